From an optimization exercise on the open Yosys and OpenROAD flow, aimed at a short achievable clock period and few clock cycles; shortcuts taken in it are not production practice. Only simulation tests tie the RTL to the original design; equivalence was not proved. Runs are listed by start time; runs that overlapped did not see each other's results, and the first one shown may already differ from the original design. The series may have gaps, and a smaller design here may also do less where the tests do not look. No activity file was given, so power comes from the tool's default toggle rates.

<file path="design/flow/design.v">
module cpu16_alu (
    input  wire        sel_add,    
    input  wire        sel_and,
    input  wire        sel_or,
    input  wire        sel_shf,
    input  wire        cin,
    input  wire [15:0] a,
    input  wire [15:0] b,
    output wire [15:0] result,
    output wire        n,
    output wire        z,
    output wire        c,
    output wire        v
);
    wire [16:0] sum = {1'b0, a} + {1'b0, b} + {16'b0, cin};
    wire [15:0] p = a ^ b;
    wire [15:0] g = a | b;
    wire        z_add = (cin == p[0]) && ((p[15:1] ^ g[14:0]) == 15'h0000);
    wire [3:0]  amt   = b[3:0];
    wire        right = b[15];
    wire [16:0] shl   = {1'b0, a} << amt;    
    wire [16:0] shr   = {a, 1'b0} >> amt;    
    wire [15:0] shf   = right ? shr[16:1] : shl[15:0];
    wire        shf_c = right ? shr[0] : shl[16];
    assign result = ({16{sel_add}} & sum[15:0]) |
                    ({16{sel_and}} & (a & b)) |
                    ({16{sel_or}}  & (a | b)) |
                    ({16{sel_shf}} & shf);
    assign n = result[15];
    assign z = sel_add ? z_add : (result == 16'h0000);
    assign c = (sel_add & sum[16]) | (sel_shf & shf_c);
    assign v = sel_add & (a[15] == b[15]) & (sum[15] != a[15]);
endmodule
module cpu16 (
    input  wire        clk,
    input  wire        rst,           
    output wire [15:0] imem_addr,
    input  wire [15:0] imem_rdata,
    output reg  [15:0] dmem_addr,
    output reg  [15:0] dmem_wdata,
    output reg         dmem_we,
    input  wire [15:0] dmem_rdata,
    input  wire [3:0]  dbg_sel,       
    output wire [15:0] dbg_rdata,
    output wire [15:0] pc_o,
    output wire [15:0] sp_o,
    output wire [15:0] ir_o,
    output wire [3:0]  flags_o,       
    output wire        halted,
    output wire        faulted
);
    localparam [3:0] OP_LOADI = 4'h0, OP_LUI  = 4'h1, OP_LOAD = 4'h2, OP_STORE = 4'h3,
                     OP_ADDI  = 4'h4, OP_ADD  = 4'h5, OP_SUB  = 4'h6, OP_AND   = 4'h7,
                     OP_OR    = 4'h8, OP_SHFT = 4'h9, OP_BEQ  = 4'hA, OP_BNE   = 4'hB,
                     OP_B     = 4'hC, OP_CALL = 4'hD, OP_RET  = 4'hE, OP_HALT  = 4'hF;
    reg [15:0] regs [0:15];
    reg [15:0] sp;
    reg        flag_n, flag_z, flag_c, flag_v;
    reg        faulted_r;
    reg [15:0] pc_f;
    reg [15:0] ras [0:15];    
    reg [3:0]  ras_p;         
    reg [15:0] ir_e;          
    reg [15:0] pcp1_e;        
    reg        ff_e;
    reg        e_loadi, e_lui, e_load, e_store, e_addi, e_add, e_sub, e_and,
               e_or, e_shf, e_call, e_ret, e_halt;
    reg [15:0] ra_oh, rb_oh, rd_oh;
    reg [15:0] base_oh;       
    wire [15:0] imm4_e = {{12{ir_e[3]}}, ir_e[3:0]};
    reg  [15:0] xa, xb, xd, xbas;
    integer k;
    always @(*) begin
        xa   = 16'h0000;
        xb   = 16'h0000;
        xd   = 16'h0000;
        xbas = 16'h0000;
        for (k = 0; k < 16; k = k + 1) begin
            xa   = xa   | ({16{ra_oh[k]}}   & regs[k]);
            xb   = xb   | ({16{rb_oh[k]}}   & regs[k]);
            xd   = xd   | ({16{rd_oh[k]}}   & regs[k]);
            xbas = xbas | ({16{base_oh[k]}} & regs[k]);
        end
    end
    wire        e_alu = e_addi | e_add | e_sub | e_and | e_or | e_shf;
    wire [15:0] alu_result;
    wire        alu_n, alu_z, alu_c, alu_v;
    cpu16_alu u_alu (
        .sel_add (e_addi | e_add | e_sub),
        .sel_and (e_and),
        .sel_or  (e_or),
        .sel_shf (e_shf),
        .cin     (e_sub),
        .a       (xa),
        .b       (e_addi ? imm4_e : e_sub ? ~xb : xb),
        .result  (alu_result),
        .n       (alu_n),
        .z       (alu_z),
        .c       (alu_c),
        .v       (alu_v)
    );
    wire [8:0]  ea_lo  = {1'b0, xbas[7:0]} + {1'b0, {4{ir_e[3]}}, ir_e[3:0]};
    wire [7:0]  hi_inc = xbas[15:8] + 8'd1;
    wire [7:0]  hi_dec = xbas[15:8] - 8'd1;
    wire [7:0]  ea_hi  = ir_e[3] ? (ea_lo[8] ? xbas[15:8] : hi_dec)
                                 : (ea_lo[8] ? hi_inc : xbas[15:8]);
    wire        hi_00  = (xbas[15:8] == 8'h00);
    wire        hi_ff  = (xbas[15:8] == 8'hFF);
    wire        hi_01  = (xbas[15:8] == 8'h01);
    wire        ea_ok  = ir_e[3] ? ((hi_01 & ~ea_lo[8]) | (hi_00 & ea_lo[8]))
                                 : ((hi_00 & ~ea_lo[8]) | (hi_ff & ea_lo[8]));
    wire [15:0] ea     = {ea_hi, ea_lo[7:0]};
    wire [15:0] sp_dec = sp - 16'd1;
    wire [15:0] sp_inc = sp + 16'd1;
    wire        spd_ok = (sp_dec[15:8] == 8'h00);
    wire        sp_ok  = (sp[15:8] == 8'h00);
    wire        done   = faulted_r | e_halt;
    wire        e_fault = ff_e | ((e_load | e_store) & ~ea_ok) | (e_call & ~spd_ok) |
                          (e_ret & ~sp_ok);
    wire        e_end  = done | e_fault;
    always @(*) begin
        dmem_addr  = ea;
        dmem_wdata = xa;
        if (e_call) begin
            dmem_addr  = sp_dec;
            dmem_wdata = pcp1_e;
        end else if (e_ret) begin
            dmem_addr  = sp;
        end
        dmem_we = ~faulted_r & ((e_store & ea_ok) | (e_call & spd_ok));
    end
    wire        ret_miss = ~faulted_r & e_ret & sp_ok & (dmem_rdata != pc_f);
    wire        wen     = e_loadi | e_lui | e_alu | e_load;
    wire [15:0] wb_data = e_load  ? (ea_ok ? dmem_rdata : xd) :
                          e_loadi ? {8'h00, ir_e[7:0]} :
                          e_lui   ? {ir_e[7:0], xd[7:0]} : alu_result;
    wire [15:0] w      = imem_rdata;
    wire [3:0]  op_f   = w[15:12];
    wire        f_oor  = (pc_f[15:8] != 8'h00);
    wire        call_f = (op_f == OP_CALL);
    wire        ret_f  = (op_f == OP_RET);
    wire        z_next = (~faulted_r & e_alu) ? alu_z : flag_z;
    wire        jump_f = (op_f == OP_B) | call_f |
                         ((op_f == OP_BEQ) & z_next) | ((op_f == OP_BNE) & ~z_next);
    wire [15:0] pcp1_f = pc_f + 16'd1;
    wire [8:0]  tlo    = {1'b0, pcp1_f[7:0]} + {1'b0, w[7:0]};
    wire [7:0]  thi_p  = pcp1_f[15:8] + 8'd1;
    wire [7:0]  thi_m  = pcp1_f[15:8] - 8'd1;
    wire [7:0]  thi    = w[7] ? (tlo[8] ? pcp1_f[15:8] : thi_m)
                              : (tlo[8] ? thi_p : pcp1_f[15:8]);
    wire [15:0] target_f = {thi, tlo[7:0]};
    wire [15:0] ras_top  = ras[ras_p];
    assign imem_addr = pc_f;
    integer i;
    always @(posedge clk) begin
        if (rst) begin
            for (i = 0; i < 16; i = i + 1)
                regs[i] <= 16'h0000;
            sp        <= 16'd256;
            flag_n    <= 1'b0;
            flag_z    <= 1'b0;
            flag_c    <= 1'b0;
            flag_v    <= 1'b0;
            faulted_r <= 1'b0;
            pc_f      <= 16'h0000;
            ras_p     <= 4'h0;
            ir_e      <= 16'h0000;
            pcp1_e    <= 16'h0000;
            ff_e      <= 1'b0;
            e_loadi   <= 1'b0;
            e_lui     <= 1'b0;
            e_load    <= 1'b0;
            e_store   <= 1'b0;
            e_addi    <= 1'b0;
            e_add     <= 1'b0;
            e_sub     <= 1'b0;
            e_and     <= 1'b0;
            e_or      <= 1'b0;
            e_shf     <= 1'b0;
            e_call    <= 1'b0;
            e_ret     <= 1'b0;
            e_halt    <= 1'b0;
            ra_oh     <= 16'h0000;
            rb_oh     <= 16'h0000;
            rd_oh     <= 16'h0000;
            base_oh   <= 16'h0000;
        end else if (~done) begin
            for (i = 0; i < 16; i = i + 1)
                if (wen & rd_oh[i])
                    regs[i] <= wb_data;
            if (e_alu) begin
                flag_n <= alu_n;
                flag_z <= alu_z;
                flag_c <= alu_c;
                flag_v <= alu_v;
            end
            if (e_call)
                sp <= sp_dec;
            if (e_ret & sp_ok)
                sp <= sp_inc;
            if (e_fault)
                faulted_r <= 1'b1;
            if (ret_miss) begin
                pc_f    <= dmem_rdata;
                ff_e    <= 1'b0;
                e_loadi <= 1'b0;
                e_lui   <= 1'b0;
                e_load  <= 1'b0;
                e_store <= 1'b0;
                e_addi  <= 1'b0;
                e_add   <= 1'b0;
                e_sub   <= 1'b0;
                e_and   <= 1'b0;
                e_or    <= 1'b0;
                e_shf   <= 1'b0;
                e_call  <= 1'b0;
                e_ret   <= 1'b0;
                e_halt  <= 1'b0;
            end else if (~e_end) begin
                ff_e <= f_oor;
                if (f_oor) begin
                    pcp1_e  <= pc_f;
                    e_loadi <= 1'b0;
                    e_lui   <= 1'b0;
                    e_load  <= 1'b0;
                    e_store <= 1'b0;
                    e_addi  <= 1'b0;
                    e_add   <= 1'b0;
                    e_sub   <= 1'b0;
                    e_and   <= 1'b0;
                    e_or    <= 1'b0;
                    e_shf   <= 1'b0;
                    e_call  <= 1'b0;
                    e_ret   <= 1'b0;
                    e_halt  <= 1'b0;
                end else begin
                    pc_f    <= ret_f ? ras_top : jump_f ? target_f : pcp1_f;
                    if (call_f) begin
                        ras[ras_p + 4'd1] <= pcp1_f;
                        ras_p <= ras_p + 4'd1;
                    end else if (ret_f) begin
                        ras_p <= ras_p - 4'd1;
                    end
                    ir_e    <= w;
                    pcp1_e  <= pcp1_f;
                    for (i = 0; i < 16; i = i + 1) begin
                        ra_oh[i]   <= (w[7:4] == i);
                        rb_oh[i]   <= (w[3:0] == i);
                        rd_oh[i]   <= (w[11:8] == i);
                        base_oh[i] <= ((op_f == OP_STORE) ? w[11:8] : w[7:4]) == i;
                    end
                    e_loadi <= (op_f == OP_LOADI);
                    e_lui   <= (op_f == OP_LUI);
                    e_load  <= (op_f == OP_LOAD);
                    e_store <= (op_f == OP_STORE);
                    e_addi  <= (op_f == OP_ADDI);
                    e_add   <= (op_f == OP_ADD);
                    e_sub   <= (op_f == OP_SUB);
                    e_and   <= (op_f == OP_AND);
                    e_or    <= (op_f == OP_OR);
                    e_shf   <= (op_f == OP_SHFT);
                    e_call  <= call_f;
                    e_ret   <= ret_f;
                    e_halt  <= (op_f == OP_HALT);
                end
            end
        end
    end
    assign dbg_rdata = regs[dbg_sel];
    assign pc_o      = pcp1_e;
    assign sp_o      = sp;
    assign ir_o      = ir_e;
    assign flags_o   = {flag_n, flag_z, flag_c, flag_v};
    assign halted    = e_halt;
    assign faulted   = faulted_r;
endmodule
</file>
<file path="design/flow/config.mk">
export PLATFORM = sky130hd
export DESIGN_NAME = cpu16
export DESIGN_NICKNAME = cpu16
export VERILOG_FILES = /design/flow/design.v
export SDC_FILE = /design/flow/constraint.sdc
export NUM_CORES = 4
export LEC_CHECK = 0
export ABC_CLOCK_PERIOD_IN_PS = 3000
export CAP_MARGIN = 20
export CORE_MARGIN = 2
export CORE_UTILIZATION = 40
export PLACE_DENSITY = 0.6
export SETUP_SLACK_MARGIN = 5
export SLEW_MARGIN = 20
</file>
<file path="design/flow/run.sh">
#!/bin/bash
# synth_recipe.tcl (not shown) runs the flow's synth.tcl, then flattens the netlist and writes it again
# the make line also repeats each setting of config.mk as NAME=value (left out here)
make -C /OpenROAD-flow-scripts/flow DESIGN_CONFIG=/design/flow/config.mk WORK_HOME=/design/flow/orfs CLKGATE_MAP_FILE= SYNTH_SCRIPT=/design/flow/synth_recipe.tcl finish
</file>
<file path="design/flow/constraint.sdc">
create_clock -name core_clock -period 10.0 [get_ports {clk}]
set_input_delay 2.0000 -clock core_clock [delete_from_list [all_inputs] [get_ports {clk}]]
set_output_delay 2.0000 -clock core_clock [all_outputs]
set_load 0.01 [all_outputs]
</file>
==> qor.json, run 1 <==
{
  "post_synth_num_cell_types": 96,
  "synth-seq-area-share": 0.411,
  "detailedRoute.firstIterationViolations": 8300,
  "power.density_cell_area_mw_per_mm2": 195,
  "coreArea_sq_mm": 0.0963,
  "vias_per_cell": 7.13,
  "switching_power_mw": 3.81,
  "cts_buffer_depth": 3,
  "initial_utilization": 0.402,
  "max_slew_margin": -0.0690,
  "worstPathArrival_ns": 4.63,
  "min_period_over_period": 0.663,
  "synth.cell_area_sq_mm": 0.0387,
  "height_of_the_die_microns": 315,
  "count_of_h_tree_levels_built_during_cts": 3,
  "globalRouteOverflowTotal": 0,
  "tritoncts": "built",
  "final-hold-violation-count": 0,
  "clock-root-buffer": "sky130_fd_sc_hd__clkbuf_16",
  "cts.clk_slew.worst_paths_ns": 0.06,
  "post_synth_net_total": 4238,
  "synth-edff-count": 256,
  "row_count": 114,
  "max_slew.worst_pin.slew_ns": 1.60,
  "area_growth_syn_to_layout_pct": 30.1,
  "syn-mean-instance-area_sq_um": 9.37,
  "cts_num_sinks": 667,
  "drt_pass1_iterations": 22,
  "place.gp.congestion": 1.04,
  "timing.fmax_ghz": 0.151,
  "timing.clock.skew_ns": 0.0407,
  "worst-endpoint-required_ns": 8.00,
  "p_clk_frac": 0.298,
  "initial_antenna_violation_count": 6,
  "worst_hold_slack_ns": 0.464,
  "critPathLaunchType": "flip-flop",
  "cp_max_fo": 9,
  "timing_max_transition_violations_final": 19,
  "yosys_register_bits": 667,
  "p_int_mw": 6.02,
  "worst_skew_pair.late_latency_ns": 0.69,
  "timing.max_cap.violations": 1,
  "synthCells": 4133,
  "wire_per_inst_microns": 35.7,
  "yosys_warnings": 2,
  "final_period_minus_worst_setup_slack_ns": 6.63,
  "drc": 0,
  "grt_first_pass_wirelength_mm": 279,
  "finalNetCount": 4497,
  "power_switching_share": 0.387,
  "first_global_vias": 37300,
  "hp-class": "flip-flop to flip-flop",
  "cts-buffers-inserted": 76,
  "mostFrequentLayoutCells": "sky130_fd_sc_hd__nor2_1, sky130_fd_sc_hd__dfxtp_1, sky130_fd_sc_hd__a22oi_1, sky130_fd_sc_hd__buf_4, sky130_fd_sc_hd__edfxtp_1",
  "part_of_the_total_power_dissipated_in_sequential_elements": 0.337,
  "maximum_number_of_pins_on_one_net_before_global_route_repair": 218,
  "endpoint_kind": "primary output",
  "drive_above_1_share": 0.255,
  "vdd_ir_drop_max_mv": 0.252,
  "layout_commonest_cell": "sky130_fd_sc_hd__nor2_1",
  "postSynth.asyncResetShare": 0,
  "sum_of_negative_setup_slack_ns": 0,
  "post-dp-hpwl_mm": 124,
  "status": "failed layout checks",
  "die_area_sq_mm": 0.0993,
  "setup-violations-final": 0,
  "rsz0062_at_grt": "yes",
  "cts_hold_buffers": 0,
  "checkFailReasons": "max-capacitance violations, max-slew violations",
  "floorplan.die.width_microns": 315,
  "power.combinational.fraction": 0.365,
  "vias": 40900,
  "route.antenna.remaining_nets": 0,
  "grt_use_total": 0.388,
  "boundaryPins": 157,
  "total_wire_length_after_detailed_routing_mm": 204,
  "ys.flop_type": "sky130_fd_sc_hd__dfxtp_1",
  "cellLeakagePower_nw": 17.4,
  "worst-setup-path-type": "flip-flop to primary output",
  "port_buffers": 156
}
## synth_stat cells (7+ instances only)
cell | count | share of area
sky130_fd_sc_hd__a211oi_1 | 266 | 0.052
sky130_fd_sc_hd__a21o_1 | 12 | 0.0023
sky130_fd_sc_hd__a21oi_1 | 213 | 0.028
sky130_fd_sc_hd__a221oi_1 | 186 | 0.042
sky130_fd_sc_hd__a22o_1 | 187 | 0.042
sky130_fd_sc_hd__a22oi_1 | 271 | 0.053
sky130_fd_sc_hd__a2bb2oi_1 | 8 | 0.0018
sky130_fd_sc_hd__a311oi_1 | 8 | 0.0018
sky130_fd_sc_hd__a31oi_1 | 15 | 0.0024
sky130_fd_sc_hd__and2_0 | 15 | 0.0024
sky130_fd_sc_hd__and2_1 | 7 | 0.0011
sky130_fd_sc_hd__and3_1 | 41 | 0.0066
sky130_fd_sc_hd__buf_1 | 36 | 0.0035
sky130_fd_sc_hd__buf_2 | 39 | 0.0050
sky130_fd_sc_hd__buf_4 | 8 | 0.0016
sky130_fd_sc_hd__buf_6 | 14 | 0.0041
sky130_fd_sc_hd__clkbuf_1 | 321 | 0.031
sky130_fd_sc_hd__dfxtp_1 | 411 | 0.21
sky130_fd_sc_hd__edfxtp_1 | 256 | 0.20
sky130_fd_sc_hd__ha_1 | 63 | 0.020
sky130_fd_sc_hd__inv_1 | 77 | 0.0075
sky130_fd_sc_hd__mux2_2 | 25 | 0.0073
sky130_fd_sc_hd__mux2i_1 | 56 | 0.014
sky130_fd_sc_hd__mux4_2 | 80 | 0.047
sky130_fd_sc_hd__nand2_1 | 203 | 0.020
sky130_fd_sc_hd__nand2b_1 | 66 | 0.011
sky130_fd_sc_hd__nand3_1 | 83 | 0.011
sky130_fd_sc_hd__nand4_1 | 76 | 0.012
sky130_fd_sc_hd__nor2_1 | 497 | 0.048
sky130_fd_sc_hd__nor2b_1 | 16 | 0.0026
sky130_fd_sc_hd__nor3_1 | 89 | 0.012
sky130_fd_sc_hd__nor4_1 | 34 | 0.0055
sky130_fd_sc_hd__o211ai_1 | 14 | 0.0027
sky130_fd_sc_hd__o21ai_0 | 104 | 0.013
sky130_fd_sc_hd__o21ai_1 | 9 | 0.0012
sky130_fd_sc_hd__o21bai_1 | 11 | 0.0021
sky130_fd_sc_hd__o221ai_1 | 8 | 0.0018
sky130_fd_sc_hd__o22a_1 | 18 | 0.0041
sky130_fd_sc_hd__o22ai_1 | 17 | 0.0027
sky130_fd_sc_hd__or2_2 | 9 | 0.0015
sky130_fd_sc_hd__or3_1 | 17 | 0.0027
sky130_fd_sc_hd__or4_1 | 9 | 0.0017
sky130_fd_sc_hd__xnor2_1 | 78 | 0.018
sky130_fd_sc_hd__xor2_1 | 47 | 0.011
## final timing paths
kind / endpoint / slack, ns / depth (start not counted) / start
setup / recovery: dmem_addr[13] / 3.37 / 16 / base_oh[6]
hold / removal: ir_e[8] / 0.46 / 2 / ir_e[8]
setup reg to reg: pc_f[8] / 4.42 / 24 / base_oh[6]
hold reg to reg: ir_e[8] / 0.46 / 2 / ir_e[8]
## metal layers
layer,track usage,part of all wire,up-vias
met2,0.547,0.41,3531
met3,0.136,0.14,1134
met1,0.497,0.37,19700
li1,-,-,16500
met5,0.00435,0.00053,-
met4,0.260,0.090,12
## area by class of cell
cell class,count,area [sq um]
Timing Repair Buffer,590,6510
Multi-Input combinational cell,2977,23300
Inverter,80,343
Tap cell,1276,1600
Antenna cell,2,5.00
Clock buffer,99,2120
Fill cell,8479,45900
Clock inverter,41,504
Sequential cell,667,16000
## sequential cells by signal, indices dropped and copies added (netlist names), 4 cells and up, named ones only
register  cells
pcp1_e       16
rb_oh        16
regs        256
base_oh      16
ras         256
ra_oh        16
rd_oh        16
ras_p         4
pc_f         16
sp           16
ir_e         16
## worst max-delay path, stage by stage, from the launching register on
cell and delay (ns):
sky130_fd_sc_hd__dfxtp_2 0.33, sky130_fd_sc_hd__buf_12 0.15, sky130_fd_sc_hd__buf_4 0.15, sky130_fd_sc_hd__a22o_1 0.22, sky130_fd_sc_hd__a221oi_1 0.26, sky130_fd_sc_hd__nand4_1 0.54
sky130_fd_sc_hd__ha_1 0.53, sky130_fd_sc_hd__inv_1 0.09, sky130_fd_sc_hd__o21bai_2 0.19, sky130_fd_sc_hd__a21o_2 0.23, sky130_fd_sc_hd__nand4_1 0.16, sky130_fd_sc_hd__or3_1 0.35
sky130_fd_sc_hd__o21ai_1 0.11, sky130_fd_sc_hd__xnor2_1 0.20, sky130_fd_sc_hd__mux2i_1 0.12, sky130_fd_sc_hd__o21ai_1 0.12, sky130_fd_sc_hd__buf_2 0.17
## through the flow
stage / util / cell area, sq um / cells / worst slack (ns) / power [mW]
final: 0.523 / 50400 / 5732 / 3.37 / 9.83
after global routing: 0.523 / 50400 / 5730 / 3.34 / 10.1
after CTS: 0.496 / 47700 / 5629 / 3.59 / 8.98
after detailed placement: 0.432 / 41600 / 5273 / 2.67 / 5.77
after global placement: 0.432 / 41600 / 5273 / 2.69 / 5.76
after floorplan: - / 39500 / 4133 / 4.53 / 4.76
## power by group through the flow
stage | clock network, mW | registers [mW] | logic, mW
3_5_place_dp | 0 | 3.34 | 2.43
5_1_grt | 3.07 | 3.32 | 3.68
4_1_cts | 2.95 | 3.29 | 2.74
6_report | 2.93 | 3.31 | 3.59
3_3_place_gp | 0 | 3.34 | 2.42
2_1_floorplan | 0 | 3.20 | 1.56
## timing repair
action,4_1_cts,5_1_grt
hold endpoints to repair,0,0
pin swaps,143,136
resized for setup,491,314
gates cloned,7,16
setup buffers,209,85
endpoints found under the setup margin,683,660
## kinds of logic after synthesis
kind of cell | count (synthesis) | synth area share
AOI/OAI and AO/OA | 1426 | 0.273
xor gates and xnor gates | 125 | 0.0283
adders and majority gates | 67 | 0.0224
buffers and inverters | 499 | 0.0534
DFF | 667 | 0.411
muxes | 165 | 0.0700
and+or+nand+nor | 1184 | 0.142
Testbench counts, summed over its fixed seeds: cycles 61,232.
==> run 2, diff against run 1 <==
==> design/flow/design.v (replaced) <==
module cpu16_alu (
    input  wire        sel_add,    
    input  wire        sel_and,
    input  wire        sel_or,
    input  wire        sel_shf,
    input  wire        cin,
    input  wire [15:0] a,
    input  wire [15:0] b,
    output wire [15:0] result,
    output wire        n,
    output wire        z,
    output wire        c,
    output wire        v
);
    wire [15:0] p = a ^ b;
    wire [15:0] g = a | b;
    wire [15:0] gk [0:4];
    wire [15:0] pk [0:4];
    assign gk[0] = a & b;
    assign pk[0] = p;
    genvar lv, bt;
    generate
        for (lv = 0; lv < 4; lv = lv + 1) begin : pfx
            for (bt = 0; bt < 16; bt = bt + 1) begin : bit_
                if (bt >= (1 << lv)) begin : comb
                    assign gk[lv+1][bt] = gk[lv][bt] | (pk[lv][bt] & gk[lv][bt - (1 << lv)]);
                    assign pk[lv+1][bt] = pk[lv][bt] & pk[lv][bt - (1 << lv)];
                end else begin : pass
                    assign gk[lv+1][bt] = gk[lv][bt];
                    assign pk[lv+1][bt] = pk[lv][bt];
                end
            end
        end
    endgenerate
    wire [15:0] cout = gk[4] | (pk[4] & {16{cin}});
    wire [16:0] sum  = {cout[15], p ^ {cout[14:0], cin}};
    wire        z_add = (cin == p[0]) && ((p[15:1] ^ g[14:0]) == 15'h0000);
    wire [3:0]  amt   = b[3:0];
    wire        right = b[15];
    wire [16:0] shl   = {1'b0, a} << amt;    
    wire [16:0] shr   = {a, 1'b0} >> amt;    
    wire [15:0] shf   = right ? shr[16:1] : shl[15:0];
    wire        shf_c = right ? shr[0] : shl[16];
    wire [15:0] logic_r = ({16{sel_and}} & (a & b)) |
                          ({16{sel_or}}  & (a | b)) |
                          ({16{sel_shf}} & shf);
    assign result = ({16{sel_add}} & sum[15:0]) | logic_r;
    assign n = result[15];
    assign z = sel_add ? z_add : (logic_r == 16'h0000);
    assign c = (sel_add & sum[16]) | (sel_shf & shf_c);
    assign v = sel_add & (a[15] == b[15]) & (sum[15] != a[15]);
endmodule
module cpu16 (
    input  wire        clk,
    input  wire        rst,           
    output wire [15:0] imem_addr,
    input  wire [15:0] imem_rdata,
    output reg  [15:0] dmem_addr,
    output reg  [15:0] dmem_wdata,
    output reg         dmem_we,
    input  wire [15:0] dmem_rdata,
    input  wire [3:0]  dbg_sel,       
    output wire [15:0] dbg_rdata,
    output wire [15:0] pc_o,
    output wire [15:0] sp_o,
    output wire [15:0] ir_o,
    output wire [3:0]  flags_o,       
    output wire        halted,
    output wire        faulted
);
    localparam [3:0] OP_LOADI = 4'h0, OP_LUI  = 4'h1, OP_LOAD = 4'h2, OP_STORE = 4'h3,
                     OP_ADDI  = 4'h4, OP_ADD  = 4'h5, OP_SUB  = 4'h6, OP_AND   = 4'h7,
                     OP_OR    = 4'h8, OP_SHFT = 4'h9, OP_BEQ  = 4'hA, OP_BNE   = 4'hB,
                     OP_B     = 4'hC, OP_CALL = 4'hD, OP_RET  = 4'hE, OP_HALT  = 4'hF;
    reg [15:0] regs [0:15];
    reg [15:0] sp;
    reg        flag_n, flag_z, flag_c, flag_v;
    reg        faulted_r;
    reg [15:0] pc_last;       
    reg [15:0] ir_last;       
    reg [15:0] pc_f;
    reg [15:0] ras [0:15];    
    reg [3:0]  ras_p;         
    reg [15:0] ic_data [0:31];
    reg [2:0]  ic_tag  [0:31];
    reg [31:0] ic_val;
    reg        v0;
    reg [15:0] ir0, pcp1_0;
    reg        e0_loadi, e0_lui, e0_load, e0_addi, e0_add, e0_sub, e0_and, e0_or,
               e0_shf, e0_halt;
    reg [15:0] ra0_oh, rb0_oh, rd0_oh;
    reg        v1;
    reg [15:0] ir1, pcp1_1;
    reg        e1_loadi, e1_lui, e1_load, e1_addi, e1_add, e1_sub, e1_and, e1_or,
               e1_shf;
    reg [15:0] ra1_oh, rb1_oh, rd1_oh;
    reg        f1a, f1b, f1d;     
    reg        c1_chk;            
    reg        c1_beq, c1_pred;
    reg [15:0] c1_alt;            
    reg        m_load, m_store, m_call, m_ret;
    reg        m_slot;            
    reg [3:0]  m_imm;
    reg [15:0] m_base_oh, m_wd_oh;
    reg [15:0] m_pcp1;
    reg        ff_e;
    reg [15:0] ff_pc;
    reg  [15:0] xa0, xb0, xd0, xa1r, xb1r, xd1r, xbas, xwd;
    integer k;
    always @(*) begin
        xa0 = 16'h0000; xb0 = 16'h0000; xd0 = 16'h0000;
        xa1r = 16'h0000; xb1r = 16'h0000; xd1r = 16'h0000;
        xbas = 16'h0000; xwd = 16'h0000;
        for (k = 0; k < 16; k = k + 1) begin
            xa0  = xa0  | ({16{ra0_oh[k]}}    & regs[k]);
            xb0  = xb0  | ({16{rb0_oh[k]}}    & regs[k]);
            xd0  = xd0  | ({16{rd0_oh[k]}}    & regs[k]);
            xa1r = xa1r | ({16{ra1_oh[k]}}    & regs[k]);
            xb1r = xb1r | ({16{rb1_oh[k]}}    & regs[k]);
            xd1r = xd1r | ({16{rd1_oh[k]}}    & regs[k]);
            xbas = xbas | ({16{m_base_oh[k]}} & regs[k]);
            xwd  = xwd  | ({16{m_wd_oh[k]}}   & regs[k]);
        end
    end
    wire [8:0]  ea_lo  = {1'b0, xbas[7:0]} + {1'b0, {4{m_imm[3]}}, m_imm};
    wire [7:0]  hi_inc = xbas[15:8] + 8'd1;
    wire [7:0]  hi_dec = xbas[15:8] - 8'd1;
    wire [7:0]  ea_hi  = m_imm[3] ? (ea_lo[8] ? xbas[15:8] : hi_dec)
                                  : (ea_lo[8] ? hi_inc : xbas[15:8]);
    wire        hi_00  = (xbas[15:8] == 8'h00);
    wire        hi_ff  = (xbas[15:8] == 8'hFF);
    wire        hi_01  = (xbas[15:8] == 8'h01);
    wire        ea_ok  = m_imm[3] ? ((hi_01 & ~ea_lo[8]) | (hi_00 & ea_lo[8]))
                                  : ((hi_00 & ~ea_lo[8]) | (hi_ff & ea_lo[8]));
    wire [15:0] ea     = {ea_hi, ea_lo[7:0]};
    wire [15:0] sp_dec = sp - 16'd1;
    wire [15:0] sp_inc = sp + 16'd1;
    wire        spd_ok = (sp_dec[15:8] == 8'h00);
    wire        sp_ok  = (sp[15:8] == 8'h00);
    wire        m_fault = ((m_load | m_store) & ~ea_ok) | (m_call & ~spd_ok) | (m_ret & ~sp_ok);
    wire        fault0  = m_fault & ~m_slot;
    wire        fault1  = m_fault & m_slot;
    always @(*) begin
        dmem_addr  = ea;
        dmem_wdata = xwd;
        if (m_call) begin
            dmem_addr  = sp_dec;
            dmem_wdata = m_pcp1;
        end else if (m_ret) begin
            dmem_addr  = sp;
        end
        dmem_we = ~faulted_r & ((m_store & ea_ok) | (m_call & spd_ok));
    end
    wire [15:0] ld_data = dmem_rdata;
    wire        e0_alu = e0_addi | e0_add | e0_sub | e0_and | e0_or | e0_shf;
    wire [15:0] imm4_0 = {{12{ir0[3]}}, ir0[3:0]};
    wire [15:0] alu0_r;
    wire        alu0_n, alu0_z, alu0_c, alu0_v;
    cpu16_alu u_alu0 (
        .sel_add (e0_addi | e0_add | e0_sub),
        .sel_and (e0_and),
        .sel_or  (e0_or),
        .sel_shf (e0_shf),
        .cin     (e0_sub),
        .a       (xa0),
        .b       (e0_addi ? imm4_0 : e0_sub ? ~xb0 : xb0),
        .result  (alu0_r),
        .n       (alu0_n),
        .z       (alu0_z),
        .c       (alu0_c),
        .v       (alu0_v)
    );
    wire        we0   = e0_loadi | e0_lui | e0_alu | (e0_load & ea_ok);
    wire [15:0] res0  = e0_load  ? ld_data :
                        e0_loadi ? {8'h00, ir0[7:0]} :
                        e0_lui   ? {ir0[7:0], xd0[7:0]} : alu0_r;
    wire [15:0] xa1 = f1a ? res0 : xa1r;
    wire [15:0] xb1 = f1b ? res0 : xb1r;
    wire [15:0] xd1 = f1d ? res0 : xd1r;
    wire        e1_alu = e1_addi | e1_add | e1_sub | e1_and | e1_or | e1_shf;
    wire [15:0] imm4_1 = {{12{ir1[3]}}, ir1[3:0]};
    wire [15:0] alu1_r;
    wire        alu1_n, alu1_z, alu1_c, alu1_v;
    cpu16_alu u_alu1 (
        .sel_add (e1_addi | e1_add | e1_sub),
        .sel_and (e1_and),
        .sel_or  (e1_or),
        .sel_shf (e1_shf),
        .cin     (e1_sub),
        .a       (xa1),
        .b       (e1_addi ? imm4_1 : e1_sub ? ~xb1 : xb1),
        .result  (alu1_r),
        .n       (alu1_n),
        .z       (alu1_z),
        .c       (alu1_c),
        .v       (alu1_v)
    );
    wire        we1   = (e1_loadi | e1_lui | e1_alu | (e1_load & ea_ok)) & ~fault0;
    wire [15:0] res1  = e1_load  ? ld_data :
                        e1_loadi ? {8'h00, ir1[7:0]} :
                        e1_lui   ? {ir1[7:0], xd1[7:0]} : alu1_r;
    wire        fw1   = e1_alu & ~fault0;
    wire        halt_e = e0_halt & ~faulted_r;
    wire        done   = faulted_r | e0_halt;
    wire        e_fault = ff_e | m_fault;
    wire        e_end  = done | ff_e;
    wire        z_next = e1_alu ? alu1_z : e0_alu ? alu0_z : flag_z;
    wire        ret_miss = m_ret & sp_ok & (ld_data != pc_f);
    wire        c1_taken = c1_beq ? alu0_z : ~alu0_z;
    wire        c1_miss  = c1_chk & (c1_taken != c1_pred);
    wire        redirect = ~done & (ret_miss | c1_miss);
    wire [15:0] redirect_pc = m_ret ? ld_data : c1_alt;
    wire [15:0] A     = imem_rdata;
    wire [3:0]  opA   = A[15:12];
    wire        f_oor = (pc_f[15:8] != 8'h00);
    wire [15:0] pc1   = pc_f + 16'd1;
    wire [15:0] pc2   = pc_f + 16'd2;
    wire [4:0]  bidx  = pc1[4:0];
    wire [15:0] B     = ic_data[bidx];
    wire        hitB  = ic_val[bidx] & (ic_tag[bidx] == pc1[7:5]) & (pc1[15:8] == 8'h00);
    wire [3:0]  opB   = B[15:12];
    function [15:0] br_target;
        input [15:0] base;       
        input [7:0]  off;
        reg   [8:0]  lo;
        reg   [7:0]  hi;
        begin
            lo = {1'b0, base[7:0]} + {1'b0, off};
            if (off[7]) hi = lo[8] ? base[15:8] : base[15:8] - 8'd1;
            else        hi = lo[8] ? base[15:8] + 8'd1 : base[15:8];
            br_target = {hi, lo[7:0]};
        end
    endfunction
    wire [15:0] tgtA = br_target(pc1, A[7:0]);
    wire [15:0] tgtB = br_target(pc2, B[7:0]);
    wire A_alu  = (opA >= OP_ADDI) & (opA <= OP_SHFT);
    wire A_wr   = (opA <= OP_LOAD) | A_alu;
    wire A_mem  = (opA == OP_LOAD) | (opA == OP_STORE) | (opA == OP_CALL) | (opA == OP_RET);
    wire A_cond = (opA == OP_BEQ) | (opA == OP_BNE);
    wire A_ctl  = (opA == OP_B) | (opA == OP_CALL) | (opA == OP_RET) | (opA == OP_HALT);
    wire B_mem  = (opB == OP_LOAD) | (opB == OP_STORE) | (opB == OP_CALL) | (opB == OP_RET);
    wire B_cond = (opB == OP_BEQ) | (opB == OP_BNE);
    wire B_mdep = ((opB == OP_LOAD)  & (B[7:4] == A[11:8])) |
                  ((opB == OP_STORE) & ((B[11:8] == A[11:8]) | (B[7:4] == A[11:8])));
    wire pair_s = hitB & ~A_ctl & (opB != OP_HALT) & ~(A_mem & B_mem) & ~(A_wr & B_mdep);
    wire B_pred = B_cond & A_alu;            
    wire [15:0] ras_top = ras[ras_p];
    wire pair_z0 = pair_s & ~(opA == OP_BNE);
    wire pair_z1 = pair_s & ~(opA == OP_BEQ);
    wire pair    = z_next ? pair_z1 : pair_z0;
    function [15:0] pick_next;
        input       zv;
        reg         a_take, b_take, pr;
        begin
            a_take = (opA == OP_B) | (opA == OP_CALL) |
                     ((opA == OP_BEQ) & zv) | ((opA == OP_BNE) & ~zv);
            b_take = (opB == OP_B) | (opB == OP_CALL) |
                     (B_pred ? B[7] : (((opB == OP_BEQ) & zv) | ((opB == OP_BNE) & ~zv)));
            pr     = zv ? pair_z1 : pair_z0;
            if (pr)
                pick_next = (opB == OP_RET) ? ras_top : b_take ? tgtB : pc2;
            else
                pick_next = (opA == OP_RET) ? ras_top : a_take ? tgtA : pc1;
        end
    endfunction
    wire [15:0] next_z0 = pick_next(1'b0);
    wire [15:0] next_z1 = pick_next(1'b1);
    wire [15:0] next_pc = z_next ? next_z1 : next_z0;
    wire        push = pair_s ? (opB == OP_CALL) : (opA == OP_CALL);
    wire        pop  = pair_s ? (opB == OP_RET)  : (opA == OP_RET);
    wire [15:0] push_val = pair_s ? pc2 : pc1;
    assign imem_addr = pc_f;
    integer i;
    always @(posedge clk) begin
        if (rst) begin
            for (i = 0; i < 16; i = i + 1)
                regs[i] <= 16'h0000;
            sp        <= 16'd256;
            flag_n    <= 1'b0;
            flag_z    <= 1'b0;
            flag_c    <= 1'b0;
            flag_v    <= 1'b0;
            faulted_r <= 1'b0;
            pc_last   <= 16'h0000;
            ir_last   <= 16'h0000;
            pc_f      <= 16'h0000;
            ras_p     <= 4'h0;
            ic_val    <= 32'h0;
            v0 <= 1'b0; ir0 <= 16'h0000; pcp1_0 <= 16'h0000;
            e0_loadi <= 1'b0; e0_lui <= 1'b0; e0_load <= 1'b0; e0_addi <= 1'b0;
            e0_add <= 1'b0; e0_sub <= 1'b0; e0_and <= 1'b0; e0_or <= 1'b0;
            e0_shf <= 1'b0; e0_halt <= 1'b0;
            ra0_oh <= 16'h0000; rb0_oh <= 16'h0000; rd0_oh <= 16'h0000;
            v1 <= 1'b0; ir1 <= 16'h0000; pcp1_1 <= 16'h0000;
            e1_loadi <= 1'b0; e1_lui <= 1'b0; e1_load <= 1'b0; e1_addi <= 1'b0;
            e1_add <= 1'b0; e1_sub <= 1'b0; e1_and <= 1'b0; e1_or <= 1'b0;
            e1_shf <= 1'b0;
            ra1_oh <= 16'h0000; rb1_oh <= 16'h0000; rd1_oh <= 16'h0000;
            f1a <= 1'b0; f1b <= 1'b0; f1d <= 1'b0;
            c1_chk <= 1'b0; c1_beq <= 1'b0; c1_pred <= 1'b0; c1_alt <= 16'h0000;
            m_load <= 1'b0; m_store <= 1'b0; m_call <= 1'b0; m_ret <= 1'b0;
            m_slot <= 1'b0; m_imm <= 4'h0; m_base_oh <= 16'h0000; m_wd_oh <= 16'h0000;
            m_pcp1 <= 16'h0000;
            ff_e <= 1'b0; ff_pc <= 16'h0000;
        end else if (~done) begin
            for (i = 0; i < 16; i = i + 1) begin
                if (we1 & rd1_oh[i])
                    regs[i] <= res1;
                else if (we0 & rd0_oh[i])
                    regs[i] <= res0;
            end
            if (fw1) begin
                flag_n <= alu1_n;
                flag_z <= alu1_z;
                flag_c <= alu1_c;
                flag_v <= alu1_v;
            end else if (e0_alu) begin
                flag_n <= alu0_n;
                flag_z <= alu0_z;
                flag_c <= alu0_c;
                flag_v <= alu0_v;
            end
            if (m_call)
                sp <= sp_dec;
            if (m_ret & sp_ok)
                sp <= sp_inc;
            if (e_fault) begin
                faulted_r <= 1'b1;
                if (ff_e) begin
                    pc_last <= ff_pc;
                end else if (fault0) begin
                    pc_last <= pcp1_0;
                    ir_last <= ir0;
                end else begin
                    pc_last <= pcp1_1;
                    ir_last <= ir1;
                end
            end else if (v0) begin
                pc_last <= v1 ? pcp1_1 : pcp1_0;
                ir_last <= v1 ? ir1 : ir0;
            end
            if (~f_oor) begin
                ic_data[pc_f[4:0]] <= A;
                ic_tag[pc_f[4:0]]  <= pc_f[7:5];
                ic_val[pc_f[4:0]]  <= 1'b1;
            end
            if (redirect | (~e_end & f_oor)) begin
                if (redirect)
                    pc_f <= redirect_pc;
                ff_e  <= ~redirect;
                ff_pc <= pc_f;
                v0 <= 1'b0; v1 <= 1'b0;
                e0_loadi <= 1'b0; e0_lui <= 1'b0; e0_load <= 1'b0; e0_addi <= 1'b0;
                e0_add <= 1'b0; e0_sub <= 1'b0; e0_and <= 1'b0; e0_or <= 1'b0;
                e0_shf <= 1'b0; e0_halt <= 1'b0;
                e1_loadi <= 1'b0; e1_lui <= 1'b0; e1_load <= 1'b0; e1_addi <= 1'b0;
                e1_add <= 1'b0; e1_sub <= 1'b0; e1_and <= 1'b0; e1_or <= 1'b0;
                e1_shf <= 1'b0;
                c1_chk <= 1'b0;
                m_load <= 1'b0; m_store <= 1'b0; m_call <= 1'b0; m_ret <= 1'b0;
            end else if (~e_end) begin
                pc_f <= next_pc;
                if (push) begin
                    ras[ras_p + 4'd1] <= push_val;
                    ras_p <= ras_p + 4'd1;
                end else if (pop) begin
                    ras_p <= ras_p - 4'd1;
                end
                ff_e <= 1'b0;
                v0       <= 1'b1;
                ir0      <= A;
                pcp1_0   <= pc1;
                e0_loadi <= (opA == OP_LOADI);
                e0_lui   <= (opA == OP_LUI);
                e0_load  <= (opA == OP_LOAD);
                e0_addi  <= (opA == OP_ADDI);
                e0_add   <= (opA == OP_ADD);
                e0_sub   <= (opA == OP_SUB);
                e0_and   <= (opA == OP_AND);
                e0_or    <= (opA == OP_OR);
                e0_shf   <= (opA == OP_SHFT);
                e0_halt  <= (opA == OP_HALT);
                for (i = 0; i < 16; i = i + 1) begin
                    ra0_oh[i] <= (A[7:4] == i);
                    rb0_oh[i] <= (A[3:0] == i);
                    rd0_oh[i] <= (A[11:8] == i);
                end
                v1       <= pair;
                ir1      <= B;
                pcp1_1   <= pc2;
                e1_loadi <= pair & (opB == OP_LOADI);
                e1_lui   <= pair & (opB == OP_LUI);
                e1_load  <= pair & (opB == OP_LOAD);
                e1_addi  <= pair & (opB == OP_ADDI);
                e1_add   <= pair & (opB == OP_ADD);
                e1_sub   <= pair & (opB == OP_SUB);
                e1_and   <= pair & (opB == OP_AND);
                e1_or    <= pair & (opB == OP_OR);
                e1_shf   <= pair & (opB == OP_SHFT);
                for (i = 0; i < 16; i = i + 1) begin
                    ra1_oh[i] <= (B[7:4] == i);
                    rb1_oh[i] <= (B[3:0] == i);
                    rd1_oh[i] <= (B[11:8] == i);
                end
                f1a <= A_wr & (B[7:4]  == A[11:8]);
                f1b <= A_wr & (B[3:0]  == A[11:8]);
                f1d <= A_wr & (B[11:8] == A[11:8]);
                c1_chk  <= pair & B_pred;
                c1_beq  <= (opB == OP_BEQ);
                c1_pred <= B[7];
                c1_alt  <= B[7] ? pc2 : tgtB;
                if (pair_s & B_mem) begin
                    m_slot  <= 1'b1;
                    m_load  <= pair & (opB == OP_LOAD);
                    m_store <= pair & (opB == OP_STORE);
                    m_call  <= pair & (opB == OP_CALL);
                    m_ret   <= pair & (opB == OP_RET);
                    m_imm   <= B[3:0];
                    m_pcp1  <= pc2;
                    for (i = 0; i < 16; i = i + 1) begin
                        m_base_oh[i] <= (((opB == OP_STORE) ? B[11:8] : B[7:4]) == i);
                        m_wd_oh[i]   <= (B[7:4] == i);
                    end
                end else begin
                    m_slot  <= 1'b0;
                    m_load  <= (opA == OP_LOAD);
                    m_store <= (opA == OP_STORE);
                    m_call  <= (opA == OP_CALL);
                    m_ret   <= (opA == OP_RET);
                    m_imm   <= A[3:0];
                    m_pcp1  <= pc1;
                    for (i = 0; i < 16; i = i + 1) begin
                        m_base_oh[i] <= (((opA == OP_STORE) ? A[11:8] : A[7:4]) == i);
                        m_wd_oh[i]   <= (A[7:4] == i);
                    end
                end
            end
        end
    end
    assign dbg_rdata = regs[dbg_sel];
    assign pc_o      = halt_e ? pcp1_0 : pc_last;
    assign sp_o      = sp;
    assign ir_o      = halt_e ? ir0 : ir_last;
    assign flags_o   = {flag_n, flag_z, flag_c, flag_v};
    assign halted    = halt_e;
    assign faulted   = faulted_r;
endmodule
==> qor.json, run 2 <==
{
  "status": "did not finish",
  "stop_stage": "global routing (5_1_grt)",
  "flow.first_error": "[ERROR GRT-0232] Routing congestion too high. Check the congestion heatmap in the GUI.",
  "yosys_warnings": {"value": 3, "change": "+1"},
  "cts_hold_buffers": {"value": 0, "change": "unchanged"},
  "count_of_h_tree_levels_built_during_cts": {"value": 4, "change": "+1"},
  "row_count": {"value": 171, "change": "+50%"},
  "grt_use_total": 0.519,
  "maximum_number_of_pins_on_one_net_before_global_route_repair": 153,
  "cts-buffers-inserted": {"value": 166, "change": "+120%"},
  "post-dp-hpwl": {"value": 358, "unit": "mm", "change": "+190%"},
  "floorplan.die.width": {"value": 471, "unit": "microns", "change": "+50%"},
  "clock-root-buffer": "sky130_fd_sc_hd__clkbuf_16",
  "cell_with_the_most_instances_after_synthesis": "sky130_fd_sc_hd__nand2_1",
  "post_synth_most_frequent_cells": "sky130_fd_sc_hd__nand2_1, sky130_fd_sc_hd__edfxtp_1, sky130_fd_sc_hd__clkbuf_1",
  "post_synth_num_cell_types": {"value": 132, "change": "+38%"},
  "boundaryPins": {"value": 157, "change": "unchanged"},
  "place.gp.congestion": {"value": 1.14, "change": "+9.8%"},
  "synthCells": {"value": 8899, "change": "+120%"},
  "post_synth_net_total": {"value": 9055, "change": "+110%"},
  "cts_num_sinks": {"value": 1505, "change": "+130%"},
  "port_buffers": {"value": 156, "change": "unchanged"},
  "detailedPlace.worstSlack": {"value": 1.05, "unit": "ns", "change": "-1.62 ns"},
  "height_of_the_die": {"value": 471, "unit": "microns", "change": "+50%"},
  "synth.cell_area": {"value": 0.0873, "unit": "sq mm", "change": "+130%"},
  "postSynth.asyncResetShare": {"value": 0, "change": "unchanged"},
  "globalRouteOverflowTotal": 5,
  "ys.flop_type": "sky130_fd_sc_hd__edfxtp_1",
  "synthTopCellsByArea": "sky130_fd_sc_hd__edfxtp_1, sky130_fd_sc_hd__dfxtp_1, sky130_fd_sc_hd__mux4_2",
  "synth_top_cell_area_share": {"value": 0.297, "change": "+0.0847"},
  "post-synth-top-area-cell": "sky130_fd_sc_hd__edfxtp_1",
  "syn-mean-instance-area": {"value": 9.81, "unit": "sq um", "change": "+4.7%"},
  "synth-edff-count": {"value": 864, "change": "+240%"},
  "synth-seq-area-share": {"value": 0.444, "change": "+0.0331"},
  "cts_buffer_depth": {"value": 3, "change": "unchanged"},
  "initial_utilization": {"value": 0.402, "change": "about the same"},
  "yosys_register_bits": {"value": 1505, "change": "+130%"}
}
run 2: power groups by stage:
stage | Clock [mW] | Sequential [mW] | Combinational [mW]
after detailed placement | 0 | 7.95 | 8.23
after global placement | 0 | 7.95 | 8.18
after floorplan | 0 | 7.37 | 5.34
after CTS | 6.61 | 7.79 | 12.4
run 2: logic make-up after synthesis:
logic type,synth area share
flip-flops,0.444
AO/OA/AOI/OAI,0.227
buffers and inverters,0.0593
XOR/XNOR,0.0215
AND/OR/NAND/NOR,0.131
multiplexers,0.0998
adder cells (fa/ha/maj),0.0173
run 2: per-stage QoR:
step / util / hold WS, ns / power [mW] / std cells / cell area [sq um]
after floorplan: - / 0.423 / 12.7 / 8899 / 89000
after global placement: 0.433 / 0.436 / 16.1 / 11400 / 94000
after detailed placement: 0.433 / 0.443 / 16.2 / 11400 / 94000
after CTS: 0.517 / 0.450 / 26.8 / 12200 / 112000
run 2: worst max-delay path by stage:
stage	startpoint	to	slack, ns	cells after the start
after CTS	m_base_oh[11]	dmem_addr[14]	2.87	19
after floorplan	rb0_oh[2]	regs[0][15]	2.69	41
after detailed placement	rb0_oh[8]	regs[8][15]	1.05	36
after global placement	rb0_oh[2]	regs[8][15]	1.24	38
run 2: timing repair:
item	CTS
setup buffers	461
setup endpoints to repair	1140
pin swaps	636
cloned	70
resized for setup	1814
run 2: per-layer routing:
layer,GRT usage,overflow
met1,0.586,0
met2,0.684,1
met3,0.304,4
met4,0.444,0
met5,0.0794,0
Testbench counts for the RTL of run 2, summed over its fixed seeds: cycles 37,540.
==> run 3, diff against run 2 <==
==> design/flow/design.v: back to that of run 1 <==
--- a/design/flow/config.mk
+++ b/design/flow/config.mk
@@ -7,3 +7,2 @@
 export LEC_CHECK = 0
-export ABC_CLOCK_PERIOD_IN_PS = 3000
 export CAP_MARGIN = 20
@@ -12,3 +11,2 @@
 export PLACE_DENSITY = 0.6
-export SETUP_SLACK_MARGIN = 5
 export SLEW_MARGIN = 20
==> qor.json, run 3 <==
{
  "tritoncts": "built",
  "vias": 38700,
  "min_delay_path_depth": 2,
  "setup-violations-final": 0,
  "final_util": 0.455,
  "post_cts_resized": {"value": 0, "change": "-100%"},
  "final_period_minus_worst_setup_slack_ns": 8.60,
  "ys.flop_type": "sky130_fd_sc_hd__dfxtp_1",
  "initial_antenna_violation_count": 17,
  "worst_skew_pair.late_latency_ns": 0.69,
  "clock-root-buffer": "sky130_fd_sc_hd__clkbuf_16",
  "hold_end": "ra_oh[0]",
  "timing_max_transition_violations_final": 0,
  "syn-mean-instance-area": {"value": 9.37, "unit": "sq um", "change": "-4.5%"},
  "routed.top_layer": "met5",
  "height_of_the_die": {"value": 315, "unit": "microns", "change": "-33%"},
  "met2RoutedLength_mm": 77.2,
  "post-synth-top-area-cell": "sky130_fd_sc_hd__dfxtp_1",
  "cellLeakagePower_nw": 14.5,
  "floorplan.die.width": {"value": 315, "unit": "microns", "change": "-33%"},
  "post-cts-setup-buffers": {"value": 0, "change": "-100%"},
  "cell_with_the_most_instances_after_synthesis": "sky130_fd_sc_hd__nor2_1",
  "cts_hold_buffers": {"value": 0, "change": "unchanged"},
  "area_growth_syn_to_layout_pct": 13.1,
  "vdd_ir_drop_max_mv": 0.211,
  "cts_num_sinks": {"value": 667, "change": "-56%"},
  "critical_path.reg2reg.endpoint": "ras[15][12]",
  "endpoint_kind": "flip-flop",
  "drt_pass1_iterations": 8,
  "synthTopCellsByArea": "sky130_fd_sc_hd__dfxtp_1, sky130_fd_sc_hd__edfxtp_1, sky130_fd_sc_hd__a22oi_1",
  "drc": 0,
  "critPathLaunchType": "flip-flop",
  "postSynth.asyncResetShare": {"value": 0, "change": "unchanged"},
  "synth-seq-area-share": {"value": 0.411, "change": "-0.0331"},
  "max_slew.worst_pin.slew_ns": 1.35,
  "cts_buffer_depth": {"value": 3, "change": "unchanged"},
  "worstRegToRegCells": 19,
  "post_synth_most_frequent_cells": "sky130_fd_sc_hd__nor2_1, sky130_fd_sc_hd__dfxtp_1, sky130_fd_sc_hd__clkbuf_1",
  "timing.clock.skew_ns": 0.0660,
  "synth-edff-count": {"value": 256, "change": "-70%"},
  "grt_first_pass_wirelength_mm": 268,
  "power_mw": 8.58,
  "hp-class": "flip-flop to flip-flop",
  "r2r-start": "base_oh[0]",
  "port_buffers": {"value": 156, "change": "unchanged"},
  "power.density_cell_area_mw_per_mm2": 196,
  "mostFrequentLayoutCells": "sky130_fd_sc_hd__nor2_1, sky130_fd_sc_hd__dfxtp_1, sky130_fd_sc_hd__a22oi_1",
  "cts-buffers-inserted": {"value": 76, "change": "-54%"},
  "globalRouteOverflowTotal": 0,
  "boundaryPins": {"value": 157, "change": "unchanged"},
  "total_wire_length_after_detailed_routing_mm": 191,
  "met3RoutedLength_mm": 27.2,
  "min_period_over_period": 0.860,
  "min_from": "ra_oh[0]",
  "maximum_number_of_pins_on_one_net_before_global_route_repair": 207,
  "vias_per_cell": 7.14,
  "grt_use_total": 0.375,
  "route.antenna.remaining_nets": 0,
  "biggestRegsByFlops": "ras: 256 flops, regs: 256 flops",
  "timing.max_cap.violations": 0,
  "cts.clk_slew.worst_paths_ns": 0.06,
  "synthCells": {"value": 4133, "change": "-54%"},
  "r2r_slack_ns": 1.40,
  "worst-setup-path-type": "flip-flop to flip-flop",
  "post-dp-hpwl": {"value": 123, "unit": "mm", "change": "-66%"},
  "post_synth_num_cell_types": {"value": 96, "change": "-27%"},
  "finalNetCount": 4190,
  "count_of_h_tree_levels_built_during_cts": {"value": 3, "change": "-1"},
  "timing.fmax_ghz": 0.116,
  "sum_of_negative_setup_slack_ns": 0,
  "layout_commonest_cell": "sky130_fd_sc_hd__nor2_1",
  "coreArea_sq_mm": 0.0963,
  "max_slew_margin": 0.0996,
  "yosys_warnings": {"value": 2, "change": "-1"},
  "row_count": {"value": 114, "change": "-33%"},
  "cp_max_fo": 54,
  "worstPathArrival_ns": 8.91,
  "wire_per_inst_microns": 35.1,
  "met1_length_mm": 71.0,
  "rsz0062_at_grt": "no",
  "die_area_sq_mm": 0.0993,
  "initial_utilization": {"value": 0.402, "change": "about the same"},
  "first_global_vias": 35400,
  "detailedRoute.firstIterationViolations": 7898,
  "drive_above_1_share": 0.102,
  "worst-endpoint-required_ns": 10.31,
  "yosys_register_bits": {"value": 667, "change": "-56%"},
  "status": "no timing/DRC/antenna violations",
  "post_synth_net_total": {"value": 4238, "change": "-53%"},
  "final-hold-violation-count": 0,
  "place.gp.congestion": {"value": 1.05, "change": "-8.1%"},
  "synth_top_cell_area_share": {"value": 0.212, "change": "-0.0847"},
  "synth.cell_area": {"value": 0.0387, "unit": "sq mm", "change": "-56%"}
}
## run 3: cell types whose count changed after synthesis, moves of 87 or more
cell and change:
sky130_fd_sc_hd__nand2_1 -711, sky130_fd_sc_hd__edfxtp_1 -608, sky130_fd_sc_hd__clkbuf_1 -493, sky130_fd_sc_hd__a21oi_1 -407, sky130_fd_sc_hd__nor2_1 -291, sky130_fd_sc_hd__dfxtp_1 -230
sky130_fd_sc_hd__mux4_2 -207, sky130_fd_sc_hd__o21ai_0 -187, sky130_fd_sc_hd__o211ai_1 -181, sky130_fd_sc_hd__a22oi_1 -167, sky130_fd_sc_hd__nor3_1 -167, sky130_fd_sc_hd__mux2i_1 -96
sky130_fd_sc_hd__a22o_1 -93, sky130_fd_sc_hd__a221oi_1 -87
## run 3: layer usage
| layer | track usage | vias to the layer above |
|---|---|---|
| met2 | 0.526 | 3318 |
| met5 | 0.00484 | - |
| li1 | - | 15900 |
| met1 | 0.475 | 18500 |
| met3 | 0.156 | 1025 |
| met4 | 0.227 | 16 |
## run 3: cell families after synthesis
group                    Yosys count  share of synthesized area
AND/OR/NAND/NOR                 1184                      0.142
multiplexers                     165                     0.0700
flip-flops                       667                      0.411
adder cells (fa/ha/maj)           67                     0.0224
XOR/XNOR                         125                     0.0283
AO/OA/AOI/OAI                   1426                      0.273
buffers and inverters            499                     0.0534
## run 3: worst max-delay path, cell delays in order (launching register included)
cell and delay, ns:
sky130_fd_sc_hd__dfxtp_1 0.66, sky130_fd_sc_hd__a22o_1 0.39, sky130_fd_sc_hd__a221oi_1 0.24, sky130_fd_sc_hd__nand4_1 0.30, sky130_fd_sc_hd__ha_1 0.32, sky130_fd_sc_hd__fa_1 0.45
sky130_fd_sc_hd__a21o_1 0.18, sky130_fd_sc_hd__a21oi_1 0.22, sky130_fd_sc_hd__o21bai_1 0.10, sky130_fd_sc_hd__a21oi_1 0.24, sky130_fd_sc_hd__o21bai_1 0.15, sky130_fd_sc_hd__a21o_1 0.29
sky130_fd_sc_hd__mux2i_1 0.15, sky130_fd_sc_hd__o22ai_1 0.24, sky130_fd_sc_hd__a31oi_4 0.38, sky130_fd_sc_hd__a21oi_1 0.44, sky130_fd_sc_hd__and2_1 0.89, sky130_fd_sc_hd__nand2_4 0.58
sky130_fd_sc_hd__nor4_1 1.02, sky130_fd_sc_hd__and3_1 0.89
## run 3: area by class of cell
cell class,instances,area [sq um]
antenna,6,15.0
clock buffer,107,2140
clock inverter,28,318
fill,9153,52500
inverter,80,307
multi-input combinational,2967,20900
sequential,667,15900
tap,1276,1600
timing repair buffer,293,2610
## run 3: report_power, final
| part | total (mW) | switching [mW] | internal [mW] |
|---|---|---|---|
| Clock | 2.78 | 1.23 | 1.54 |
| Sequential | 3.30 | 0.268 | 3.03 |
| Combinational | 2.50 | 1.71 | 0.793 |
## run 3: worst max-delay path by stage
stage / startpoint / to / slack [ns] / cells after the start
final: base_oh[0] / ras[15][12] / 1.40 / 19
after detailed placement: base_oh[0] / ras[15][12] / 1.74 / 19
after CTS: base_oh[0] / ras[8][3] / 1.71 / 19
after global placement: base_oh[0] / ras[13][12] / 1.83 / 19
after floorplan: base_oh[6] / dmem_we / 4.00 / 20
after global routing: base_oh[0] / ras[15][14] / 1.15 / 19
## run 3: per-stage QoR
stage / instances / instance area (sq um) / setup slack [ns] / hold WS [ns]
3_3_place_gp: 5282 / 41300 / 1.83 / 0.440
3_5_place_dp: 5282 / 41300 / 1.74 / 0.447
4_1_cts: 5417 / 43800 / 1.71 / 0.454
5_1_grt: 5419 / 43800 / 1.15 / 0.476
6_report: 5424 / 43800 / 1.40 / 0.453
2_1_floorplan: 4133 / 38700 / 4.00 / 0.445
Testbench counts for the RTL of run 3, summed over its fixed seeds: cycles 61,232.
==> run 4, diff against run 3 <==
==> design/flow/flow/run.sh (new file) <==
#!/bin/bash
# The standard layout, except that the port buffers are plain buffers
# (sky130_fd_sc_hd__buf_4) instead of the default delay buffers, and the
# resizer may swap a cell for one of another footprint.  Every port still
# gets its buffer; synthesis, floorplan, power grid, clock tree, routing and
# the constraints are the standard ones.
set -euo pipefail
bash standard.sh "BUFFER_PORTS_ARGS=-buffer_cell sky130_fd_sc_hd__buf_4" MATCH_CELL_FOOTPRINT=0 finish > make_finish.log 2>&1
==> design/flow/standard.sh (new file) <==
#!/bin/bash
# synth_recipe.tcl (not shown) runs the flow's synth.tcl, then flattens the netlist and writes it again
# the make line also repeats each setting of config.mk as NAME=value (left out here)
make -C /OpenROAD-flow-scripts/flow DESIGN_CONFIG=/design/flow/config.mk WORK_HOME=/design/flow/orfs CLKGATE_MAP_FILE= SYNTH_SCRIPT=/design/flow/synth_recipe.tcl "${@:-finish}"
--- a/design/flow/config.mk
+++ b/design/flow/config.mk
@@ -11,2 +11,6 @@
 export PLACE_DENSITY = 0.6
+export SETUP_SLACK_MARGIN = 5
 export SLEW_MARGIN = 20
+export SYNTH_HIERARCHICAL = 1
+export SYNTH_MINIMUM_KEEP_SIZE = 0
+export TNS_END_PERCENT = 5
removed: design/flow/run.sh
==> qor.json, run 4 <==
{
  "power.density_cell_area": {"value": 200, "unit": "mW/mm^2", "change": "+2.3%"},
  "worst-endpoint-required": {"value": 8.00, "unit": "ns", "change": "-2.31 ns"},
  "r2r-start": "regs[0][0]",
  "tritoncts": "built",
  "fillers": {"value": 8929, "change": "-2.4%"},
  "post-dp-hpwl": {"value": 116, "unit": "mm", "change": "-5.2%"},
  "yosys_register_bits": {"value": 667, "change": "unchanged"},
  "globalRouteOverflowTotal": {"value": 0, "change": "unchanged"},
  "p_int": {"value": 5.72, "unit": "mW", "change": "+6.7%"},
  "grt_use_total": {"value": 0.364, "change": "-0.0106"},
  "initial_utilization": {"value": 0.403, "change": "+0.000963"},
  "syn-mean-instance-area": {"value": 9.54, "unit": "sq um", "change": "+1.8%"},
  "maximum_number_of_pins_on_one_net_before_global_route_repair": {"value": 113, "change": "-45%"},
  "route.antenna.remaining_nets": {"value": 0, "change": "unchanged"},
  "min_from": "ir_e[10]",
  "worst_skew_pair.late_latency": {"value": 0.73, "unit": "ns", "change": "+0.04 ns"},
  "area_growth_syn_to_layout_pct": 19.1,
  "synth_top_cell_area_share": {"value": 0.211, "change": "-0.00145"},
  "floorplan.die.width": {"value": 316, "unit": "microns", "change": "+0.34%"},
  "synthCells": {"value": 4088, "change": "-1.1%"},
  "first_global_vias": {"value": 36200, "change": "+2.0%"},
  "final-hold-violation-count": {"value": 0, "change": "unchanged"},
  "worst_hold_slack": {"value": 0.454, "unit": "ns", "change": "+0.00106 ns"},
  "power_switching_share": {"value": 0.385, "change": "+0.0103"},
  "finalNetCount": {"value": 4290, "change": "+2.4%"},
  "synth-edff-count": {"value": 256, "change": "unchanged"},
  "post_synth_num_cell_types": {"value": 102, "change": "+6.3%"},
  "die_area": {"value": 0.100, "unit": "sq mm", "change": "+0.68%"},
  "grt_first_pass_wirelength": {"value": 266, "unit": "mm", "change": "-0.91%"},
  "max_slew.worst_pin.slew": {"value": 1.24, "unit": "ns", "change": "-0.109 ns"},
  "placement.cell_area": {"value": 0.0410, "unit": "sq mm", "change": "-0.66%"},
  "drt_pass1_iterations": {"value": 13, "change": "+5"},
  "hold_end": "ir_e[10]",
  "detailedPlace.worstSlack": {"value": 1.70, "unit": "ns", "change": "-0.0489 ns"},
  "status": "no timing/DRC/antenna violations",
  "yosys_warnings": {"value": 8, "change": "+6"},
  "worstPathArrival": {"value": 4.38, "unit": "ns", "change": "-4.53 ns"},
  "p_clk_frac": {"value": 0.313, "change": "-0.011"},
  "total_wire_length_after_detailed_routing": {"value": 188, "unit": "mm", "change": "-1.3%"},
  "postLayoutCellArea": {"value": 0.0464, "unit": "sq mm", "change": "+6.0%"},
  "post-synth-top-area-cell": "sky130_fd_sc_hd__dfxtp_1",
  "setup-violations-final": {"value": 0, "change": "unchanged"},
  "critPathLaunchType": "flip-flop",
  "cts-buffers-inserted": {"value": 76, "change": "unchanged"},
  "rsz0062_at_grt": "yes",
  "switching_power": {"value": 3.58, "unit": "mW", "change": "+11%"},
  "row_count": {"value": 114, "change": "unchanged"},
  "cell_with_the_most_instances_after_synthesis": "sky130_fd_sc_hd__a21oi_1",
  "synth-seq-area-share": {"value": 0.408, "change": "-0.00280"},
  "min_delay_path_depth": {"value": 2, "change": "unchanged"},
  "cts_hold_buffers": {"value": 0, "change": "unchanged"},
  "coreArea": {"value": 0.0967, "unit": "sq mm", "change": "+0.44%"},
  "postLayoutSetupSlackWorst": {"value": 3.62, "unit": "ns", "change": "+2.23 ns"},
  "final_period_minus_worst_setup_slack": {"value": 6.38, "unit": "ns", "change": "-2.23 ns"},
  "mostFrequentLayoutCells": "sky130_fd_sc_hd__a21oi_1, sky130_fd_sc_hd__buf_4, sky130_fd_sc_hd__dfxtp_1",
  "cp_max_fo": {"value": 10, "change": "-81%"},
  "count_of_h_tree_levels_built_during_cts": {"value": 3, "change": "unchanged"},
  "clock-root-buffer": "sky130_fd_sc_hd__clkbuf_16",
  "cellLeakagePower": {"value": 16.2, "unit": "nW", "change": "+12%"},
  "timing.clock.skew": {"value": 0.0799, "unit": "ns", "change": "+0.0139 ns"},
  "endpoint_kind": "primary output",
  "vdd_ir_drop_max": {"value": 0.333, "unit": "mV", "change": "+58%"},
  "part_of_the_total_power_dissipated_in_sequential_elements": {"value": 0.362, "change": "-0.023"},
  "cts_buffer_depth": {"value": 3, "change": "unchanged"},
  "finalNonFillerCells": {"value": 5525, "change": "+1.9%"},
  "post_synth_most_frequent_cells": "sky130_fd_sc_hd__a21oi_1, sky130_fd_sc_hd__dfxtp_1, sky130_fd_sc_hd__o21ai_0",
  "ys.flop_type": "sky130_fd_sc_hd__dfxtp_1",
  "cts_num_sinks": {"value": 667, "change": "unchanged"},
  "detailedRoute.firstIterationViolations": {"value": 7214, "change": "-8.7%"},
  "worst-setup-path-type": "flip-flop to primary output",
  "postSynth.asyncResetShare": {"value": 0, "change": "unchanged"},
  "max_slew_margin": {"value": 0.172, "change": "+0.0728"},
  "cts.clk_slew.worst_paths": {"value": 0.06, "unit": "ns", "change": "about the same"},
  "wire_per_inst": {"value": 34.0, "unit": "microns", "change": "-3.1%"},
  "synth.cell_area": {"value": 0.0390, "unit": "sq mm", "change": "+0.69%"},
  "port_buffers": {"value": 156, "change": "unchanged"},
  "critical_path.reg2reg.endpoint": "pc_f[12]",
  "synthTopCellsByArea": "sky130_fd_sc_hd__dfxtp_1, sky130_fd_sc_hd__edfxtp_1, sky130_fd_sc_hd__a21oi_1",
  "timing_max_transition_violations_final": {"value": 0, "change": "unchanged"},
  "dp.cells": {"value": 5209, "change": "-1.4%"},
  "boundaryPins": {"value": 157, "change": "unchanged"},
  "biggestRegsByFlops": "ras: 256 flops, regs: 256 flops",
  "vias": {"value": 39500, "change": "+2.0%"},
  "post_synth_net_total": {"value": 4194, "change": "-1.0%"},
  "layout_commonest_cell": "sky130_fd_sc_hd__a21oi_1",
  "min_period_over_period": {"value": 0.638, "change": "-0.223"},
  "initial_antenna_violation_count": {"value": 6, "change": "-11"},
  "power.combinational.fraction": {"value": 0.325, "change": "+0.033"},
  "sum_of_negative_setup_slack": {"value": 0, "unit": "ns", "change": "unchanged"},
  "drc": {"value": 0, "change": "unchanged"},
  "worstRegToRegCells": {"value": 25, "change": "+6"},
  "place.gp.congestion": {"value": 1.02, "change": "-2.6%"},
  "height_of_the_die": {"value": 316, "unit": "microns", "change": "+0.34%"},
  "timing.fmax": {"value": 0.157, "unit": "GHz", "change": "+35%"},
  "r2r_slack": {"value": 3.65, "unit": "ns", "change": "+2.25 ns"},
  "hp-class": "flip-flop to flip-flop",
  "timing.max_cap.violations": {"value": 0, "change": "unchanged"},
  "vias_per_cell": {"value": 7.15, "change": "+0.15%"},
  "drive_above_1_share": {"value": 0.221, "change": "+0.119"}
}
-- run 4: cell count changes after synthesis, sizes merged, moves of 39 or more --
cell,change
nor3,-42
nand2,+39
a22oi,-61
nor2,-340
a211oi,-226
nand2b,-44
a21oi,+233
o21ai,+227
nand4,+39
-- run 4: stage by stage --
step	power (mW)	utilization
after detailed placement	6.08	0.424
after floorplan	5.20	-
final	9.30	0.480
after global placement	6.07	0.424
after CTS	9.14	0.474
after global routing	9.55	0.480
-- run 4: critical path, cell delays in order (launching register included) --
cell and delay [ns]:
sky130_fd_sc_hd__dfxtp_4 0.35, sky130_fd_sc_hd__buf_12 0.16, sky130_fd_sc_hd__a22o_1 0.22, sky130_fd_sc_hd__a221oi_2 0.19, sky130_fd_sc_hd__nand4_1 0.52, sky130_fd_sc_hd__ha_4 0.45
sky130_fd_sc_hd__a21o_1 0.17, sky130_fd_sc_hd__nand2_2 0.09, sky130_fd_sc_hd__a32oi_4 0.17, sky130_fd_sc_hd__or3b_4 0.46, sky130_fd_sc_hd__a311oi_4 0.40, sky130_fd_sc_hd__a21oi_4 0.07
sky130_fd_sc_hd__a2bb2oi_2 0.16, sky130_fd_sc_hd__nor2_1 0.12, sky130_fd_sc_hd__buf_4 0.15
-- run 4: per-module statistics from Yosys (local to each module, per instance) --
module	cells	cell area [sq um]	times used
cpu16	3629	35600	1
cpu16_alu	459	3420	1
-- run 4: cells by family after synthesis --
logic type | share of synthesized area
AO/OA/AOI/OAI | 0.292
XOR/XNOR | 0.0242
adder cells (fa/ha/maj) | 0.0226
buffers and inverters | 0.0572
flip-flops | 0.408
multiplexers | 0.0787
AND/OR/NAND/NOR | 0.117
-- run 4: worst max-delay path by stage --
stage          cells past startpoint       end        start
4_1_cts                           24   pc_f[6]   regs[4][0]
6_report                          14   dmem_we  base_oh[10]
3_3_place_gp                      22  pc_f[10]     rb_oh[3]
2_1_floorplan                     28   pc_f[6]    rb_oh[11]
3_5_place_dp                      22  pc_f[10]     rb_oh[3]
5_1_grt                           28   pc_f[2]    rb_oh[11]
-- run 4: area by class of cell --
class	instances	area, sq um	share of cell area
Antenna cell	2	5.00	0.000108
Clock buffer	109	2120	0.0456
Clock inverter	32	492	0.0106
Inverter	77	313	0.00674
Multi-Input combinational cell	2905	21900	0.471
Sequential cell	667	16000	0.344
Tap cell	1276	1600	0.0344
Timing Repair Buffer	456	4070	0.0877
Timing Repair inverter	1	8.76	0.000189
-- run 4: per-layer routing --
metal / global-route usage / wire length, microns
met2: 0.519 / 77100
met1: 0.477 / 71100
met5: 0.00521 / 167
met3: 0.112 / 24400
met4: 0.232 / 15300
-- run 4: power by group through the flow --
stage,clock (mW),sequential (mW),combinational [mW]
floorplan,0,3.24,1.96
global placement,0,3.41,2.66
detailed placement,0,3.41,2.67
CTS,2.93,3.35,2.86
global route,3.03,3.37,3.15
finish,2.91,3.37,3.02
-- run 4: repair_timing --
| action | 4_1_cts | 5_1_grt |
|---|---|---|
| pin swaps | 80 | 52 |
| gates resized for setup | 236 | 60 |
| cloned | 7 | 3 |
| endpoints found under the setup margin | 696 | 477 |
| setup buffers | 139 | 24 |
==> run 5, diff against run 4 <==
==> design/flow/run.sh (new file) <==
#!/bin/bash
# synth_recipe.tcl (not shown) runs the flow's synth.tcl, then flattens the netlist and writes it again
# the make line also repeats each setting of config.mk as NAME=value (left out here)
make -C /OpenROAD-flow-scripts/flow DESIGN_CONFIG=/design/flow/config.mk WORK_HOME=/design/flow/orfs CLKGATE_MAP_FILE= SYNTH_SCRIPT=/design/flow/synth_recipe.tcl finish
--- a/design/flow/config.mk
+++ b/design/flow/config.mk
@@ -7,3 +7,3 @@
 export LEC_CHECK = 0
-export CAP_MARGIN = 20
+export CAP_MARGIN = 30
 export CORE_MARGIN = 2
@@ -11,4 +11,4 @@
 export PLACE_DENSITY = 0.6
-export SETUP_SLACK_MARGIN = 5
-export SLEW_MARGIN = 20
+export SETUP_SLACK_MARGIN = 3
+export SLEW_MARGIN = 30
 export SYNTH_HIERARCHICAL = 1
removed: design/flow/flow/run.sh
removed: design/flow/standard.sh
==> qor.json, run 5 <==
{
  "critical_path.reg2reg.endpoint": "pc_f[12]",
  "syn-mean-instance-area": {"value": 9.54, "unit": "sq um", "change": "unchanged"},
  "sum_of_negative_setup_slack": {"value": 0, "unit": "ns", "change": "unchanged"},
  "detailedPlace.worstSlack": {"value": 1.99, "unit": "ns", "change": "+0.289 ns"},
  "post_synth_most_frequent_cells": "sky130_fd_sc_hd__a21oi_1, sky130_fd_sc_hd__dfxtp_1, sky130_fd_sc_hd__o21ai_0",
  "worst_skew_pair.late_latency": {"value": 0.71, "unit": "ns", "change": "-0.02 ns"},
  "synth-edff-count": {"value": 256, "change": "unchanged"},
  "cts-buffers-inserted": {"value": 76, "change": "unchanged"},
  "row_count": {"value": 114, "change": "unchanged"},
  "synth_top_cell_area_share": {"value": 0.211, "change": "unchanged"},
  "vias": {"value": 38400, "change": "-2.7%"},
  "floorplan.die.width": {"value": 316, "unit": "microns", "change": "unchanged"},
  "final_period_minus_worst_setup_slack": {"value": 7.01, "unit": "ns", "change": "+0.632 ns"},
  "synthTopCellsByArea": "sky130_fd_sc_hd__dfxtp_1, sky130_fd_sc_hd__edfxtp_1, sky130_fd_sc_hd__a21oi_1",
  "tritoncts": "built",
  "critPathLaunchType": "flip-flop",
  "placement.cell_area": {"value": 0.0414, "unit": "sq mm", "change": "+0.99%"},
  "cts.clk_slew.worst_paths": {"value": 0.06, "unit": "ns", "change": "about the same"},
  "cts_buffer_depth": {"value": 3, "change": "unchanged"},
  "ys.flop_type": "sky130_fd_sc_hd__dfxtp_1",
  "cts_num_sinks": {"value": 667, "change": "unchanged"},
  "initial_utilization": {"value": 0.403, "change": "unchanged"},
  "synth-seq-area-share": {"value": 0.408, "change": "unchanged"},
  "biggestRegsByFlops": "ras: 256 flops, regs: 256 flops",
  "p_clk_frac": {"value": 0.324, "change": "+0.011"},
  "maximum_number_of_pins_on_one_net_before_global_route_repair": {"value": 114, "change": "+0.88%"},
  "count_of_h_tree_levels_built_during_cts": {"value": 3, "change": "unchanged"},
  "min_delay_path_depth": {"value": 2, "change": "unchanged"},
  "yosys_register_bits": {"value": 667, "change": "unchanged"},
  "post_synth_net_total": {"value": 4194, "change": "unchanged"},
  "r2r-start": "rb_oh[11]",
  "timing.fmax": {"value": 0.143, "unit": "GHz", "change": "-9.0%"},
  "cp_max_fo": {"value": 17, "change": "+7"},
  "worstPathArrival": {"value": 5.01, "unit": "ns", "change": "+0.63 ns"},
  "mostFrequentLayoutCells": "sky130_fd_sc_hd__a21oi_1, sky130_fd_sc_hd__dfxtp_1, sky130_fd_sc_hd__o21ai_0",
  "globalRouteOverflowTotal": {"value": 0, "change": "unchanged"},
  "max_slew_margin": {"value": 0.280, "change": "+0.107"},
  "switching_power": {"value": 3.52, "unit": "mW", "change": "-1.8%"},
  "post-dp-hpwl": {"value": 118, "unit": "mm", "change": "+1.0%"},
  "grt_use_total": {"value": 0.354, "change": "-0.0101"},
  "rsz0062_at_grt": "yes",
  "worst-setup-path-type": "flip-flop to primary output",
  "dp.cells": {"value": 5212, "change": "+0.058%"},
  "wire_per_inst": {"value": 33.9, "unit": "microns", "change": "-0.52%"},
  "max_slew.worst_pin.slew": {"value": 1.07, "unit": "ns", "change": "-0.167 ns"},
  "drive_above_1_share": {"value": 0.134, "change": "-0.0869"},
  "timing.clock.skew": {"value": 0.0710, "unit": "ns", "change": "-0.00890 ns"},
  "drt_pass1_iterations": {"value": 10, "change": "-3"},
  "timing.max_cap.violations": {"value": 0, "change": "unchanged"},
  "synth.cell_area": {"value": 0.0390, "unit": "sq mm", "change": "unchanged"},
  "power.density_cell_area": {"value": 208, "unit": "mW/mm^2", "change": "+3.9%"},
  "power.combinational.fraction": {"value": 0.309, "change": "-0.016"},
  "yosys_warnings": {"value": 8, "change": "unchanged"},
  "final-hold-violation-count": {"value": 0, "change": "unchanged"},
  "min_period_over_period": {"value": 0.701, "change": "+0.0632"},
  "coreArea": {"value": 0.0967, "unit": "sq mm", "change": "unchanged"},
  "status": "no timing/DRC/antenna violations",
  "finalNonFillerCells": {"value": 5377, "change": "-2.7%"},
  "route.antenna.remaining_nets": {"value": 0, "change": "unchanged"},
  "grt_first_pass_wirelength": {"value": 259, "unit": "mm", "change": "-2.5%"},
  "cellLeakagePower": {"value": 15.0, "unit": "nW", "change": "-7.5%"},
  "boundaryPins": {"value": 157, "change": "unchanged"},
  "layout_commonest_cell": "sky130_fd_sc_hd__a21oi_1",
  "worst-endpoint-required": {"value": 8.00, "unit": "ns", "change": "about the same"},
  "die_area": {"value": 0.100, "unit": "sq mm", "change": "unchanged"},
  "initial_antenna_violation_count": {"value": 5, "change": "-1"},
  "post-synth-top-area-cell": "sky130_fd_sc_hd__dfxtp_1",
  "cell_with_the_most_instances_after_synthesis": "sky130_fd_sc_hd__a21oi_1",
  "detailedRoute.firstIterationViolations": {"value": 6854, "change": "-5.0%"},
  "post_synth_num_cell_types": {"value": 102, "change": "unchanged"},
  "first_global_vias": {"value": 35000, "change": "-3.1%"},
  "fillers": {"value": 9069, "change": "+1.6%"},
  "setup-violations-final": {"value": 0, "change": "unchanged"},
  "timing_max_transition_violations_final": {"value": 0, "change": "unchanged"},
  "cts_hold_buffers": {"value": 0, "change": "unchanged"},
  "postLayoutCellArea": {"value": 0.0446, "unit": "sq mm", "change": "-4.0%"},
  "postLayoutSetupSlackWorst": {"value": 2.99, "unit": "ns", "change": "-0.632 ns"},
  "vdd_ir_drop_max": {"value": 0.166, "unit": "mV", "change": "-50%"},
  "final_util": {"value": 0.461, "change": "-0.0190"},
  "r2r_slack": {"value": 3.01, "unit": "ns", "change": "-0.64 ns"},
  "part_of_the_total_power_dissipated_in_sequential_elements": {"value": 0.367, "change": "+0.005"},
  "total_wire_length_after_detailed_routing": {"value": 182, "unit": "mm", "change": "-3.2%"},
  "worstRegToRegCells": {"value": 25, "change": "unchanged"},
  "drc": {"value": 0, "change": "unchanged"},
  "clock-root-buffer": "sky130_fd_sc_hd__clkbuf_16",
  "power_switching_share": {"value": 0.379, "change": "-0.00606"},
  "min_from": "rd_oh[11]",
  "area_growth_syn_to_layout_pct": 14.4,
  "synthCells": {"value": 4088, "change": "unchanged"},
  "place.gp.congestion": {"value": 1.03, "change": "+0.98%"},
  "endpoint_kind": "primary output",
  "hp-class": "flip-flop to flip-flop",
  "height_of_the_die": {"value": 316, "unit": "microns", "change": "unchanged"},
  "p_int": {"value": 5.77, "unit": "mW", "change": "+0.74%"},
  "vias_per_cell": {"value": 7.15, "change": "about the same"},
  "port_buffers": {"value": 156, "change": "unchanged"},
  "postSynth.asyncResetShare": {"value": 0, "change": "unchanged"},
  "worst_hold_slack": {"value": 0.452, "unit": "ns", "change": "-0.00274 ns"},
  "power": {"value": 9.28, "unit": "mW", "change": "-0.24%"},
  "finalNetCount": {"value": 4142, "change": "-3.4%"},
  "hold_end": "rd_oh[11]"
}
==> run 5: cell types whose count changed in the layout (fill, tap and decap cells not counted), moves of 10 or more <==
| cell | delta |
|---|---|
| sky130_fd_sc_hd__a21oi_1 | +11 |
| sky130_fd_sc_hd__a21oi_2 | -10 |
| sky130_fd_sc_hd__a221oi_1 | +31 |
| sky130_fd_sc_hd__a221oi_2 | -31 |
| sky130_fd_sc_hd__buf_12 | -32 |
| sky130_fd_sc_hd__buf_4 | -241 |
| sky130_fd_sc_hd__buf_6 | -25 |
| sky130_fd_sc_hd__clkbuf_1 | -11 |
| sky130_fd_sc_hd__clkdlybuf4s50_1 | +153 |
| sky130_fd_sc_hd__ha_1 | +11 |
| sky130_fd_sc_hd__o21ai_0 | +11 |
==> run 5: critical path, stage by stage (launching register included) <==
cell                              delay, ns
sky130_fd_sc_hd__dfxtp_1               0.30
sky130_fd_sc_hd__buf_4                 0.26
sky130_fd_sc_hd__a22o_1                0.26
sky130_fd_sc_hd__a221oi_1              0.22
sky130_fd_sc_hd__nand4_1               0.53
sky130_fd_sc_hd__ha_4                  0.54
sky130_fd_sc_hd__a21o_1                0.12
sky130_fd_sc_hd__nand2_1               0.15
sky130_fd_sc_hd__a32oi_4               0.33
sky130_fd_sc_hd__nor4b_4               0.31
sky130_fd_sc_hd__nor3b_1               0.24
sky130_fd_sc_hd__a31oi_1               0.08
sky130_fd_sc_hd__xnor2_1               0.20
sky130_fd_sc_hd__a21oi_1               0.16
sky130_fd_sc_hd__clkdlybuf4s50_1       0.56
==> run 5: final cells by class <==
class / instances / area [sq um] / area share
multi-input combinational: 2905 / 21200 / 0.476
sequential: 667 / 16000 / 0.358
timing repair buffer: 309 / 2790 / 0.0626
clock buffer: 102 / 2130 / 0.0478
tap: 1276 / 1600 / 0.0358
clock inverter: 38 / 603 / 0.0135
inverter: 77 / 297 / 0.00665
antenna: 3 / 7.51 / 0.000168
==> run 5: how the worst max path moves through the flow <==
stage,depth (start not counted),to,from
after floorplan,28,pc_f[15],rb_oh[3]
after global placement,22,pc_f[8],rb_oh[0]
after detailed placement,22,pc_f[10],rb_oh[14]
after CTS,25,pc_f[12],rb_oh[10]
after global routing,16,dmem_addr[13],base_oh[10]
final,14,dmem_addr[14],base_oh[7]
==> run 5: repair_timing <==
item / in CTS / in global routing
setup buffers: 8 / 12
gates resized for setup: 22 / 36
cloned: 1 / 1
setup endpoints to repair: 25 / 22
pin swaps: 9 / 12
==> run 5: power groups by stage <==
stage	Clock, mW	Sequential, mW	Combinational, mW
6_report	3.01	3.41	2.87
5_1_grt	3.13	3.41	3.00
4_1_cts	3.03	3.38	2.75
3_5_place_dp	0	3.44	2.73
3_3_place_gp	0	3.44	2.68
2_1_floorplan	0	3.24	1.94
==> run 5: cell families (layout without fill, tap and decap cells) <==
logic type / count (synthesis) / after routing / share of synthesized area
xor+xnor: 107 / 107 / 0.0242
flops: 667 / 667 / 0.408
other cells: 0 / 3 / 0
simple gates: 885 / 885 / 0.117
compound gates: 1667 / 1669 / 0.292
mux: 176 / 176 / 0.0787
fa+ha+maj: 68 / 68 / 0.0226
buf+inv: 518 / 526 / 0.0572
==> run 5: modules after synthesis, one instance, submodules excluded <==
module     flops+latches  times used  area, sq um
cpu16_alu              0           1         3420
cpu16                667           1        35600
==> run 5: routing by layer <==
layer,vias up,routed length [microns],track usage
met3,803,22400,0.109
met1,18600,70600,0.468
li1,15900,-,-
met4,2,12400,0.200
met5,-,20,0
met2,3103,76600,0.512

re-timing with driven ports:
How much do the figures lean on ideal ports? The routed layouts below were timed once more, with nothing changed but the port constraints.
Step 1 assumes that a clkbuf_16 drives the clock port and a buf_2 every other input.
Step 2 also shifts input and output timing later by t, the mid clock arrival at the registers, as if the neighbouring blocks saw the same clock.
a / b / c = ideal ports / drivers / drivers and shift; a / b = the first two.
run	t (ns)	setup slack, ns	hold slack, ns
run 1	0.742	3.374 / 3.299 / 3.857	0.464 / 0.464 / 0.464
run 3	0.733	1.397 / 1.397 / 1.397	0.453 / 0.453 / 0.453
run 4	0.752	3.623 / 3.556 / 3.647	0.454 / 0.454 / 0.454
run 5	0.744	2.991 / 2.925 / 3.007	0.452 / 0.452 / 0.452
